Context: an optimization exercise on an open-source flow, tuned for small area. The choices shown serve that exercise and are no tape-out recipe.
In this exercise RTL edits were held to simulation tests only and were not proved equivalent to the original.
Runs are listed by start time; runs that overlapped did not see each other's results, and the first one shown may already differ from the original design.
The series may have gaps, and a smaller design here may also do less where the tests do not look.
The clock port is modelled as an ideal driver; clocking choices that lean on that would not hold on a real chip.

[design/flow/constraint.sdc]
create_clock -name core_clock -period 15.0 [get_ports {clk}]
set_input_delay 3.0000 -clock core_clock [delete_from_list [all_inputs] [get_ports {clk}]]
set_output_delay 3.0000 -clock core_clock [all_outputs]
set_load 0.01 [all_outputs]
[design/flow/design.v]
module ycpu_core (
    input  wire        clk,
    input  wire        rst,           
    output reg         bus_req,
    output reg         bus_we,
    output reg  [1:0]  bus_sel,       
    output reg  [14:0] bus_addr,
    output reg  [7:0]  bus_wdata,
    input  wire        bus_ack,
    input  wire        bus_err,
    input  wire [7:0]  bus_rdata,
    output wire        halted,
    output wire        fault,
    output wire [7:0]  pc_out
);
    localparam [3:0] S_FETCH0 = 4'd0,
                     S_FETCH1 = 4'd1,
                     S_FETCH2 = 4'd2,
                     S_LOAD1  = 4'd3,
                     S_LOAD2  = 4'd4,
                     S_EXEC   = 4'd5,
                     S_STORE  = 4'd6,
                     S_NEXT   = 4'd7,
                     S_HALT   = 4'd8,
                     S_FAULT  = 4'd9;
    localparam [3:0] OP_NOP = 4'd0,  OP_AND = 4'd1,  OP_OR  = 4'd2,  OP_NOT = 4'd3,
                     OP_ADD = 4'd4,  OP_SUB = 4'd5,  OP_MUL = 4'd6,  OP_DIV = 4'd7,
                     OP_SHL = 4'd8,  OP_SHR = 4'd9,  OP_ROL = 4'd10, OP_ROR = 4'd11,
                     OP_CPY = 4'd12, OP_CEQ = 4'd13, OP_CGT = 4'd14, OP_CLT = 4'd15;
    localparam [2:0] T_REG0 = 3'd0, T_IMEM = 3'd1, T_DMEM = 3'd2,
                     T_IBANK = 3'd3, T_DBANK = 3'd4, T_DEV = 3'd5;
    localparam [1:0] SEL_IMEM = 2'd0, SEL_DMEM = 2'd1, SEL_DEV = 2'd2;
    reg [3:0] state;
    reg [7:0] pc;         
    reg [7:0] ibank;
    reg [7:0] dbank;
    reg [7:0] ir0;        
    reg [7:0] a1, a2;     
    reg [7:0] b1, b2;     
    reg [7:0] res;        
    reg       err;
    reg       skip;
    wire [3:0] op    = ir0[3:0];
    wire       h     = ir0[7];
    wire       s1    = ir0[5];
    wire       s2    = ir0[4];
    wire uses_op2_load = (op == OP_AND) || (op == OP_OR)  || (op == OP_ADD) ||
                         (op == OP_SUB) || (op == OP_MUL) || (op == OP_DIV) ||
                         (op == OP_CEQ) || (op == OP_CGT) || (op == OP_CLT);
    function [2:0] route;
        input [7:0] a;
        begin
            if (a == 8'd0)        route = T_REG0;
            else if (a < 8'd128)  route = T_IMEM;
            else if (a < 8'd192)  route = T_DMEM;
            else if (a == 8'd192) route = T_IBANK;
            else if (a == 8'd193) route = T_DBANK;
            else                  route = T_DEV;
        end
    endfunction
    reg  [7:0] acc_addr;
    always @(*) begin
        case (state)
            S_LOAD1: acc_addr = a1;
            S_LOAD2: acc_addr = a2;
            S_STORE: acc_addr = (op == OP_CPY) ? a2 : a1;
            default: acc_addr = a1;
        endcase
    end
    wire [2:0] acc_tgt    = route(acc_addr);
    wire       acc_on_bus = (acc_tgt == T_IMEM) || (acc_tgt == T_DMEM) || (acc_tgt == T_DEV);
    wire [5:0] acc_slot   = acc_addr - 8'd194;
    reg  [7:0] int_rdata;
    always @(*) begin
        case (acc_tgt)
            T_REG0:  int_rdata = pc;
            T_IBANK: int_rdata = ibank;
            T_DBANK: int_rdata = dbank;
            default: int_rdata = 8'h00;
        endcase
    end
    wire       bus_fail   = (acc_tgt == T_DEV) && bus_err;
    wire [7:0] load_value = acc_on_bus ? (bus_fail ? 8'h00 : bus_rdata) : int_rdata;
    wire [7:0] fetch_addr = (state == S_FETCH0) ? pc :
                            (state == S_FETCH1) ? pc + 8'd1 : pc + 8'd2;
    always @(*) begin
        bus_req   = 1'b0;
        bus_we    = 1'b0;
        bus_sel   = SEL_IMEM;
        bus_addr  = 15'd0;
        bus_wdata = res;
        case (state)
            S_FETCH0, S_FETCH1, S_FETCH2: begin
                bus_req  = (state != S_FETCH0) || (pc < 8'd126);
                bus_sel  = SEL_IMEM;
                bus_addr = {ibank, fetch_addr[6:0]};
            end
            S_LOAD1, S_LOAD2, S_STORE: begin
                bus_req = acc_on_bus;
                bus_we  = (state == S_STORE);
                case (acc_tgt)
                    T_IMEM: begin
                        bus_sel  = SEL_IMEM;
                        bus_addr = {ibank, acc_addr[6:0]};
                    end
                    T_DMEM: begin
                        bus_sel  = SEL_DMEM;
                        bus_addr = {dbank, 1'b0, acc_addr[5:0]};
                    end
                    default: begin
                        bus_sel  = SEL_DEV;
                        bus_addr = {9'd0, acc_slot};
                    end
                endcase
            end
            default: ;
        endcase
    end
    wire signed [8:0] v1 = {s1 & b1[7], b1};
    wire signed [8:0] v2 = {s2 & b2[7], b2};
    wire signed [8:0] quot = v1 / v2;
    wire [15:0] prod = b1 * b2;
    reg [7:0] alu_res;
    reg       alu_store;
    reg       alu_err;
    reg       alu_skip;
    always @(*) begin
        alu_res   = 8'h00;
        alu_store = 1'b1;
        alu_err   = 1'b0;
        alu_skip  = 1'b0;
        case (op)
            OP_NOP: alu_store = 1'b0;
            OP_AND: alu_res = b1 & b2;
            OP_OR:  alu_res = b1 | b2;
            OP_NOT: alu_res = ~b1;
            OP_ADD: alu_res = b1 + b2;
            OP_SUB: alu_res = b1 - b2;
            OP_MUL: alu_res = prod[7:0];
            OP_DIV: begin
                if (v2 == 9'sd0) begin
                    alu_store = 1'b0;
                    alu_err   = 1'b1;
                end else begin
                    alu_res = quot[7:0];
                end
            end
            OP_SHL: alu_res = {b1[6:0], 1'b0};
            OP_SHR: alu_res = {1'b0, b1[7:1]};
            OP_ROL: alu_res = {b1[6:0], b1[7]};
            OP_ROR: alu_res = {b1[0], b1[7:1]};
            OP_CPY: alu_res = b1;
            OP_CEQ: begin alu_store = 1'b0; alu_skip = !(v1 == v2); end
            OP_CGT: begin alu_store = 1'b0; alu_skip = !(v1 >  v2); end
            OP_CLT: begin alu_store = 1'b0; alu_skip = !(v1 <  v2); end
            default: alu_store = 1'b0;
        endcase
    end
    wire acc_done = !acc_on_bus || bus_ack;
    always @(posedge clk) begin
        if (rst) begin
            state <= S_FETCH0;
            pc    <= 8'h00;
            ibank <= 8'h00;
            dbank <= 8'h00;
            err   <= 1'b0;
            skip  <= 1'b0;
        end else begin
            case (state)
                S_FETCH0: begin
                    if (pc >= 8'd126) begin
                        state <= S_FAULT;
                    end else if (bus_ack) begin
                        ir0   <= bus_rdata;
                        state <= S_FETCH1;
                    end
                end
                S_FETCH1: begin
                    if (bus_ack) begin
                        a1    <= bus_rdata;
                        state <= S_FETCH2;
                    end
                end
                S_FETCH2: begin
                    if (bus_ack) begin
                        a2    <= bus_rdata;
                        err   <= 1'b0;
                        skip  <= 1'b0;
                        state <= (op == OP_NOP) ? S_NEXT : S_LOAD1;
                    end
                end
                S_LOAD1: begin
                    if (acc_done) begin
                        b1    <= load_value;
                        err   <= err | bus_fail;
                        state <= uses_op2_load ? S_LOAD2 : S_EXEC;
                    end
                end
                S_LOAD2: begin
                    if (acc_done) begin
                        b2    <= load_value;
                        err   <= err | bus_fail;
                        state <= S_EXEC;
                    end
                end
                S_EXEC: begin
                    res      <= alu_res;
                    err      <= err | alu_err;
                    skip     <= alu_skip;
                    state    <= alu_store ? S_STORE : S_NEXT;
                end
                S_STORE: begin
                    if (acc_done) begin
                        err <= err | bus_fail;
                        case (acc_tgt)
                            T_REG0:  pc    <= res;
                            T_IBANK: ibank <= res;
                            T_DBANK: dbank <= res;
                            default: ;
                        endcase
                        state <= S_NEXT;
                    end
                end
                S_NEXT: begin
                    if (h && err) begin
                        state <= S_HALT;
                    end else begin
                        pc    <= pc + (skip ? 8'd6 : 8'd3);
                        state <= S_FETCH0;
                    end
                end
                S_HALT:  state <= S_HALT;
                S_FAULT: state <= S_FAULT;
                default: state <= S_FETCH0;
            endcase
        end
    end
    assign halted = (state == S_HALT);
    assign fault  = (state == S_FAULT);
    assign pc_out = pc;
endmodule
[design/flow/run.sh]
#!/bin/bash
# synth_recipe.tcl (not shown) runs the flow's synth.tcl, then flattens the netlist and writes it again
# the make line also repeats each setting of config.mk as NAME=value (left out here)
make -C /OpenROAD-flow-scripts/flow DESIGN_CONFIG=/design/flow/config.mk WORK_HOME=/design/flow/orfs CLKGATE_MAP_FILE= SYNTH_SCRIPT=/design/flow/synth_recipe.tcl finish
[design/flow/config.mk]
export PLATFORM = sky130hd
export DESIGN_NAME = ycpu_core
export DESIGN_NICKNAME = ycpu_core
export VERILOG_FILES = /design/flow/design.v
export SDC_FILE = /design/flow/constraint.sdc
export NUM_CORES = 4
export LEC_CHECK = 0
export CAP_MARGIN = 20
export CORE_MARGIN = 2
export CORE_UTILIZATION = 40
export SLEW_MARGIN = 20
==> impl_metrics.py, run 1 <==
metrics = {
    "status": {
        "status": "complete, no violations",
    },
    "timing": {
        "setup_viol": 0,
        "period_share": 0.945,
        "worst_pin_slew_ps": 1070,
        "max_freq_mhz": 70.5,
        "slew_headroom": 0.283,
        "finalHoldViolations": 0,
        "clock-skew-final_ps": 15.5,
        "slew_violations": 0,
        "finalCriticalPeriod_ps": 14180,
        "worst_slack_ps": 824,
    },
    "final_layout": {
        "fillerInstances": 2139,
        "ff_latch_area_mm2": 0.00201,
        "final_cell_mix": "141 x nor2_1, 102 x ha_1, 87 x nand2_1",
        "area_delta_synth_final_pct": 13.3,
        "fin_cells": 1395,
        "layout.nets": 1237,
        "post_route_cells_drive_above_1_share": 0.0915,
        "mostFrequentLayoutCell": "nor2_1",
        "n_antenna_cell": 0,
        "multiInputGateArea_mm2": 0.00645,
    },
    "route": {
        "vias": 8250,
        "drtAntennaViolNets": 0,
        "avgRoutedWirePerCell_um": 19.9,
        "firstDrtPassIters": 5,
        "drtIter0Drc": 749,
        "vias_per_cell": 5.91,
        "drcViolationCount": 0,
        "totalWireLength_mm": 27.7,
    },
    "die": {
        "start_util": 0.408,
        "fp.dieW_um": 153,
        "die_area_mm2": 0.0235,
        "core_mm2": 0.0218,
        "die_height_um": 153,
        "ios": 49,
        "std_cell_rows": 54,
    },
    "setup_path": {
        "critPathCaptureType": "flip-flop",
        "cp.arrival_ps": 14360,
        "path_class": "reg2reg",
        "crit_top_cell": "ha_1",
        "required_ps": 15190,
        "cp_max_fo": 13,
        "ff2ff_setup_slack_ps": 820,
        "slowest_stage": "or4_1",
        "cp-start-kind": "flip-flop",
        "slowest_delay_ps": 540,
        "worstRegToRegCells": 58,
    },
    "place": {
        "io_buffers": 48,
        "place_ws_ps": 474,
        "placed_cells": 1371,
        "place.detailed.hpwl_mm": 21.2,
        "place_congestion": 0.915,
    },
    "global_route": {
        "overflow": 0,
        "grt_max_degree": 35,
        "grt_pass1_wl_mm": 43.6,
        "antenna_found_initial": 0,
        "first_global_vias": 7937,
        "track_usage": 0.232,
    },
    "yosys": {
        "syn_inst": 1068,
        "yosysWarnings": 1,
        "ys_seq_area_frac": 0.226,
        "synth-main-ff-cell": "edfxtp_1",
        "synth_nets": 1195,
        "synthesis.area_per_instance_um2": 8.34,
        "synth_edf_count": 47,
        "synth-async-reset-ratio": 0,
        "synth-seq-cells": 77,
        "yosysUniqueCellTypes": 97,
        "synth_area_mm2": 0.00891,
    },
    "cts": {
        "cts-root-buf": "clkbuf_16",
        "clock_latency_ps": 340,
        "max-clock-path-buffers": 2,
        "cts.sinks": 77,
        "cts_made_buffers": 9,
        "clkTransAtPathRegs_ps": 60,
        "cts_tree": "done",
        "htreeDepth": 3,
    },
    "min_path": {
        "hold-path-cell-count": 2,
        "hold_class": "reg2reg",
    },
    "job": {
        "maxCapViolations": 0,
    },
}
-- critical path, delay by kind of cell, from the launching register on --
kind	cells	cell delay (ps)
simple gates	17	4420
mux	2	730
xor+xnor	1	180
compound gates	26	5040
fa+ha+maj	10	2750
flops	1	440
buf+inv	2	450
-- what timing repair did --
item                                    in CTS  in global routing
endpoints found under the setup margin       0                  8
endpoints found under the hold margin        0                  0
setup buffers                                0                  7
hold buffers                                 0                  0
gates resized for setup                      0                  6
-- synth_stat cells, drive strengths merged (11+ instances only) --
| cell | number | share of area |
|---|---|---|
| xor2 | 16 | 0.016 |
| mux2i | 41 | 0.046 |
| a21o | 12 | 0.010 |
| mux2 | 13 | 0.017 |
| inv | 65 | 0.027 |
| nor2 | 142 | 0.060 |
| or3 | 11 | 0.0079 |
| dfxtp | 30 | 0.067 |
| o21a | 15 | 0.013 |
| nor4 | 12 | 0.0084 |
| nand2 | 89 | 0.039 |
| nor2b | 13 | 0.0091 |
| fa | 13 | 0.029 |
| xnor2 | 50 | 0.049 |
| a211oi | 12 | 0.012 |
| nand3 | 14 | 0.0079 |
| ha | 102 | 0.14 |
| edfxtp | 47 | 0.16 |
| o22ai | 13 | 0.0091 |
| nor3 | 35 | 0.022 |
| a21oi | 65 | 0.037 |
| buf | 20 | 0.015 |
| clkbuf | 28 | 0.012 |
| o21ai | 41 | 0.023 |
-- flip-flops by register name (all words and copies together), names as in the netlist --
name,flops
ibank,8
b1,8
err,1
res,8
a2,8
a1,8
skip,1
ir0,7
dbank,8
b2,8
pc,8
state,4
-- per-stage QoR --
stage	hold WS, ps	area, um2	utilization	TNS (ps)
after floorplan	480	8910	-	0
after global placement	500	9680	0.444	0
after detailed placement	511	9680	0.444	0
after CTS	527	10000	0.458	0
after global routing	556	10100	0.463	-67.7
final	528	10100	0.463	0
-- kinds of logic after synthesis --
kind of cell / count (synthesis) / share of synthesized area
and+or+nand+nor: 370 / 0.200
AOI/OAI and AO/OA: 266 / 0.215
buffers and inverters: 117 / 0.0556
adders and majority gates: 115 / 0.172
DFF: 77 / 0.226
xor gates and xnor gates: 66 / 0.0649
muxes: 55 / 0.0654
other: 2 / 0.000843
-- cell type report --
type | count | area share
clock buffers | 12 | 0.0286
clock inverters | 4 | 0.00322
inverters | 69 | 0.0257
multi-input cells | 875 | 0.639
flip-flops and latches | 77 | 0.199
well taps | 280 | 0.0347
repair buffers | 78 | 0.0699
-- final timing paths --
path / startpoint / to
max: b2[1]$_DFFE_PP_ / res[6]$_DFFE_PP_
min: ibank[2]$_SDFFE_PP0P_ / ibank[2]$_SDFFE_PP0P_
max reg2reg: b2[1]$_DFFE_PP_ / res[6]$_DFFE_PP_
min reg2reg: ibank[2]$_SDFFE_PP0P_ / ibank[2]$_SDFFE_PP0P_
-- layer usage --
layer,global-route usage,wire length (um),up-vias,part of all wire
met4,0.0970,1140,0,0.041
met3,0.0267,1710,69,0.062
li1,-,-,3973,-
met2,0.366,12300,315,0.44
met5,0,0,-,0
met1,0.322,12500,3893,0.45
Power of run 1 is not shown: the default activity estimate is doubtful for this run.
==> run 2: changes to the inputs <==
==> design/flow/design.v (replaced) <==
module ycpu_core (
    input  wire        clk,
    input  wire        rst,           
    output reg         bus_req,
    output reg         bus_we,
    output reg  [1:0]  bus_sel,       
    output reg  [14:0] bus_addr,
    output reg  [7:0]  bus_wdata,
    input  wire        bus_ack,
    input  wire        bus_err,
    input  wire [7:0]  bus_rdata,
    output wire        halted,
    output wire        fault,
    output wire [7:0]  pc_out
);
    localparam [3:0] S_CLR   = 4'd0,    
                     S_F0    = 4'd1,    
                     S_FA1   = 4'd2,    
                     S_F1    = 4'd3,    
                     S_FA2   = 4'd4,    
                     S_F2    = 4'd5,    
                     S_LD1   = 4'd6,    
                     S_LD2   = 4'd7,    
                     S_NEG   = 4'd8,    
                     S_MD    = 4'd9,    
                     S_FIN   = 4'd10,   
                     S_EX    = 4'd11,   
                     S_ST    = 4'd12,   
                     S_NX    = 4'd13,   
                     S_HALT  = 4'd14,
                     S_FAULT = 4'd15;
    localparam [3:0] OP_NOP = 4'd0,  OP_AND = 4'd1,  OP_OR  = 4'd2,  OP_NOT = 4'd3,
                     OP_ADD = 4'd4,  OP_SUB = 4'd5,  OP_MUL = 4'd6,  OP_DIV = 4'd7,
                     OP_SHL = 4'd8,  OP_SHR = 4'd9,  OP_ROL = 4'd10, OP_ROR = 4'd11,
                     OP_CPY = 4'd12, OP_CEQ = 4'd13, OP_CGT = 4'd14, OP_CLT = 4'd15;
    reg [3:0] state;
    reg [5:0] cnt;        
    reg [7:0] pc;         
    reg [7:0] ibank;
    reg [7:0] dbank;
    reg [3:0] op;
    reg       h;
    reg       e1, e2;     
    reg [7:0] a1;         
    reg [7:0] a2;         
    reg [7:0] b1;         
    reg [7:0] r;          
    reg       c;          
    reg       d;          
    reg       err;
    reg       skip;       
    wire st_clr = (state == S_CLR);
    wire st_f0  = (state == S_F0);
    wire st_fa1 = (state == S_FA1);
    wire st_f1  = (state == S_F1);
    wire st_fa2 = (state == S_FA2);
    wire st_f2  = (state == S_F2);
    wire st_ld1 = (state == S_LD1);
    wire st_ld2 = (state == S_LD2);
    wire st_neg = (state == S_NEG);
    wire st_md  = (state == S_MD);
    wire st_fin = (state == S_FIN);
    wire st_ex  = (state == S_EX);
    wire st_st  = (state == S_ST);
    wire st_nx  = (state == S_NX);
    wire c0 = (cnt[2:0] == 3'd0);
    wire c7 = (cnt[2:0] == 3'd7);
    wire is_div = (op == OP_DIV);
    wire is_mul = (op == OP_MUL);
    wire is_cmp = op[3] & op[2] & (op[1] | op[0]);
    wire is_cpy = (op == OP_CPY);
    wire use2   = (op == OP_AND) || (op == OP_OR)  || (op == OP_ADD) ||
                  (op == OP_SUB) || (op == OP_MUL) || (op == OP_DIV) || is_cmp;
    wire halt  = h & err;
    wire pcbad = pc[7] | (&pc[6:1]);           
    wire       use_a2 = st_f1 | st_f2 | st_ld2 | (st_st & is_cpy);
    wire [7:0] ad     = st_f0 ? pc : (use_a2 ? a2 : a1);
    wire       ad_hi  = ad[7] & ad[6];
    wire       ad_lo0 = ~|ad[5:1];
    wire       is_z   = ~|ad;
    wire       is_bnk = ad_hi & ad_lo0;        
    wire       is_int = is_z | is_bnk;
    wire       is_dev = ad_hi & ~ad_lo0;
    wire       data   = st_ld1 | st_ld2 | st_st;
    wire       intl   = data & is_int;
    wire       fail   = bus_err & is_dev;
    wire [7:0] int_val = is_z ? pc : (ad[0] ? dbank : ibank);
    wire [7:0] lv     = intl ? int_val : (bus_rdata & {8{~fail}});
    wire       done   = intl | bus_ack;
    wire       lv_zero = ~|lv;
    always @(*) begin
        bus_req   = (st_f0 & ~pcbad) | st_f1 | st_f2 | (data & ~is_int);
        bus_we    = st_st;
        bus_sel   = {ad_hi, ad[7] & ~ad[6]};
        bus_addr[14:7] = ~ad[7] ? ibank : (~ad[6] ? dbank : 8'd0);
        bus_addr[6]    = ~ad[7] & ad[6];
        bus_addr[5:0]  = ad[5:0] - {4'd0, ad_hi, 1'b0};
        bus_wdata = r;
    end
    wire sk     = skip & is_cmp;
    wire kbit   = (cnt[2:0] == 3'd1) | (c0 & ~sk) | ((cnt[2:0] == 3'd2) & sk);    
    wire subop  = (op == OP_SUB) | is_cmp;
    wire dsub   = ~(skip ^ e2);
    wire neg    = e1 ^ e2;
    reg ax, ay, acin;
    always @(*) begin
        ax = 1'b0; ay = 1'b0; acin = 1'b0;
        case (state)
            S_FA1: begin ax = pc[0]; acin = 1'b1; end
            S_FA2: begin ax = a2[0]; acin = 1'b1; end
            S_NEG: begin ax = b1[0] ^ e1; acin = e1; end
            S_MD: begin
                ax   = c0 ? (is_div & b1[7]) : d;
                ay   = is_div ? (a2[0] ^ dsub) : (skip & a2[0]);
                acin = is_div & dsub;
            end
            S_FIN: begin ax = (c0 ? ~skip : b1[0]) ^ neg; acin = neg; end
            S_EX:  begin ax = b1[0]; ay = a2[0] ^ subop; acin = subop; end
            default: begin    
                ax = (st_st & is_z) ? r[0] : pc[0];
                ay = ~halt & kbit;
            end
        endcase
    end
    wire ce   = c0 ? acin : c;
    wire sum  = ax ^ ay ^ ce;
    wire cout = (ax & ay) | (ce & (ax ^ ay));
    reg rb;
    always @(*) begin
        case (op)
            OP_AND:  rb = b1[0] & a2[0];
            OP_OR:   rb = b1[0] | a2[0];
            OP_NOT:  rb = ~b1[0];
            OP_ADD,
            OP_SUB:  rb = sum;
            OP_SHL:  rb = ~c0 & b1[7];
            OP_SHR:  rb = ~c7 & b1[1];
            OP_ROL:  rb = b1[7];
            OP_ROR:  rb = b1[1];
            default: rb = b1[0];
        endcase
    end
    wire ne  = skip | (b1[0] ^ a2[0]);
    wire esm = ~(e1 ^ e2);
    wire lt  = (e1 & ~e2) | (esm & ~cout);
    wire gt  = (e2 & ~e1) | (esm & cout & ne);
    wire eq  = ~ne & esm;
    wire cmp_skip = (op == OP_CEQ) ? ~eq : (op == OP_CGT) ? ~gt : ~lt;
    wire s8 = r[0] ^ ~skip ^ cout;
    wire pass_st = st_clr | st_fa1 | st_fa2 | st_neg | st_md | st_fin | st_ex | st_nx |
                   (st_st & is_int);
    wire md_last = st_md & (&cnt);
    always @(posedge clk) begin
        c <= cout;
        d <= r[0];
        if (rst)
            cnt <= 6'd0;
        else if (pass_st) begin
            cnt[2:0] <= cnt[2:0] + 3'd1;
            if (st_md & c7)
                cnt[5:3] <= cnt[5:3] + 3'd1;
        end
        if (st_clr)
            pc <= {1'b0, pc[7:1]};
        else if (st_fa1)
            pc <= {pc[0], pc[7:1]};
        else if (st_nx | (st_st & is_int))
            pc <= {sum, pc[7:1]};
        if (st_clr)
            ibank <= {1'b0, ibank[7:1]};
        else if (st_st & is_bnk & ~ad[0])
            ibank <= {r[0], ibank[7:1]};
        if (st_clr)
            dbank <= {1'b0, dbank[7:1]};
        else if (st_st & is_bnk & ad[0])
            dbank <= {r[0], dbank[7:1]};
        if (st_f0 & bus_ack) begin
            h  <= bus_rdata[7];
            e1 <= bus_rdata[5];
            e2 <= bus_rdata[4];
            op <= bus_rdata[3:0];
        end
        if (st_ld1 & done)
            e1 <= e1 & lv[7];
        if (st_ld2 & done)
            e2 <= e2 & lv[7];
        if (st_f1 & bus_ack)
            a1 <= bus_rdata;
        if ((st_f2 & bus_ack) | (st_ld2 & done))
            a2 <= lv;
        else if (st_fa1 | st_fa2)
            a2 <= {sum, a2[7:1]};
        else if (st_ex | st_md)
            a2 <= {a2[0], a2[7:1]};
        if (st_ld1 & done)
            b1 <= lv;
        else if (st_neg)
            b1 <= {sum, b1[7:1]};
        else if (st_ex | st_fin | (st_md & ~c7))
            b1 <= {(st_md & is_div & c0 & (|cnt[5:3])) ? ~skip : b1[0], b1[7:1]};
        if (st_fa1 | st_fa2)
            r <= {1'b0, r[7:1]};
        else if (st_md | st_fin)
            r <= {sum, r[7:1]};
        else if (st_ex)
            r <= {rb, r[7:1]};
        else if (st_st & is_int)
            r <= {r[0], r[7:1]};
        if (st_f2 & bus_ack)
            skip <= 1'b0;
        else if (st_ld2 & done & is_mul)
            skip <= b1[7];
        else if (st_ex & is_cmp)
            skip <= c7 ? cmp_skip : ne;
        else if (st_md & c7)
            skip <= is_div ? s8 : b1[7];
        if (st_f2 & bus_ack)
            err <= 1'b0;
        else if ((data & bus_ack & fail) | (st_ld2 & done & is_div & lv_zero))
            err <= 1'b1;
        if (rst)
            state <= S_CLR;
        else begin
            case (state)
                S_CLR: if (c7) state <= S_F0;
                S_F0:  if (pcbad) state <= S_FAULT;
                       else if (bus_ack) state <= S_FA1;
                S_FA1: if (c7) state <= S_F1;
                S_F1:  if (bus_ack) state <= S_FA2;
                S_FA2: if (c7) state <= S_F2;
                S_F2:  if (bus_ack) state <= (op == OP_NOP) ? S_NX : S_LD1;
                S_LD1: if (done) state <= use2 ? S_LD2 : S_EX;
                S_LD2: if (done) state <= is_div ? (lv_zero ? S_NX : S_NEG) :
                                         is_mul ? S_MD : S_EX;
                S_NEG: if (c7) state <= S_MD;
                S_MD:  if (&cnt) state <= is_div ? S_FIN : S_ST;
                S_FIN: if (c7) state <= S_ST;
                S_EX:  if (c7) state <= is_cmp ? S_NX : S_ST;
                S_ST:  if (is_int) begin
                           if (c7) state <= halt ? S_HALT : S_F0;
                       end else if (bus_ack) state <= S_NX;
                S_NX:  if (c7) state <= halt ? S_HALT : S_F0;
                default: state <= state;    
            endcase
        end
    end
    assign halted = (state == S_HALT);
    assign fault  = (state == S_FAULT);
    assign pc_out = pc;
endmodule
==> impl_metrics.py, run 2 <==
metrics = {
    "status": {
        "status": "complete, no violations",
    },
    "cts": {
        "postCtsHoldBufs": 0,
        "cts.sinks": 77,
        "cts_tree": "done",
        "max-clock-path-buffers": 2,
        "clock_latency_ps": 340,
        "cts_made_buffers": 9,
        "htreeDepth": 3,
        "cts_resized": 0,
        "clkTransAtPathRegs_ps": 60,
        "postCtsSetupRepairBufs": 0,
        "cts-root-buf": "clkbuf_16",
    },
    "setup_path": {
        "required_ps": 12000,
        "cp_max_fo": 22,
        "slowest_delay_ps": 570,
        "critPathCaptureType": "output pin",
        "cp-start-kind": "flip-flop",
        "critPathTopFamily": "compound AO/OA/AOI/OAI gates",
        "slowest_stage": "dfxtp_1",
        "path_class": "reg2out",
        "crit_chain": "nand4bb_4 -> inv_2 -> a21oi_4 -> a221oi_4 -> inv_1 -> nor3_1 -> o21ai_0 -> a32o_1 -> clkdlybuf4s50_1",
        "crit_buf_inv": 3,
        "cp.arrival_ps": 4010,
    },
    "final_layout": {
        "layout.nets": 582,
        "fillerInstances": 1118,
        "ff_latch_area_mm2": 0.00213,
        "final_cell_mix": "59 x edfxtp_1, 49 x nand2_1, 48 x clkdlybuf4s50_1",
        "multiInputGateArea_mm2": 0.00268,
        "area_delta_synth_final_pct": 19.0,
        "mostFrequentLayoutCell": "edfxtp_1",
        "n_antenna_cell": 0,
        "post_route_cells_drive_above_1_share": 0.111,
    },
    "timing": {
        "finalCriticalPeriod_ps": 7010,
        "clock-skew-final_ps": 8.04,
        "worst_pin_slew_ps": 1080,
        "setup_viol": 0,
        "max_freq_mhz": 143,
        "rsz0062_at_grt": "false",
        "slew_headroom": 0.275,
        "slew_violations": 0,
        "finalHoldViolations": 0,
        "finalSetupTns_ps": 0,
        "period_share": 0.468,
    },
    "global_route": {
        "overflow": 0,
        "first_global_vias": 4014,
        "track_usage": 0.228,
        "use_met1": 0.340,
        "grt.busiest_layer": "met1",
        "met3_usage": 0.0426,
        "antenna_found_initial": 0,
        "grt_pass1_wl_mm": 23.1,
        "grt_max_degree": 33,
        "use_met2": 0.338,
    },
    "yosys": {
        "synth_nets": 547,
        "synth-main-ff-cell": "edfxtp_1",
        "yosysWarnings": 1,
        "yosys.area.top_type_share": 0.353,
        "yosysMostFrequentCell": "edfxtp_1",
        "synth_area_mm2": 0.00503,
        "yosysUniqueCellTypes": 76,
        "netlist_top_cells_area": "edfxtp_1 35%, dfxtp_1 7.2%, mux2_2 4.3%",
        "ys_seq_area_frac": 0.424,
        "yosys-top-cells-count": "59 x edfxtp_1, 49 x nand2_1, 42 x o21ai_0",
        "yosys.area.top_type": "edfxtp_1",
        "synth-seq-cells": 77,
        "synth_edf_count": 59,
        "synthesis.area_per_instance_um2": 9.65,
        "syn_inst": 521,
        "synth-async-reset-ratio": 0,
    },
    "die": {
        "start_util": 0.413,
        "ios": 49,
        "fp.dieW_um": 116,
        "die_area_mm2": 0.0135,
        "die_height_um": 116,
        "core_mm2": 0.0122,
        "std_cell_rows": 40,
    },
    "route": {
        "vias": 4384,
        "drtAntennaViolNets": 0,
        "avgRoutedWirePerCell_um": 20.3,
        "vias_per_cell": 6.01,
        "drtIter0Drc": 485,
        "firstDrtPassIters": 8,
        "totalWireLength_mm": 14.8,
        "drcViolationCount": 0,
    },
    "job": {
        "maxCapViolations": 0,
    },
    "place": {
        "io_buffers": 48,
        "place.detailed.hpwl_mm": 11.0,
        "place_congestion": 0.957,
    },
    "min_path": {
        "hold_class": "reg2reg",
    },
}
-- run 2: changes by cell type in the layout (fill, tap and decap cells not counted), sizes merged, moves of 15 or more --
cell and delta:
a21oi -39, o21a -15, nor3 -24, nor2 -100
mux2i -20, xnor2 -43, ha -89, inv -46
nand2 -39, buf -23
-- run 2: area by class of cell --
cell class	instances	area share
Timing Repair Buffer	55	0.0891
Tap cell	168	0.0351
Sequential cell	77	0.356
Clock inverter	6	0.0186
Multi-Input combinational cell	391	0.449
Inverter	22	0.0138
Clock buffer	10	0.0383
-- run 2: cells by family (layout without fill, tap and decap cells) --
logic type	Yosys count	in the layout	share of synthesized area
DFF	77	77	0.424
adders and majority gates	14	14	0.0363
AOI/OAI and AO/OA	152	152	0.213
muxes	40	40	0.0844
and+or+nand+nor	174	174	0.178
buffers and inverters	53	93	0.0443
xor gates and xnor gates	11	11	0.0192
-- run 2: stage by stage --
step | util | setup slack (ps) | hold slack (ps) | instances | area (um2)
detailed placement | 0.463 | 8480 | 442 | 713 | 5630
global placement | 0.463 | 8600 | 430 | 713 | 5630
global route | 0.492 | 7720 | 460 | 729 | 5980
floorplan | - | 9720 | 444 | 521 | 5030
finish | 0.492 | 7990 | 452 | 729 | 5980
CTS | 0.491 | 8090 | 457 | 729 | 5970
-- run 2: final timing paths --
path / startpoint / end / slack [ps] / cells after the start
worst max register to register: state[0]$_SDFFE_PP0P_ / r[7]$_SDFFE_PN0P_ / 10020 / 17
worst min-delay path: r[6]$_DFFE_PP_ / r[5]$_DFFE_PP_ / 450 / 0
worst min register to register: r[6]$_DFFE_PP_ / r[5]$_DFFE_PP_ / 450 / 0
worst max-delay path: state[0]$_SDFFE_PP0P_ / bus_req / 7990 / 9
-- run 2: metal layers --
layer | wire length [um] | vias up
met5 | 0 | -
met4 | 289 | 0
met3 | 1090 | 24
met2 | 6560 | 214
met1 | 6880 | 2093
li1 | - | 2053
Power of run 2 is not shown: the default activity estimate is doubtful for this run.
==> run 3: changes to the inputs <==
--- a/design/flow/design.v
+++ b/design/flow/design.v
@@ -52,7 +52,6 @@
     wire st_clr = (state == S_CLR);
     wire st_f0  = (state == S_F0);
-    wire st_fa1 = (state == S_FA1);
+    wire st_fa  = (state == S_FA1) | (state == S_FA2);
     wire st_f1  = (state == S_F1);
-    wire st_fa2 = (state == S_FA2);
     wire st_f2  = (state == S_F2);
     wire st_ld1 = (state == S_LD1);
@@ -66,4 +65,5 @@
     wire c0 = (cnt[2:0] == 3'd0);
     wire c7 = (cnt[2:0] == 3'd7);
+    wire first = ~|cnt[5:3];
     wire is_div = (op == OP_DIV);
     wire is_mul = (op == OP_MUL);
@@ -74,6 +74,6 @@
     wire halt  = h & err;
     wire pcbad = pc[7] | (&pc[6:1]);           
-    wire       use_a2 = st_f1 | st_f2 | st_ld2 | (st_st & is_cpy);
-    wire [7:0] ad     = st_f0 ? pc : (use_a2 ? a2 : a1);
+    wire       use_a1 = st_ld1 | (st_st & ~is_cpy);
+    wire [7:0] ad     = use_a1 ? a1 : a2;
     wire       ad_hi  = ad[7] & ad[6];
     wire       ad_lo0 = ~|ad[5:1];
@@ -83,31 +83,40 @@
     wire       is_dev = ad_hi & ~ad_lo0;
     wire       data   = st_ld1 | st_ld2 | st_st;
-    wire       intl   = data & is_int;
+    wire       ld2i   = st_ld2 & ~c0;
+    wire       intl   = (data & is_int) | ld2i;
+    wire       dreq   = data & ~intl;
     wire       fail   = bus_err & is_dev;
-    wire [7:0] int_val = is_z ? pc : (ad[0] ? dbank : ibank);
-    wire [7:0] lv     = intl ? int_val : (bus_rdata & {8{~fail}});
-    wire       done   = intl | bus_ack;
-    wire       lv_zero = ~|lv;
+    wire [7:0] lv     = bus_rdata & {8{~fail}};
+    wire       src_z  = ld2i ? skip : is_z;
+    wire       src_d  = ld2i ? d : ad[0];
+    wire       srcbit = src_z ? pc[0] : (src_d ? dbank[0] : ibank[0]);
+    wire       ld_end = intl ? c7 : bus_ack;   
+    wire       bw1 = ad_hi & ~ad[1];
+    wire       bw2 = bw1 & ~ad[2];
+    wire       bw3 = bw2 & ~ad[3];
+    wire       bw4 = bw3 & ~ad[4];
     always @(*) begin
-        bus_req   = (st_f0 & ~pcbad) | st_f1 | st_f2 | (data & ~is_int);
+        bus_req   = (st_f0 & ~pcbad) | st_f1 | st_f2 | dreq;
         bus_we    = st_st;
         bus_sel   = {ad_hi, ad[7] & ~ad[6]};
         bus_addr[14:7] = ~ad[7] ? ibank : (~ad[6] ? dbank : 8'd0);
         bus_addr[6]    = ~ad[7] & ad[6];
-        bus_addr[5:0]  = ad[5:0] - {4'd0, ad_hi, 1'b0};
+        bus_addr[5:0]  = {ad[5] ^ bw4, ad[4] ^ bw3, ad[3] ^ bw2, ad[2] ^ bw1, ad[1] ^ ad_hi, ad[0]};
         bus_wdata = r;
     end
     wire sk     = skip & is_cmp;
+    wire noinc  = skip & is_cpy;               
     wire kbit   = (cnt[2:0] == 3'd1) | (c0 & ~sk) | ((cnt[2:0] == 3'd2) & sk);    
     wire subop  = (op == OP_SUB) | is_cmp;
+    wire subci  = (op == OP_SUB) | (is_cmp & op[0]);
     wire dsub   = ~(skip ^ e2);
     wire neg    = e1 ^ e2;
+    wire ng1    = is_div & e1;
     reg ax, ay, acin;
     always @(*) begin
         ax = 1'b0; ay = 1'b0; acin = 1'b0;
         case (state)
-            S_FA1: begin ax = pc[0]; acin = 1'b1; end
-            S_FA2: begin ax = a2[0]; acin = 1'b1; end
-            S_NEG: begin ax = b1[0] ^ e1; acin = e1; end
+            S_FA1, S_FA2: begin ax = a2[0]; acin = 1'b1; end
+            S_LD2, S_NEG: begin ax = b1[0] ^ ng1; acin = ng1; end
             S_MD: begin
                 ax   = c0 ? (is_div & b1[7]) : d;
@@ -116,8 +125,8 @@
             end
             S_FIN: begin ax = (c0 ? ~skip : b1[0]) ^ neg; acin = neg; end
-            S_EX:  begin ax = b1[0]; ay = a2[0] ^ subop; acin = subop; end
+            S_EX:  begin ax = b1[0]; ay = a2[0] ^ subop; acin = subci; end
             default: begin    
                 ax = (st_st & is_z) ? r[0] : pc[0];
-                ay = ~halt & kbit;
+                ay = ~halt & ~noinc & kbit;
             end
         endcase
@@ -141,38 +150,42 @@
         endcase
     end
-    wire ne  = skip | (b1[0] ^ a2[0]);
-    wire esm = ~(e1 ^ e2);
-    wire lt  = (e1 & ~e2) | (esm & ~cout);
-    wire gt  = (e2 & ~e1) | (esm & cout & ne);
-    wire eq  = ~ne & esm;
-    wire cmp_skip = (op == OP_CEQ) ? ~eq : (op == OP_CGT) ? ~gt : ~lt;
+    wire ne     = skip | (b1[0] ^ a2[0]);
+    wire e_ne   = e1 ^ e2;
+    wire holds  = e_ne ? (op[0] ? e1 : e2) : (cout ^ op[0]);
+    wire cmp_skip = (op == OP_CEQ) ? (ne | e_ne) : ~holds;
     wire s8 = r[0] ^ ~skip ^ cout;
-    wire pass_st = st_clr | st_fa1 | st_fa2 | st_neg | st_md | st_fin | st_ex | st_nx |
-                   (st_st & is_int);
-    wire md_last = st_md & (&cnt);
+    wire a2zero  = ~|a2;
+    wire pass_st = st_clr | st_fa | st_neg | st_md | st_fin | st_ex | st_nx | intl;
     always @(posedge clk) begin
         c <= cout;
-        d <= r[0];
+        if (st_ld2 & c0)
+            d <= ad[0];
+        else if (~st_ld2)
+            d <= r[0];
         if (rst)
             cnt <= 6'd0;
         else if (pass_st) begin
-            cnt[2:0] <= cnt[2:0] + 3'd1;
+            cnt[2:0] <= {cnt[2] ^ (cnt[1] & cnt[0]), cnt[1] ^ cnt[0], ~cnt[0]};
             if (st_md & c7)
-                cnt[5:3] <= cnt[5:3] + 3'd1;
+                cnt[5:3] <= {cnt[5] ^ (cnt[4] & cnt[3]), cnt[4] ^ cnt[3], ~cnt[3]};
         end
         if (st_clr)
             pc <= {1'b0, pc[7:1]};
-        else if (st_fa1)
-            pc <= {pc[0], pc[7:1]};
         else if (st_nx | (st_st & is_int))
             pc <= {sum, pc[7:1]};
+        else if (intl & ~st_st)
+            pc <= {pc[0], pc[7:1]};
         if (st_clr)
             ibank <= {1'b0, ibank[7:1]};
         else if (st_st & is_bnk & ~ad[0])
             ibank <= {r[0], ibank[7:1]};
+        else if (intl & ~st_st)
+            ibank <= {ibank[0], ibank[7:1]};
         if (st_clr)
             dbank <= {1'b0, dbank[7:1]};
         else if (st_st & is_bnk & ad[0])
             dbank <= {r[0], dbank[7:1]};
+        else if (intl & ~st_st)
+            dbank <= {dbank[0], dbank[7:1]};
         if (st_f0 & bus_ack) begin
             h  <= bus_rdata[7];
@@ -181,23 +194,29 @@
             op <= bus_rdata[3:0];
         end
-        if (st_ld1 & done)
-            e1 <= e1 & lv[7];
-        if (st_ld2 & done)
-            e2 <= e2 & lv[7];
+        if (st_ld1 & ld_end)
+            e1 <= e1 & (intl ? srcbit : lv[7]);
+        if (st_ld2 & ld_end)
+            e2 <= e2 & (intl ? srcbit : lv[7]);
         if (st_f1 & bus_ack)
             a1 <= bus_rdata;
-        if ((st_f2 & bus_ack) | (st_ld2 & done))
+        if ((st_f2 & bus_ack) | (st_ld2 & ~intl & bus_ack))
             a2 <= lv;
-        else if (st_fa1 | st_fa2)
+        else if (st_clr)
+            a2 <= {1'b0, a2[7:1]};
+        else if (st_fa | st_nx | (st_st & is_int & ~is_cpy))
             a2 <= {sum, a2[7:1]};
+        else if (st_ld2 & intl)
+            a2 <= {srcbit, a2[7:1]};
         else if (st_ex | st_md)
             a2 <= {a2[0], a2[7:1]};
-        if (st_ld1 & done)
+        if (st_ld1 & ~intl & bus_ack)
             b1 <= lv;
-        else if (st_neg)
+        else if (st_ld1 & intl)
+            b1 <= {srcbit, b1[7:1]};
+        else if (st_neg | (st_ld2 & intl & is_div))
             b1 <= {sum, b1[7:1]};
         else if (st_ex | st_fin | (st_md & ~c7))
-            b1 <= {(st_md & is_div & c0 & (|cnt[5:3])) ? ~skip : b1[0], b1[7:1]};
-        if (st_fa1 | st_fa2)
+            b1 <= {(st_md & is_div & c0 & ~first) ? ~skip : b1[0], b1[7:1]};
+        if (st_fa)
             r <= {1'b0, r[7:1]};
         else if (st_md | st_fin)
@@ -209,13 +228,17 @@
         if (st_f2 & bus_ack)
             skip <= 1'b0;
-        else if (st_ld2 & done & is_mul)
-            skip <= b1[7];
+        else if (st_ld2 & ld_end)
+            skip <= is_mul & b1[7];
+        else if (st_ld2 & c0)
+            skip <= is_z;
         else if (st_ex & is_cmp)
             skip <= c7 ? cmp_skip : ne;
         else if (st_md & c7)
             skip <= is_div ? s8 : b1[7];
+        else if (st_st & is_int & is_cpy & c7)
+            skip <= 1'b1;
         if (st_f2 & bus_ack)
             err <= 1'b0;
-        else if ((data & bus_ack & fail) | (st_ld2 & done & is_div & lv_zero))
+        else if ((dreq & bus_ack & fail) | (st_fin & a2zero))
             err <= 1'b1;
         if (rst)
@@ -230,13 +253,13 @@
                 S_FA2: if (c7) state <= S_F2;
                 S_F2:  if (bus_ack) state <= (op == OP_NOP) ? S_NX : S_LD1;
-                S_LD1: if (done) state <= use2 ? S_LD2 : S_EX;
-                S_LD2: if (done) state <= is_div ? (lv_zero ? S_NX : S_NEG) :
-                                         is_mul ? S_MD : S_EX;
+                S_LD1: if (ld_end) state <= use2 ? S_LD2 : S_EX;
+                S_LD2: if (ld_end) state <= is_div ? (intl ? S_MD : S_NEG) :
+                                            is_mul ? S_MD : S_EX;
                 S_NEG: if (c7) state <= S_MD;
                 S_MD:  if (&cnt) state <= is_div ? S_FIN : S_ST;
-                S_FIN: if (c7) state <= S_ST;
+                S_FIN: if (c7) state <= a2zero ? S_NX : S_ST;
                 S_EX:  if (c7) state <= is_cmp ? S_NX : S_ST;
                 S_ST:  if (is_int) begin
-                           if (c7) state <= halt ? S_HALT : S_F0;
+                           if (c7) state <= halt ? S_HALT : (is_cpy ? S_NX : S_F0);
                        end else if (bus_ack) state <= S_NX;
                 S_NX:  if (c7) state <= halt ? S_HALT : S_F0;
==> impl_metrics.py, run 3 <==
metrics = {
    "status": {
        "status": "complete, no violations",
    },
    "timing": {
        "finalSetupTns_ps": 0,
        "clock-skew-final_ps": 8.70,
        "worst_slack_ps": 8070,
        "finalCriticalPeriod_ps": 6930,
        "rsz0062_at_grt": "false",
        "slew_headroom": 0.432,
        "finalHoldViolations": 0,
        "max_freq_mhz": 144,
        "setup_viol": 0,
        "period_share": 0.462,
        "slew_violations": 0,
        "worst_pin_slew_ps": 851,
    },
    "route": {
        "vias_per_cell": 5.97,
        "vias": 4180,
        "drcViolationCount": 0,
        "totalWireLength_mm": 14.6,
        "drtIter0Drc": 408,
        "avgRoutedWirePerCell_um": 20.8,
        "drtAntennaViolNets": 0,
        "firstDrtPassIters": 5,
    },
    "yosys": {
        "synth-main-ff-cell": "edfxtp_1",
        "yosysMostFrequentCell": "nand2_1",
        "yosysWarnings": 1,
        "ys_seq_area_frac": 0.436,
        "yosys-top-cells-count": "67 x nand2_1, 60 x edfxtp_1, 39 x o21ai_0",
        "synth_edf_count": 60,
        "synth-seq-cells": 77,
        "yosys.area.top_type": "edfxtp_1",
        "synthesis.area_per_instance_um2": 9.47,
        "synth_nets": 545,
        "syn_inst": 519,
        "netlist_top_cells_area": "edfxtp_1 37%, dfxtp_1 6.9%, nand2_1 5.1%",
        "yosys.area.top_type_share": 0.367,
        "synth-async-reset-ratio": 0,
        "yosysUniqueCellTypes": 84,
        "synth_area_mm2": 0.00492,
    },
    "global_route": {
        "use_met2": 0.356,
        "grt.busiest_layer": "met2",
        "first_global_vias": 3966,
        "antenna_found_initial": 0,
        "met3_usage": 0.0438,
        "track_usage": 0.225,
        "grt_max_degree": 29,
        "grt_pass1_wl_mm": 22.4,
        "use_met1": 0.301,
        "overflow": 0,
    },
    "die": {
        "core_mm2": 0.0120,
        "start_util": 0.409,
        "std_cell_rows": 40,
        "fp.dieW_um": 115,
        "die_height_um": 115,
        "ios": 49,
        "die_area_mm2": 0.0132,
    },
    "cts": {
        "max-clock-path-buffers": 2,
        "postCtsHoldBufs": 0,
        "cts.sinks": 77,
        "cts_made_buffers": 9,
        "clkTransAtPathRegs_ps": 60,
        "cts-root-buf": "clkbuf_16",
        "htreeDepth": 3,
        "postCtsSetupRepairBufs": 0,
        "cts_resized": 0,
        "cts_tree": "done",
        "clock_latency_ps": 350,
    },
    "final_layout": {
        "area_delta_synth_final_pct": 17.1,
        "final_cell_mix": "67 x nand2_1, 60 x edfxtp_1, 48 x clkdlybuf4s50_1",
        "final_area_mm2": 0.00576,
        "final_util": 0.479,
        "layout.nets": 574,
        "mostFrequentLayoutCell": "nand2_1",
        "post_route_cells_drive_above_1_share": 0.0832,
        "n_antenna_cell": 0,
    },
    "job": {
        "maxCapViolations": 0,
    },
    "place": {
        "place_area_mm2": 0.00546,
        "place.detailed.hpwl_mm": 10.9,
        "io_buffers": 48,
        "place_congestion": 0.937,
        "place_ws_ps": 8470,
    },
    "setup_path": {
        "ff2ff_setup_slack_ps": 10180,
        "worstRegToRegCells": 14,
        "required_ps": 12000,
        "cp.arrival_ps": 3930,
        "cp-start-kind": "flip-flop",
        "cp_max_fo": 22,
        "critPathCaptureType": "output pin",
        "path_class": "reg2out",
    },
    "min_path": {
        "hold-path-cell-count": 0,
        "hold_class": "reg2reg",
    },
}
[run 3: changes by cell type in the layout (fill, tap and decap cells not counted), sizes merged, moves of 5 or more]
cell and delta:
nand2 +17, a21oi +5, o221ai -5, o211ai -5, nor2b +7, a211oi +5
mux2 -13
[run 3: final timing paths]
path                    startpoint           endpoint
max          state[0]$_SDFFE_PP0P_        bus_addr[5]
min                 r[3]$_DFFE_PP_     r[2]$_DFFE_PP_
max reg2reg  state[0]$_SDFFE_PP0P_  skip$_SDFFE_PP0P_
min reg2reg         r[3]$_DFFE_PP_     r[2]$_DFFE_PP_
[run 3: metrics by stage]
stage / hold WS, ps / cells
after global placement: 438 / 684
after floorplan: 427 / 519
after global routing: 469 / 700
after detailed placement: 438 / 684
final: 454 / 700
after CTS: 453 / 700
[run 3: logic make-up (layout without fill, tap and decap cells)]
| family | Yosys count | in the layout | share of synthesized area |
|---|---|---|---|
| multiplexers | 24 | 24 | 0.0512 |
| flip-flops | 77 | 77 | 0.436 |
| AND/OR/NAND/NOR | 184 | 184 | 0.190 |
| XOR/XNOR | 11 | 11 | 0.0196 |
| adder cells (fa/ha/maj) | 15 | 15 | 0.0392 |
| buffers and inverters | 59 | 93 | 0.0486 |
| AO/OA/AOI/OAI | 149 | 149 | 0.216 |
[run 3: critical path, cell delays in order, from the launching register on]
cell	delay, ps
dfxtp_1	770
nand4bb_2	310
inv_2	110
a21oi_4	540
mux2i_1	270
ha_1	260
ha_1	200
ha_1	200
ha_1	210
xnor2_1	150
clkdlybuf4s50_1	560
[run 3: area by class of cell]
type	count	area, um2
Clock buffer	10	229
Clock inverter	6	65.1
Fill cell	1165	6260
Inverter	26	97.6
Multi-Input combinational cell	383	2530
Sequential cell	77	2140
Tap cell	147	184
Timing Repair Buffer	51	503
[run 3: metal layers]
layer,share of wire,up-vias
met5,0,-
met4,0.029,0
met3,0.051,32
met2,0.47,161
met1,0.44,1998
li1,-,1989
Power of run 3 is not shown: the default activity estimate is doubtful for this run.
==> run 4: changes to the inputs <==
--- a/design/flow/config.mk
+++ b/design/flow/config.mk
@@ -6,6 +6,8 @@
 export NUM_CORES = 4
 export LEC_CHECK = 0
+export ABC_AREA = 1
 export CAP_MARGIN = 20
 export CORE_MARGIN = 2
-export CORE_UTILIZATION = 40
+export CORE_UTILIZATION = 60
+export CTS_BUF_LIST = sky130_fd_sc_hd__clkbuf_8
 export SLEW_MARGIN = 20
==> impl_metrics.py, run 4 <==
metrics = {
    "cts": {
        "max-clock-path-buffers": 2,
        "cts.sinks": 77,
        "cts_resized": 0,
        "cts-root-buf": "clkbuf_8",
        "htreeDepth": 3,
        "postCtsSetupRepairBufs": 0,
        "clkTransAtPathRegs_ps": 80,
        "cts_made_buffers": 9,
        "clock_latency_ps": 350,
        "cts_tree": "done",
        "postCtsHoldBufs": 0,
    },
    "setup_path": {
        "required_ps": 12000,
        "path_class": "reg2out",
        "startpoint": "state[1]$_SDFFE_PP0P_",
        "cp-start-kind": "flip-flop",
        "critPathCaptureType": "output pin",
        "ff2ff_setup_slack_ps": 10690,
        "r2r-start": "state[1]$_SDFFE_PP0P_",
        "cp_max_fo": 12,
        "cp.arrival_ps": 3530,
    },
    "global_route": {
        "overflow": 0,
        "grt_pass1_wl_mm": 22.4,
        "grt_max_degree": 16,
        "track_usage": 0.339,
        "first_global_vias": 4341,
        "antenna_found_initial": 0,
    },
    "route": {
        "drtAntennaViolNets": 0,
        "totalWireLength_mm": 14.1,
        "wl_met2_mm": 6.93,
        "wl_met1_mm": 5.51,
        "routed.top_layer": "met4",
        "vias": 4523,
        "drcViolationCount": 0,
        "met3_wirelength_mm": 1.22,
        "drtIter0Drc": 534,
        "firstDrtPassIters": 5,
        "vias_per_cell": 6.00,
        "avgRoutedWirePerCell_um": 18.7,
    },
    "yosys": {
        "ys_seq_area_frac": 0.447,
        "syn_inst": 596,
        "yosysMostFrequentCell": "nand2_1",
        "synth_area_mm2": 0.00479,
        "netlist_top_cells_area": "edfxtp_1 38%, nand2_1 7.8%, inv_1 7.8%",
        "synth_nets": 622,
        "synth-async-reset-ratio": 0,
        "yosysWarnings": 1,
        "yosys.area.top_type_share": 0.376,
        "yosys-top-cells-count": "100 x nand2_1, 99 x inv_1, 81 x nor2_1",
        "yosys.area.top_type": "edfxtp_1",
        "synthesis.area_per_instance_um2": 8.04,
        "yosysUniqueCellTypes": 48,
        "synth-main-ff-cell": "edfxtp_1",
        "synth-seq-cells": 77,
        "synth_edf_count": 60,
    },
    "timing": {
        "worst_pin_slew_ps": 894,
        "finalCriticalPeriod_ps": 6530,
        "slew_violations": 0,
        "setup_viol": 0,
        "period_share": 0.435,
        "clock-skew-final_ps": 11.0,
        "finalHoldViolations": 0,
        "finalSetupTns_ps": 0,
        "rsz0062_at_grt": "false",
        "slew_headroom": 0.402,
        "max_freq_mhz": 153,
    },
    "place": {
        "place.detailed.hpwl_mm": 11.0,
        "io_buffers": 48,
        "place_congestion": 0.973,
    },
    "min_path": {
        "hold_class": "reg2reg",
        "hold_start": "ibank[7]$_SDFFE_PP0P_",
    },
    "final_layout": {
        "final_cell_mix": "100 x inv_1, 100 x nand2_1, 81 x nor2_1",
        "n_antenna_cell": 0,
        "fillerInstances": 595,
        "area_delta_synth_final_pct": 15.7,
        "layout.nets": 673,
        "ff_latch_area_mm2": 0.00214,
        "multiInputGateArea_mm2": 0.00221,
        "post_route_cells_drive_above_1_share": 0.0890,
    },
    "die": {
        "start_util": 0.620,
        "std_cell_rows": 32,
        "fp.dieW_um": 93.3,
        "core_mm2": 0.00773,
        "die_area_mm2": 0.00871,
        "die_height_um": 93.3,
        "ios": 49,
    },
    "job": {
        "maxCapViolations": 0,
    },
    "status": {
        "status": "complete, no violations",
    },
}
-- run 4: critical path, cell delays in order (launching register included) --
cell	delay (ps)
dfxtp_1	460
inv_2	120
nor2_1	150
nand2_1	310
nand2_4	270
nand2_1	80
nand2_2	180
nor2_2	100
ha_1	210
ha_1	190
ha_1	200
ha_1	200
xnor2_1	140
clkdlybuf4s50_1	550
-- run 4: per-stage QoR --
step	instances	worst slack (ps)	utilization	area, um2	hold slack [ps]
final	754	8470	0.717	5540	456
after global routing	754	8200	0.717	5540	474
after CTS	754	8480	0.717	5540	460
after detailed placement	738	8870	0.693	5350	432
after global placement	738	9010	0.692	5350	418
after floorplan	596	9790	-	4790	408
-- run 4: worst paths after layout --
kind | to | cells past startpoint
worst max-delay path | bus_addr[5] | 13
worst min-delay path | ibank[6]$_DFFE_PP_ | 0
worst max register to register | r[7]$_SDFFE_PN0P_ | 21
worst min register to register | ibank[6]$_DFFE_PP_ | 0
-- run 4: cell families after synthesis --
group                      after synthesis  synth area share
xor gates and xnor gates                 5           0.00914
DFF                                     77             0.447
AOI/OAI and AO/OA                      114             0.141
muxes                                    1           0.00209
buffers and inverters                  111            0.0914
and+or+nand+nor                        274             0.271
adders and majority gates               14            0.0381
-- run 4: per-layer routing --
layer	global-route usage	vias to the layer above
met5	0	-
met4	0.125	0
met3	0.0435	55
met2	0.583	272
met1	0.437	2102
li1	-	2094
-- run 4: final cells by class --
type                       instances  share of cell area
sequential                        77               0.386
clock buffer                       9              0.0223
tap                              102              0.0230
multi-input combinational        408               0.400
inverter                         103              0.0698
clock inverter                     7              0.0122
timing repair buffer              48              0.0867
Power of run 4 is not shown: the default activity estimate is doubtful for this run.
==> run 5: changes to the inputs <==
==> design/flow/flow/run.sh (new file) <==
#!/bin/bash
# Own layout flow: the standard flow (standard.sh) with three changes:
#  1. the combinational gates of the standard synthesis netlist are re-mapped
#     for area with Yosys/ABC (reopt.tcl, reopt.abc); every register keeps its
#     cell and name, and the result is proven equivalent (reopt_eq.tcl)
#     before it is used, else the standard netlist is kept;
#  2. the port buffers are sky130_fd_sc_hd__buf_1;
#  3. clock tree options (CTS_ARGS below).
# Each tool's output goes to a log file of its own in the work folder.
set -euo pipefail
WORK="$(cd "$(dirname "${BASH_SOURCE[0]}")/.." && pwd)"
cd "$WORK"
R="$WORK/orfs/results/$FLOW_PLATFORM/ycpu_core/base"
YOSYS="$FLOW_HOME/../tools/install/yosys/bin/yosys"
LIB="$FLOW_HOME/platforms/$FLOW_PLATFORM/lib/sky130_fd_sc_hd__tt_025C_1v80.lib"

bash standard.sh synth > "$WORK/log_1_standard_synth.log" 2>&1

cp "$R/1_2_yosys.v" "$WORK/netlist_standard.v"
export REOPT_LIB="$LIB" REOPT_IN="$WORK/netlist_standard.v" REOPT_OUT="$WORK/netlist_reopt.v" \
       REOPT_TOP="$FLOW_TOP" REOPT_SCRIPT="$WORK/flow/reopt.abc"
if "$YOSYS" -c "$WORK/flow/reopt.tcl" > "$WORK/log_2_reopt.log" 2>&1 &&
   "$YOSYS" -c "$WORK/flow/reopt_eq.tcl" > "$WORK/log_3_reopt_equiv.log" 2>&1; then
  echo "re-mapped netlist proven equivalent: using it"
  cp "$WORK/netlist_reopt.v" "$R/1_2_yosys.v"
  rm -f "$R/1_synth.odb" "$R/1_synth.sdc"
else
  echo "re-mapping not used: keeping the standard netlist"
fi

bash standard.sh \
  "BUFFER_PORTS_ARGS=-buffer_cell sky130_fd_sc_hd__buf_1" \
  "CTS_ARGS=${CTS_ARGS_OVERRIDE:--sink_clustering_enable -repair_clock_nets -buf_list sky130_fd_sc_hd__clkbuf_8 -dont_use_dummy_load}" \
  finish > "$WORK/log_4_standard_layout.log" 2>&1
==> design/flow/flow/reopt.abc (new file) <==
strash; dc2; &get -n; &deepsyn -T 30; &put; dc2; dch -f; amap; topo
==> design/flow/flow/reopt.tcl (new file) <==
# Re-map the combinational logic of the standard synthesis netlist for area.
# Registers (their cells and names) are kept as they are: only the gates
# between them are re-optimised.
yosys -import
set lib $::env(REOPT_LIB)
read_liberty -ignore_miss_func $lib
read_verilog $::env(REOPT_IN)
hierarchy -top $::env(REOPT_TOP)
set ffs {}
foreach c [split [exec grep -o {sky130_fd_sc_hd__[a-z0-9_]*} $::env(REOPT_IN) | sort -u] "\n"] {
  if {[regexp {__(df|edf|sdf|dl|conb)} $c]} { lappend ffs $c }
}
puts "kept cells: $ffs"
foreach c $ffs { blackbox $c }
flatten
yosys rename -hide w:*.*
opt_clean -purge
stat
abc -liberty $lib -script $::env(REOPT_SCRIPT) -dont_use *probe* -dont_use *lpflow*
opt_clean -purge
setundef -zero
hilomap -singleton -hicell sky130_fd_sc_hd__conb_1 HI -locell sky130_fd_sc_hd__conb_1 LO
insbuf -buf sky130_fd_sc_hd__buf_1 A X
splitnets
# left out here: clean up, hide names made inside functions
stat -liberty $lib
write_verilog -noattr -noexpr -nohex -nodec $::env(REOPT_OUT)
==> design/flow/flow/reopt_eq.tcl (new file) <==
# Prove the re-mapped netlist equivalent to the standard synthesis netlist.
yosys -import
read_liberty -ignore_miss_func $::env(REOPT_LIB)
read_verilog $::env(REOPT_IN)
yosys rename $::env(REOPT_TOP) gold
read_verilog $::env(REOPT_OUT)
yosys rename $::env(REOPT_TOP) gate
flatten gold gate
opt_clean
equiv_make gold gate equiv
hierarchy -top equiv
equiv_simple -seq 2
equiv_induct
equiv_status -assert
==> design/flow/standard.sh (new file) <==
#!/bin/bash
# synth_recipe.tcl (not shown) runs the flow's synth.tcl, then flattens the netlist and writes it again
# the make line also repeats each setting of config.mk as NAME=value (left out here)
make -C /OpenROAD-flow-scripts/flow DESIGN_CONFIG=/design/flow/config.mk WORK_HOME=/design/flow/orfs CLKGATE_MAP_FILE= SYNTH_SCRIPT=/design/flow/synth_recipe.tcl "${@:-finish}"
--- a/design/flow/config.mk
+++ b/design/flow/config.mk
@@ -6,8 +6,6 @@
 export NUM_CORES = 4
 export LEC_CHECK = 0
-export ABC_AREA = 1
 export CAP_MARGIN = 20
 export CORE_MARGIN = 2
 export CORE_UTILIZATION = 60
-export CTS_BUF_LIST = sky130_fd_sc_hd__clkbuf_8
 export SLEW_MARGIN = 20
removed: design/flow/run.sh
==> impl_metrics.py, run 5 <==
metrics = {
    "yosys": {
        "synth_comb_area_leader": "compound AO/OA/AOI/OAI gates",
        "synthSimpleGateAreaFrac": 0.190,
        "synth-main-ff-cell": "edfxtp_1",
        "synth-seq-cells": 77,
        "synth-compound-area-share": 0.216,
        "synth_area_mm2": 0.00492,
        "synth-async-reset-ratio": 0,
        "yosysUniqueCellTypes": 84,
        "synth_edf_count": 60,
        "synthAdderAreaFrac": 0.0392,
        "syn_inst": 519,
        "yosys.area.top_type": "edfxtp_1",
        "netlist_top_cells_area": "edfxtp_1 37%, dfxtp_1 6.9%, nand2_1 5.1%",
        "yosysMostFrequentCell": "nand2_1",
        "synth_xor_area_frac": 0.0196,
        "yosys-top-cells-count": "67 x nand2_1, 60 x edfxtp_1, 39 x o21ai_0",
        "ys_seq_area_frac": 0.436,
        "yosys.area.top_type_share": 0.367,
        "synth_nets": 545,
        "yosysWarnings": 1,
        "muxShareOfSynthArea": 0.0512,
        "synthesis.area_per_instance_um2": 9.47,
    },
    "route": {
        "drtAntennaViolNets": 0,
        "vias": 4268,
        "vias_per_cell": 6.57,
        "drcViolationCount": 0,
        "totalWireLength_mm": 13.5,
        "firstDrtPassIters": 7,
        "avgRoutedWirePerCell_um": 20.8,
        "drtIter0Drc": 527,
    },
    "die": {
        "start_util": 0.607,
        "core_mm2": 0.00809,
        "fp.dieW_um": 94.5,
        "die_area_mm2": 0.00893,
        "die_height_um": 94.5,
        "std_cell_rows": 33,
        "ios": 49,
    },
    "min_path": {
        "hold_start": "r[6]$_DFFE_PP_",
        "hold_class": "reg2reg",
    },
    "place": {
        "io_buffers": 48,
        "place_area_mm2": 0.00510,
        "place_congestion": 1.02,
        "placed_cells": 641,
        "place.detailed.hpwl_mm": 9.97,
    },
    "timing": {
        "rsz0062_at_grt": "false",
        "finalHoldViolations": 0,
        "setup_viol": 0,
        "max_freq_mhz": 152,
        "clock-skew-final_ps": 29.9,
        "hold_ws_ps": 449,
        "worst_pin_slew_ps": 954,
        "finalSetupTns_ps": 0,
        "slew_headroom": 0.363,
        "finalCriticalPeriod_ps": 6590,
        "period_share": 0.439,
        "slew_violations": 0,
    },
    "cts": {
        "cts_made_buffers": 9,
        "clock_latency_ps": 360,
        "postCtsHoldBufs": 0,
        "htreeDepth": 3,
        "cts_resized": 0,
        "clkTransAtPathRegs_ps": 70,
        "max-clock-path-buffers": 2,
        "cts.sinks": 77,
        "cts-root-buf": "clkbuf_8",
        "cts_tree": "done",
        "postCtsSetupRepairBufs": 0,
    },
    "setup_path": {
        "cp_max_fo": 27,
        "cp.arrival_ps": 3590,
        "critPathCaptureType": "output pin",
        "path_class": "reg2out",
        "r2r-start": "state[3]$_SDFFE_PP0P_",
        "required_ps": 12000,
        "cp-start-kind": "flip-flop",
        "startpoint": "state[3]$_SDFFE_PP0P_",
    },
    "global_route": {
        "grt_max_degree": 29,
        "track_usage": 0.312,
        "antenna_found_initial": 0,
        "grt_pass1_wl_mm": 20.9,
        "overflow": 0,
        "first_global_vias": 3850,
    },
    "final_layout": {
        "post_route_cells_drive_above_1_share": 0.0716,
        "area_delta_synth_final_pct": 6.29,
        "fin_cells": 650,
        "mostFrequentLayoutCell": "nand2_1",
        "layout.nets": 573,
        "final_cell_mix": "67 x nand2_1, 60 x edfxtp_1, 48 x buf_1",
        "final_area_mm2": 0.00523,
        "n_antenna_cell": 0,
    },
    "status": {
        "status": "complete, no violations",
    },
    "job": {
        "maxCapViolations": 0,
    },
}
-- run 5: cell count changes after synthesis, moves of 6 or more --
cell / delta
inv_1: -75
nor2_1: -43
nand2_1: -33
clkbuf_1: +19
nand2_2: -17
o21ai_1: -17
mux2i_1: +16
nand3_1: -11
nor2b_1: +11
nand4_1: -10
a211oi_1: +6
nand2_4: -6
xnor2_1: +6
-- run 5: cell families after synthesis --
kind of cell	Yosys count
buffers and inverters	59
muxes	24
xor gates and xnor gates	11
DFF	77
AOI/OAI and AO/OA	149
adders and majority gates	15
and+or+nand+nor	184
-- run 5: critical path, cell delays in order, from the launching register on --
cell	delay, ps
dfxtp_1	870
and4bb_2	370
a21oi_4	510
mux2i_1	750
nor2b_1	330
a22o_1	260
buf_1	120
-- run 5: layer usage --
| metal | vias to the layer above | routed length, um | GRT usage |
|---|---|---|---|
| li1 | 1984 | - | - |
| met4 | 0 | 352 | 0.122 |
| met3 | 39 | 1420 | 0.0734 |
| met2 | 248 | 6040 | 0.461 |
| met1 | 1997 | 5730 | 0.446 |
| met5 | - | 0 | 0 |
-- run 5: worst paths after layout --
path                             to  slack, ps  cells past startpoint
hold reg to reg      r[5]$_DFFE_PP_        450                      0
setup / recovery        bus_addr[7]       8410                      6
hold / removal       r[5]$_DFFE_PP_        450                      0
setup reg to reg  skip$_SDFFE_PP0P_      10080                     13
-- run 5: final cells by class --
cell class / count / area, um2
clock buffers: 9 / 124
fillers: 699 / 2870
inverters: 26 / 97.6
multi-input cells: 383 / 2530
flip-flops and latches: 77 / 2140
well taps: 105 / 131
repair buffers: 50 / 195
-- run 5: through the flow --
stage          utilization  setup slack [ps]
2_1_floorplan            -              9600
3_3_place_gp         0.630              8950
3_5_place_dp         0.630              8840
6_report             0.646              8410
4_1_cts              0.646              8450
5_1_grt              0.646              8160
Power of run 5 is not shown: the default activity estimate is doubtful for this run.
==> run 6: changes to the inputs <==
--- a/design/flow/flow/run.sh
+++ b/design/flow/flow/run.sh
@@ -3,6 +3,7 @@
 #  1. the combinational gates of the standard synthesis netlist are re-mapped
 #     for area with Yosys/ABC (reopt.tcl, reopt.abc); every register keeps its
-#     cell and name, and the result is proven equivalent (reopt_eq.tcl)
-#     before it is used, else the standard netlist is kept;
+#     cell and name, and the result is proven equivalent (registers cut out by
+#     cutregs.py, SAT miter in reopt_eq.tcl) before it is used, else the
+#     standard netlist is kept;
 #  2. the port buffers are sky130_fd_sc_hd__buf_1;
 #  3. clock tree options (CTS_ARGS below).
@@ -20,6 +21,9 @@
 export REOPT_LIB="$LIB" REOPT_IN="$WORK/netlist_standard.v" REOPT_OUT="$WORK/netlist_reopt.v" \
        REOPT_TOP="$FLOW_TOP" REOPT_SCRIPT="$WORK/flow/reopt.abc"
+export REOPT_IN_CUT="$WORK/cut_standard.v" REOPT_OUT_CUT="$WORK/cut_reopt.v"
 if "$YOSYS" -c "$WORK/flow/reopt.tcl" > "$WORK/log_2_reopt.log" 2>&1 &&
-   "$YOSYS" -c "$WORK/flow/reopt_eq.tcl" > "$WORK/log_3_reopt_equiv.log" 2>&1; then
+   python3 "$WORK/flow/cutregs.py" "$REOPT_IN" "$REOPT_IN_CUT" > "$WORK/log_3_cut.log" 2>&1 &&
+   python3 "$WORK/flow/cutregs.py" "$REOPT_OUT" "$REOPT_OUT_CUT" >> "$WORK/log_3_cut.log" 2>&1 &&
+   "$YOSYS" -c "$WORK/flow/reopt_eq.tcl" > "$WORK/log_4_reopt_equiv.log" 2>&1; then
   echo "re-mapped netlist proven equivalent: using it"
   cp "$WORK/netlist_reopt.v" "$R/1_2_yosys.v"
@@ -32,3 +36,3 @@
   "BUFFER_PORTS_ARGS=-buffer_cell sky130_fd_sc_hd__buf_1" \
   "CTS_ARGS=${CTS_ARGS_OVERRIDE:--sink_clustering_enable -repair_clock_nets -buf_list sky130_fd_sc_hd__clkbuf_8 -dont_use_dummy_load}" \
-  finish > "$WORK/log_4_standard_layout.log" 2>&1
+  finish > "$WORK/log_5_standard_layout.log" 2>&1
==> design/flow/flow/cutregs.py (new file) <==
"""Cut the registers out of a mapped netlist for a combinational equivalence check.

Each register instance (a cell whose name matches the register pattern) is removed;
its Q net becomes an input of the module and its other input pins (D, DE, ...) become
outputs named after the instance. Clock pins are dropped."""
import re, sys

src, dst = sys.argv[1], sys.argv[2]
t = open(src).read()
reg = re.compile(r'^\s*(sky130_fd_sc_hd__(?:df|edf|sdf)\w*)\s+(\\\S+|\w+)\s*\((.*?)\);', re.S | re.M)
ins, outs, assigns = [], [], []
def cut(m):
    name = m.group(2).lstrip('\\')
    tag = re.sub(r'\W', '_', name)
    for pin, net in re.findall(r'\.(\w+)\(([^()]*)\)', m.group(3)):
        net = net.strip()
        if pin in ('Q', 'Q_N'):
            ins.append((net, pin, tag))
        elif pin not in ('CLK', 'CLK_N'):
            o = 'cut_' + tag + '_' + pin
            outs.append(o)
            assigns.append('  assign %s = %s ;' % (o, net))
    return ''
t = reg.sub(cut, t)
# the Q nets become module inputs
qnets = []
for net, pin, tag in ins:
    if pin == 'Q_N':
        raise SystemExit('Q_N not handled')
    qnets.append(net)
m = re.search(r'module\s+(\w+)\s*\((.*?)\);', t, re.S)
qin = ['cutq_' + tag for net, pin, tag in ins]
extra = qin + outs
t = t[:m.end(2)] + ', ' + ', '.join(extra) + t[m.end(2):]
decl = []
for i, net in enumerate(qnets):
    decl.append('  input %s;' % qin[i])
    assigns.append('  assign %s = %s;' % (net + ' ' if net.startswith('\\') else net, qin[i]))
for o in outs:
    decl.append('  output %s;' % o)
# insert declarations right after the module header
hdr_end = t.index(';', m.start()) + 1
t = t[:hdr_end] + '\n' + '\n'.join(decl) + '\n' + t[hdr_end:]
end = t.rindex('endmodule')
t = t[:end] + '\n'.join(assigns) + '\n' + t[end:]
open(dst, 'w').write(t)
print('cut %d registers: %d inputs, %d outputs' % (len(qnets), len(qnets), len(outs)))
--- a/design/flow/flow/reopt.tcl
+++ b/design/flow/flow/reopt.tcl
@@ -13,4 +13,5 @@
 puts "kept cells: $ffs"
 foreach c $ffs { blackbox $c }
+yosys rename -hide w:_*
 flatten
 yosys rename -hide w:*.*
==> design/flow/flow/reopt_eq.tcl (replaced) <==
# Prove the re-mapped netlist equivalent to the standard synthesis netlist:
# with the registers cut out (cutregs.py), every output and every register
# input must be the same function of the inputs and register outputs.
yosys -import
read_liberty -ignore_miss_func $::env(REOPT_LIB)
read_verilog $::env(REOPT_IN_CUT)
yosys rename $::env(REOPT_TOP) gold
read_verilog $::env(REOPT_OUT_CUT)
yosys rename $::env(REOPT_TOP) gate
flatten gold gate
opt_clean
miter -equiv -flatten -make_outputs -ignore_gold_x gold gate miter
hierarchy -top miter
sat -verify -prove trigger 0 -show-ports miter
==> impl_metrics.py, run 6 <==
metrics = {
    "die": {
        "fp.dieW_um": 85.2,
        "ios": 49,
        "start_util": 0.623,
        "core_mm2": 0.00635,
        "die_area_mm2": 0.00725,
        "std_cell_rows": 29,
        "die_height_um": 85.2,
    },
    "cts": {
        "cts_resized": 0,
        "htreeDepth": 3,
        "cts-root-buf": "clkbuf_8",
        "cts_tree": "done",
        "cts.sinks": 77,
        "max-clock-path-buffers": 2,
        "postCtsHoldBufs": 0,
        "cts_made_buffers": 9,
        "clock_latency_ps": 360,
        "clkTransAtPathRegs_ps": 70,
        "postCtsSetupRepairBufs": 0,
    },
    "timing": {
        "finalCriticalPeriod_ps": 8170,
        "slew_headroom": 0.503,
        "rsz0062_at_grt": "false",
        "clock-skew-final_ps": 34.2,
        "max_freq_mhz": 122,
        "finalHoldViolations": 0,
        "finalSetupTns_ps": 0,
        "period_share": 0.545,
        "setup_viol": 0,
        "worst_pin_slew_ps": 741,
        "slew_violations": 0,
    },
    "global_route": {
        "first_global_vias": 3453,
        "overflow": 0,
        "grt_max_degree": 16,
        "track_usage": 0.316,
        "antenna_found_initial": 0,
        "grt_pass1_wl_mm": 17.5,
    },
    "yosys": {
        "syn_inst": 441,
        "yosysWarnings": 1,
        "synthesis.area_per_instance_um2": 8.97,
        "synth_area_mm2": 0.00395,
        "synth_nets": 453,
    },
    "setup_path": {
        "path_class": "reg2out",
        "r2r-start": "state[0]$_SDFFE_PP0P_",
        "crit_buf_inv": 9,
        "worstRegToRegCells": 25,
        "slowest_delay_ps": 650,
        "cp_max_fo": 10,
        "critPathCaptureType": "output pin",
        "ff2ff_setup_slack_ps": 9070,
        "slowest_stage": "o22ai_1",
        "critPathTopFamily": "compound AO/OA/AOI/OAI gates",
        "cp-start-kind": "flip-flop",
        "required_ps": 12000,
        "r2r_end": "state[3]$_SDFFE_PP0P_",
        "crit_top_cell": "clkinv_1",
        "crit_chain": "clkinv_1 -> nand2_1 -> nor3_1 -> a21oi_1 -> clkinv_1 -> o22ai_1 -> nor2_1 -> nand2_1 -> clkinv_1 -> nand2_1 -> clkinv_1 -> nand2_1 -> clkinv_1 -> nand2_1 -> clkinv_1 -> nand2_1 -> nand2_1 -> clkinv_1 -> o21ai_0 -> o21ai_0 -> clkinv_1 -> nor2_1 -> buf_1",
        "cp.arrival_ps": 5170,
        "startpoint": "state[0]$_SDFFE_PP0P_",
    },
    "status": {
        "status": "complete, no violations",
    },
    "route": {
        "totalWireLength_mm": 11.0,
        "avgRoutedWirePerCell_um": 19.1,
        "vias_per_cell": 6.55,
        "firstDrtPassIters": 5,
        "drtIter0Drc": 461,
        "drcViolationCount": 0,
        "drtAntennaViolNets": 0,
        "vias": 3770,
    },
    "place": {
        "place_congestion": 1.06,
        "place.detailed.hpwl_mm": 8.65,
        "place_area_mm2": 0.00424,
        "placed_cells": 567,
        "io_buffers": 48,
    },
    "final_layout": {
        "area_delta_synth_final_pct": 10.4,
        "final_area_mm2": 0.00437,
        "mostFrequentLayoutCell": "nor2_1",
        "n_antenna_cell": 0,
        "fin_cells": 576,
        "layout.nets": 513,
        "final_cell_mix": "75 x nor2_1, 69 x clkinv_1, 60 x edfxtp_1",
        "post_route_cells_drive_above_1_share": 0.0220,
    },
    "min_path": {
        "hold_start": "r[4]$_DFFE_PP_",
        "hold_class": "reg2reg",
        "min_to": "r[3]$_DFFE_PP_",
        "hold-path-cell-count": 0,
    },
    "job": {
        "maxCapViolations": 0,
    },
}
## run 6: cell types whose count changed in the layout (fill, tap and decap cells not counted), moves of 9 or more
| cell | before | now |
|---|---|---|
| nand3_1 | 20 | 11 |
| ha_1 | 13 | 0 |
| xnor2_1 | 9 | 0 |
| inv_1 | 24 | 0 |
| a21oi_1 | 28 | 18 |
| nand2_1 | 67 | 46 |
| o22ai_1 | 3 | 18 |
| nor2_1 | 38 | 75 |
| clkinv_1 | 1 | 69 |
| mux2i_1 | 17 | 0 |
| nor2b_1 | 11 | 1 |
## run 6: worst max-delay path by stage
| stage | endpoint | slack [ps] | cells after the start |
|---|---|---|---|
| after floorplan | bus_req | 8300 | 22 |
| after global placement | bus_req | 7470 | 23 |
| after detailed placement | bus_req | 7310 | 23 |
| after CTS | bus_req | 6930 | 23 |
| after global routing | bus_req | 6250 | 23 |
| final | bus_req | 6830 | 23 |
## run 6: layout make-up
| cell class | instances | area [um2] |
|---|---|---|
| flip-flops and latches | 77 | 2140 |
| fillers | 515 | 1980 |
| multi-input cells | 295 | 1560 |
| inverters | 69 | 259 |
| repair buffers | 49 | 188 |
| clock buffers | 9 | 124 |
| well taps | 77 | 96.3 |
## run 6: per-stage QoR
| stage | hold slack, ps | utilization | setup WS (ps) |
|---|---|---|---|
| 2_1_floorplan | 416 | - | 8300 |
| 3_3_place_gp | 422 | 0.667 | 7470 |
| 3_5_place_dp | 432 | 0.668 | 7310 |
| 4_1_cts | 451 | 0.688 | 6930 |
| 5_1_grt | 452 | 0.688 | 6250 |
| 6_report | 441 | 0.688 | 6830 |
## run 6: routing by layer
layer | up-vias | GRT usage | wire length, um
met1 | 1725 | 0.438 | 4490
met2 | 270 | 0.476 | 4920
met4 | 0 | 0.140 | 323
met5 | - | 0 | 0
li1 | 1739 | - | -
met3 | 36 | 0.0778 | 1280
Power of run 6 is not shown: the default activity estimate is doubtful for this run.
==> run 7: changes to the inputs <==
--- a/design/flow/flow/run.sh
+++ b/design/flow/flow/run.sh
@@ -1,12 +1,3 @@
 #!/bin/bash
-# Own layout flow: the standard flow (standard.sh) with three changes:
-#  1. the combinational gates of the standard synthesis netlist are re-mapped
-#     for area with Yosys/ABC (reopt.tcl, reopt.abc); every register keeps its
-#     cell and name, and the result is proven equivalent (registers cut out by
-#     cutregs.py, SAT miter in reopt_eq.tcl) before it is used, else the
-#     standard netlist is kept;
-#  2. the port buffers are sky130_fd_sc_hd__buf_1;
-#  3. clock tree options (CTS_ARGS below).
-# Each tool's output goes to a log file of its own in the work folder.
 set -euo pipefail
 WORK="$(cd "$(dirname "${BASH_SOURCE[0]}")/.." && pwd)"
@@ -36,3 +27,4 @@
   "BUFFER_PORTS_ARGS=-buffer_cell sky130_fd_sc_hd__buf_1" \
   "CTS_ARGS=${CTS_ARGS_OVERRIDE:--sink_clustering_enable -repair_clock_nets -buf_list sky130_fd_sc_hd__clkbuf_8 -dont_use_dummy_load}" \
+  "POST_CTS_TCL=$WORK/flow/post_cts.tcl" \
   finish > "$WORK/log_5_standard_layout.log" 2>&1
==> design/flow/flow/post_cts.tcl (new file) <==
set clk_slew_target 0.110
set sizes {sky130_fd_sc_hd__clkbuf_2 sky130_fd_sc_hd__clkbuf_4 sky130_fd_sc_hd__clkbuf_8 sky130_fd_sc_hd__clkbuf_16}
proc worst_clk_slew {} {
  set worst 0
  foreach p [get_pins -hierarchical */CLK] {
    set s [get_property $p slew_max]
    if {$s > $worst} { set worst $s }
  }
  return $worst
}
set block [ord::get_db_block]
set bufs {}
foreach inst [$block getInsts] {
  if {[string match "clkbuf_*" [$inst getName]] && [string match "sky130_fd_sc_hd__clkbuf_*" [[$inst getMaster] getName]]} {
    lappend bufs $inst
  }
}
foreach inst $bufs {
  set orig [[$inst getMaster] getName]
  foreach m $sizes {
    if {$m eq $orig} { break }
    replace_cell [$inst getName] $m
    estimate_parasitics -placement
    if {[worst_clk_slew] <= $clk_slew_target} {
      puts "post_cts: [$inst getName] $orig -> $m"
      set orig_kept 0
      break
    }
    replace_cell [$inst getName] $orig
  }
}
estimate_parasitics -placement
puts "post_cts: worst flip-flop clock pin slew [worst_clk_slew]"
detailed_placement
==> impl_metrics.py, run 7 <==
metrics = {
    "place": {
        "place.detailed.hpwl_mm": 8.65,
        "io_buffers": 48,
        "place_congestion": 1.06,
    },
    "die": {
        "fp.dieW_um": 85.2,
        "die_height_um": 85.2,
        "ios": 49,
        "start_util": 0.623,
        "core_mm2": 0.00635,
        "std_cell_rows": 29,
        "die_area_mm2": 0.00725,
    },
    "yosys": {
        "synth_nets": 453,
        "synth_area_mm2": 0.00395,
        "synthesis.area_per_instance_um2": 8.97,
        "syn_inst": 441,
        "yosysWarnings": 1,
    },
    "setup_path": {
        "crit_top_cell": "clkinv_1",
        "slowest_delay_ps": 640,
        "crit_chain": "clkinv_1 -> nand2_1 -> nor3_1 -> a21oi_1 -> clkinv_1 -> o22ai_1 -> nor2_1 -> nand2_1 -> clkinv_1 -> nand2_1 -> clkinv_1 -> nand2_1 -> clkinv_1 -> nand2_1 -> clkinv_1 -> nand2_1 -> nand2_1 -> clkinv_1 -> o21ai_0 -> o21ai_0 -> clkinv_1 -> nor2_1 -> buf_1",
        "critPathCaptureType": "output pin",
        "cp.arrival_ps": 5330,
        "cp-start-kind": "flip-flop",
        "path_class": "reg2out",
        "slowest_stage": "o22ai_1",
        "required_ps": 12000,
        "cp_max_fo": 10,
    },
    "global_route": {
        "track_usage": 0.315,
        "overflow": 0,
        "grt_pass1_wl_mm": 17.5,
        "antenna_found_initial": 0,
        "grt_max_degree": 16,
        "first_global_vias": 3456,
    },
    "timing": {
        "hold_ws_ps": 441,
        "finalHoldViolations": 0,
        "max_freq_mhz": 120,
        "rsz0062_at_grt": "false",
        "finalSetupTns_ps": 0,
        "setup_viol": 0,
        "finalCriticalPeriod_ps": 8330,
        "worst_pin_slew_ps": 732,
        "period_share": 0.555,
        "clock-skew-final_ps": 28.9,
        "slew_violations": 0,
        "slew_headroom": 0.509,
    },
    "final_layout": {
        "layout.nets": 513,
        "final_util": 0.681,
        "mostFrequentLayoutCell": "nor2_1",
        "post_route_cells_drive_above_1_share": 0.0220,
        "n_antenna_cell": 0,
        "final_cell_mix": "75 x nor2_1, 69 x clkinv_1, 60 x edfxtp_1",
        "area_delta_synth_final_pct": 9.43,
    },
    "min_path": {
        "hold_class": "reg2reg",
    },
    "job": {
        "maxCapViolations": 0,
    },
    "route": {
        "firstDrtPassIters": 5,
        "totalWireLength_mm": 11.0,
        "vias": 3771,
        "drtIter0Drc": 469,
        "drtAntennaViolNets": 0,
        "avgRoutedWirePerCell_um": 19.2,
        "drcViolationCount": 0,
        "vias_per_cell": 6.55,
    },
    "cts": {
        "clock_latency_ps": 520,
        "clkTransAtPathRegs_ps": 100,
        "cts_tree": "done",
        "cts.sinks": 77,
    },
    "status": {
        "status": "complete, no violations",
    },
}
run 7: cell type report:
| type | instances | area [um2] |
|---|---|---|
| Sequential cell | 77 | 2140 |
| Fill cell | 527 | 2020 |
| Multi-Input combinational cell | 295 | 1560 |
| Inverter | 69 | 259 |
| Timing Repair Buffer | 49 | 188 |
| Tap cell | 77 | 96.3 |
| Clock buffer | 9 | 83.8 |
run 7: final timing paths:
check | start | end | slack [ps] | cells after the start
hold reg to reg | r[4]$_DFFE_PP_ | r[3]$_DFFE_PP_ | 440 | 0
hold / removal | r[4]$_DFFE_PP_ | r[3]$_DFFE_PP_ | 440 | 0
setup reg to reg | state[0]$_SDFFE_PP0P_ | state[3]$_SDFFE_PP0P_ | 9040 | 25
setup / recovery | state[0]$_SDFFE_PP0P_ | bus_req | 6670 | 23
run 7: metrics by stage:
stage,instance area (um2),instances,setup slack [ps]
5_1_grt,4330,576,6050
2_1_floorplan,3950,441,8300
3_5_place_dp,4240,567,7310
6_report,4330,576,6670
3_3_place_gp,4240,567,7470
run 7: critical path: cells and delay by family, from the launching register on:
kind	cells	cell delay (ps)
simple gates	10	1390
compound gates	4	1460
buf+inv	9	1420
flops	1	540
run 7: metal layers:
| layer | track usage | vias to the layer above | wire [um] |
|---|---|---|---|
| met5 | 0 | - | 0 |
| met4 | 0.134 | 0 | 341 |
| met3 | 0.0720 | 45 | 1430 |
| met2 | 0.477 | 292 | 4920 |
| met1 | 0.439 | 1698 | 4340 |
| li1 | - | 1736 | - |
Power of run 7 is not shown: the default activity estimate is doubtful for this run.
==> run 8: changes to the inputs <==
--- a/design/flow/design.v
+++ b/design/flow/design.v
@@ -14,26 +14,26 @@
     output wire [7:0]  pc_out
 );
-    localparam [3:0] S_CLR   = 4'd0,    
-                     S_F0    = 4'd1,    
-                     S_FA1   = 4'd2,    
-                     S_F1    = 4'd3,    
-                     S_FA2   = 4'd4,    
-                     S_F2    = 4'd5,    
-                     S_LD1   = 4'd6,    
-                     S_LD2   = 4'd7,    
-                     S_NEG   = 4'd8,    
-                     S_MD    = 4'd9,    
-                     S_FIN   = 4'd10,   
-                     S_EX    = 4'd11,   
-                     S_ST    = 4'd12,   
-                     S_NX    = 4'd13,   
-                     S_HALT  = 4'd14,
-                     S_FAULT = 4'd15;
+    localparam [4:0] S_CLR   = 5'd0,    
+                     S_F0    = 5'd1,    
+                     S_FA1   = 5'd2,    
+                     S_F1    = 5'd3,    
+                     S_FA2   = 5'd4,    
+                     S_F2    = 5'd5,    
+                     S_LD1   = 5'd6,    
+                     S_LD2   = 5'd7,    
+                     S_NEG   = 5'd8,    
+                     S_MD    = 5'd16,   
+                     S_FIN   = 5'd10,   
+                     S_EX    = 5'd11,   
+                     S_ST    = 5'd12,   
+                     S_NX    = 5'd13,   
+                     S_HALT  = 5'd14,
+                     S_FAULT = 5'd15;
     localparam [3:0] OP_NOP = 4'd0,  OP_AND = 4'd1,  OP_OR  = 4'd2,  OP_NOT = 4'd3,
                      OP_ADD = 4'd4,  OP_SUB = 4'd5,  OP_MUL = 4'd6,  OP_DIV = 4'd7,
                      OP_SHL = 4'd8,  OP_SHR = 4'd9,  OP_ROL = 4'd10, OP_ROR = 4'd11,
                      OP_CPY = 4'd12, OP_CEQ = 4'd13, OP_CGT = 4'd14, OP_CLT = 4'd15;
-    reg [3:0] state;
-    reg [5:0] cnt;        
+    reg [4:0] state;
+    reg [2:0] cnt;        
     reg [7:0] pc;         
     reg [7:0] ibank;
@@ -58,5 +58,5 @@
     wire st_ld2 = (state == S_LD2);
     wire st_neg = (state == S_NEG);
-    wire st_md  = (state == S_MD);
+    wire st_md  = state[4];
     wire st_fin = (state == S_FIN);
     wire st_ex  = (state == S_EX);
@@ -65,5 +65,5 @@
     wire c0 = (cnt[2:0] == 3'd0);
     wire c7 = (cnt[2:0] == 3'd7);
-    wire first = ~|cnt[5:3];
+    wire first = ~|state[2:0];                
     wire is_div = (op == OP_DIV);
     wire is_mul = (op == OP_MUL);
@@ -83,11 +83,11 @@
     wire       is_dev = ad_hi & ~ad_lo0;
     wire       data   = st_ld1 | st_ld2 | st_st;
-    wire       ld2i   = st_ld2 & ~c0;
-    wire       intl   = (data & is_int) | ld2i;
+    wire       lat    = (st_ld2 | st_st) & ~c0;
+    wire       intl   = (data & is_int) | lat;
     wire       dreq   = data & ~intl;
     wire       fail   = bus_err & is_dev;
     wire [7:0] lv     = bus_rdata & {8{~fail}};
-    wire       src_z  = ld2i ? skip : is_z;
-    wire       src_d  = ld2i ? d : ad[0];
+    wire       src_z  = lat ? skip : is_z;
+    wire       src_d  = lat ? d : ad[0];
     wire       srcbit = src_z ? pc[0] : (src_d ? dbank[0] : ibank[0]);
     wire       ld_end = intl ? c7 : bus_ack;   
@@ -106,6 +106,5 @@
     end
     wire sk     = skip & is_cmp;
-    wire noinc  = skip & is_cpy;               
-    wire kbit   = (cnt[2:0] == 3'd1) | (c0 & ~sk) | ((cnt[2:0] == 3'd2) & sk);    
+    wire kbit   = ~cnt[2] & ~cnt[1];          
     wire subop  = (op == OP_SUB) | is_cmp;
     wire subci  = (op == OP_SUB) | (is_cmp & op[0]);
@@ -116,19 +115,20 @@
     always @(*) begin
         ax = 1'b0; ay = 1'b0; acin = 1'b0;
-        case (state)
-            S_FA1, S_FA2: begin ax = a2[0]; acin = 1'b1; end
-            S_LD2, S_NEG: begin ax = b1[0] ^ ng1; acin = ng1; end
-            S_MD: begin
-                ax   = c0 ? (is_div & b1[7]) : d;
-                ay   = is_div ? (a2[0] ^ dsub) : (skip & a2[0]);
-                acin = is_div & dsub;
-            end
-            S_FIN: begin ax = (c0 ? ~skip : b1[0]) ^ neg; acin = neg; end
-            S_EX:  begin ax = b1[0]; ay = a2[0] ^ subop; acin = subci; end
-            default: begin    
-                ax = (st_st & is_z) ? r[0] : pc[0];
-                ay = ~halt & ~noinc & kbit;
-            end
-        endcase
+        if (st_md) begin
+            ax   = c0 ? (is_div & b1[7]) : d;
+            ay   = is_div ? (a2[0] ^ dsub) : (skip & a2[0]);
+            acin = is_div & dsub;
+        end else begin
+            case (state)
+                S_FA1, S_FA2: begin ax = a2[0]; acin = 1'b1; end
+                S_LD2, S_NEG: begin ax = b1[0] ^ ng1; acin = ng1; end
+                S_FIN: begin ax = (c0 ? ~skip : b1[0]) ^ neg; acin = neg; end
+                S_EX:  begin ax = b1[0]; ay = a2[0] ^ subop; acin = subci; end
+                default: begin    
+                    ax = (st_st & src_z) ? r[0] : pc[0];
+                    ay = ~halt & kbit;
+                end
+            endcase
+        end
     end
     wire ce   = c0 ? acin : c;
@@ -159,18 +159,16 @@
     always @(posedge clk) begin
         c <= cout;
-        if (st_ld2 & c0)
+        if ((st_ld2 | st_st) & c0)
             d <= ad[0];
-        else if (~st_ld2)
+        else if (~lat)
             d <= r[0];
         if (rst)
-            cnt <= 6'd0;
+            cnt <= 3'd0;
         else if (pass_st) begin
-            cnt[2:0] <= {cnt[2] ^ (cnt[1] & cnt[0]), cnt[1] ^ cnt[0], ~cnt[0]};
-            if (st_md & c7)
-                cnt[5:3] <= {cnt[5] ^ (cnt[4] & cnt[3]), cnt[4] ^ cnt[3], ~cnt[3]};
+            cnt <= {cnt[2] ^ (cnt[1] & cnt[0]), cnt[1] ^ cnt[0], ~cnt[0]};
         end
         if (st_clr)
             pc <= {1'b0, pc[7:1]};
-        else if (st_nx | (st_st & is_int))
+        else if (st_nx | (st_st & intl))
             pc <= {sum, pc[7:1]};
         else if (intl & ~st_st)
@@ -178,5 +176,5 @@
         if (st_clr)
             ibank <= {1'b0, ibank[7:1]};
-        else if (st_st & is_bnk & ~ad[0])
+        else if (st_st & intl & ~src_z & ~src_d)
             ibank <= {r[0], ibank[7:1]};
         else if (intl & ~st_st)
@@ -184,5 +182,5 @@
         if (st_clr)
             dbank <= {1'b0, dbank[7:1]};
-        else if (st_st & is_bnk & ad[0])
+        else if (st_st & intl & ~src_z & src_d)
             dbank <= {r[0], dbank[7:1]};
         else if (intl & ~st_st)
@@ -204,5 +202,5 @@
         else if (st_clr)
             a2 <= {1'b0, a2[7:1]};
-        else if (st_fa | st_nx | (st_st & is_int & ~is_cpy))
+        else if (st_fa | st_nx | (st_st & intl))
             a2 <= {sum, a2[7:1]};
         else if (st_ld2 & intl)
@@ -224,5 +222,5 @@
         else if (st_ex)
             r <= {rb, r[7:1]};
-        else if (st_st & is_int)
+        else if (st_st & intl)
             r <= {r[0], r[7:1]};
         if (st_f2 & bus_ack)
@@ -230,5 +228,5 @@
         else if (st_ld2 & ld_end)
             skip <= is_mul & b1[7];
-        else if (st_ld2 & c0)
+        else if ((st_ld2 | st_st) & c0)
             skip <= is_z;
         else if (st_ex & is_cmp)
@@ -236,6 +234,6 @@
         else if (st_md & c7)
             skip <= is_div ? s8 : b1[7];
-        else if (st_st & is_int & is_cpy & c7)
-            skip <= 1'b1;
+        else if (st_nx & c7)
+            skip <= 1'b0;
         if (st_f2 & bus_ack)
             err <= 1'b0;
@@ -257,13 +255,14 @@
                                             is_mul ? S_MD : S_EX;
                 S_NEG: if (c7) state <= S_MD;
-                S_MD:  if (&cnt) state <= is_div ? S_FIN : S_ST;
+                default: if (st_md & c7)    
+                             state <= (&state[2:0]) ? (is_div ? S_FIN : S_ST) :
+                                      {2'b10, state[2] ^ (state[1] & state[0]), state[1] ^ state[0], ~state[0]};
                 S_FIN: if (c7) state <= a2zero ? S_NX : S_ST;
                 S_EX:  if (c7) state <= is_cmp ? S_NX : S_ST;
-                S_ST:  if (is_int) begin
-                           if (c7) state <= halt ? S_HALT : (is_cpy ? S_NX : S_F0);
+                S_ST:  if (intl) begin
+                           if (c7) state <= halt ? S_HALT : S_F0;
                        end else if (bus_ack) state <= S_NX;
-                S_NX:  if (c7) state <= halt ? S_HALT : S_F0;
-                default: state <= state;    
-            endcase
+                S_NX:  if (c7) state <= halt ? S_HALT : (sk ? S_NX : S_F0);
+                            endcase
         end
     end
==> impl_metrics.py, run 8 <==
metrics = {
    "yosys": {
        "synthesis.area_per_instance_um2": 9.09,
        "synth_nets": 437,
        "syn_inst": 425,
        "yosysWarnings": 1,
        "synth_area_mm2": 0.00386,
    },
    "status": {
        "status": "complete, no violations",
    },
    "final_layout": {
        "ff_latch_area_mm2": 0.00210,
        "final_util": 0.674,
        "multiInputGateArea_mm2": 0.00151,
        "mostFrequentLayoutCell": "nor2_1",
        "fillerInstances": 533,
        "n_antenna_cell": 0,
        "layout.nets": 497,
        "post_route_cells_drive_above_1_share": 0.0207,
        "area_delta_synth_final_pct": 9.52,
        "final_cell_mix": "76 x nor2_1, 67 x clkinv_1, 60 x edfxtp_1",
    },
    "setup_path": {
        "path_class": "reg2out",
        "crit_top_cell": "clkinv_1",
        "required_ps": 12000,
        "cp-start-kind": "flip-flop",
        "cp_max_fo": 11,
        "ff2ff_setup_slack_ps": 8180,
        "crit_chain": "clkinv_1 -> nor2_1 -> clkinv_1 -> nor2_1 -> clkinv_1 -> o21ai_1 -> clkinv_1 -> o22ai_1 -> clkinv_1 -> nor2_1 -> nand2_1 -> nor2_1 -> nand2_1 -> clkinv_1 -> nand2_1 -> clkinv_1 -> a21oi_1 -> clkinv_1 -> nand2_1 -> o21ai_0 -> clkinv_1 -> nand2_1 -> clkinv_1 -> buf_1",
        "r2r_end": "state[3]$_SDFFE_PP0P_",
        "r2r-start": "state[1]$_SDFFE_PP0P_",
        "startpoint": "state[1]$_SDFFE_PP0P_",
        "cp.arrival_ps": 5610,
        "worstRegToRegCells": 29,
        "endpoint": "bus_req",
        "critPathCaptureType": "output pin",
        "slowest_stage": "dfxtp_1",
        "slowest_delay_ps": 480,
    },
    "route": {
        "drtAntennaViolNets": 0,
        "avgRoutedWirePerCell_um": 21.7,
        "firstDrtPassIters": 11,
        "totalWireLength_mm": 12.2,
        "vias_per_cell": 6.74,
        "drcViolationCount": 0,
        "vias": 3775,
        "drtIter0Drc": 472,
    },
    "place": {
        "place_congestion": 0.970,
        "io_buffers": 48,
        "place.detailed.hpwl_mm": 9.51,
        "place_ws_ps": 6920,
    },
    "min_path": {
        "hold_class": "reg2reg",
    },
    "global_route": {
        "antenna_found_initial": 0,
        "track_usage": 0.348,
        "overflow": 0,
        "first_global_vias": 3609,
        "grt_max_degree": 15,
        "grt_pass1_wl_mm": 19.1,
    },
    "die": {
        "start_util": 0.616,
        "die_area_mm2": 0.00710,
        "fp.dieW_um": 84.2,
        "die_height_um": 84.2,
        "std_cell_rows": 29,
        "ios": 49,
        "core_mm2": 0.00628,
    },
    "timing": {
        "rsz0062_at_grt": "false",
        "max_freq_mhz": 116,
        "worst_slack_ps": 6390,
        "finalCriticalPeriod_ps": 8610,
        "period_share": 0.574,
        "slew_headroom": 0.341,
        "worst_pin_slew_ps": 984,
        "slew_violations": 0,
        "hold_ws_ps": 443,
        "finalSetupTns_ps": 0,
        "clock-skew-final_ps": 31.6,
        "setup_viol": 0,
        "finalHoldViolations": 0,
    },
    "cts": {
        "cts.sinks": 75,
        "cts_tree": "done",
        "clkTransAtPathRegs_ps": 90,
        "clock_latency_ps": 530,
    },
    "job": {
        "maxCapViolations": 0,
    },
}
-- run 8: cell types whose count changed in the layout (fill, tap and decap cells not counted), sizes merged, moves of 3 or more --
cell,delta
nor3,-3
a222oi,-3
o221a,+3
a32o,+8
a22oi,-5
o22ai,+5
o21ai,-8
o21a,-3
or3,-3
o211ai,-3
-- run 8: final cells by class --
class,instances,area share
clock buffers,9,0.0198
repair buffers,49,0.0444
well taps,77,0.0228
flip-flops and latches,75,0.497
multi-input cells,283,0.357
inverters,67,0.0594
-- run 8: per-stage QoR --
| step | std cells | cell area, um2 |
|---|---|---|
| after floorplan | 425 | 3860 |
| final | 560 | 4230 |
| after global routing | 560 | 4230 |
| after global placement | 551 | 4150 |
| after detailed placement | 551 | 4150 |
-- run 8: worst max-delay path, delay by kind of cell, from the launching register on --
kind                   cells  cell delay, ps
buffers and inverters     11            1950
AO/OA/AOI/OAI              4            1080
flip-flops                 1             480
AND/OR/NAND/NOR            9            1550
-- run 8: per-layer routing --
metal / global-route usage / up-vias / routed length [um]
met1: 0.483 / 1757 / 4630
met5: 0 / - / 0
met3: 0.0610 / 61 / 1450
li1: - / 1672 / -
met2: 0.553 / 285 / 5610
met4: 0.129 / 0 / 462
-- run 8: worst min-delay path by stage --
stage / start / end / cells past startpoint / slack, ps
2_1_floorplan: ibank[7]$_SDFFE_PP0P_ / ibank[6]$_DFFE_PP_ / 0 / 420
3_3_place_gp: ibank[7]$_SDFFE_PP0P_ / ibank[6]$_DFFE_PP_ / 0 / 420
3_5_place_dp: ibank[7]$_SDFFE_PP0P_ / ibank[6]$_DFFE_PP_ / 0 / 430
5_1_grt: ibank[6]$_DFFE_PP_ / ibank[5]$_DFFE_PP_ / 0 / 460
6_report: dbank[5]$_DFFE_PP_ / dbank[4]$_DFFE_PP_ / 0 / 440
Power of run 8 is not shown: the default activity estimate is doubtful for this run.
==> run 9: changes to the inputs <==
--- a/design/flow/design.v
+++ b/design/flow/design.v
@@ -157,4 +157,20 @@
     wire a2zero  = ~|a2;
     wire pass_st = st_clr | st_fa | st_neg | st_md | st_fin | st_ex | st_nx | intl;
+    wire       a2_ld = bus_ack & (st_f2 | (st_ld2 & ~intl));
+    wire       a2_sh = st_clr | st_fa | st_nx | (st_st & intl) | (st_ld2 & intl) | st_ex | st_md;
+    wire       a2_in = st_clr ? 1'b0 :
+                       (st_fa | st_nx | st_st) ? sum :
+                       st_ld2 ? srcbit : a2[0];
+    wire [7:0] a2_next = ({8{a2_ld}} & lv) |
+                         ({8{~a2_ld & a2_sh}} & {a2_in, a2[7:1]}) |
+                         ({8{~a2_ld & ~a2_sh}} & a2);
+    wire       b1_ld = bus_ack & st_ld1 & ~intl;
+    wire       b1_sh = (st_ld1 & intl) | st_neg | (st_ld2 & intl & is_div) | st_ex | st_fin | (st_md & ~c7);
+    wire       b1_in = st_ld1 ? srcbit :
+                       (st_neg | st_ld2) ? sum :
+                       ((st_md & is_div & c0 & ~first) ? ~skip : b1[0]);
+    wire [7:0] b1_next = ({8{b1_ld}} & lv) |
+                         ({8{~b1_ld & b1_sh}} & {b1_in, b1[7:1]}) |
+                         ({8{~b1_ld & ~b1_sh}} & b1);
     always @(posedge clk) begin
         c <= cout;
@@ -198,22 +214,6 @@
         if (st_f1 & bus_ack)
             a1 <= bus_rdata;
-        if ((st_f2 & bus_ack) | (st_ld2 & ~intl & bus_ack))
-            a2 <= lv;
-        else if (st_clr)
-            a2 <= {1'b0, a2[7:1]};
-        else if (st_fa | st_nx | (st_st & intl))
-            a2 <= {sum, a2[7:1]};
-        else if (st_ld2 & intl)
-            a2 <= {srcbit, a2[7:1]};
-        else if (st_ex | st_md)
-            a2 <= {a2[0], a2[7:1]};
-        if (st_ld1 & ~intl & bus_ack)
-            b1 <= lv;
-        else if (st_ld1 & intl)
-            b1 <= {srcbit, b1[7:1]};
-        else if (st_neg | (st_ld2 & intl & is_div))
-            b1 <= {sum, b1[7:1]};
-        else if (st_ex | st_fin | (st_md & ~c7))
-            b1 <= {(st_md & is_div & c0 & ~first) ? ~skip : b1[0], b1[7:1]};
+        a2 <= a2_next;
+        b1 <= b1_next;
         if (st_fa)
             r <= {1'b0, r[7:1]};
==> impl_metrics.py, run 9 <==
metrics = {
    "status": {
        "status": "complete, no violations",
    },
    "final_layout": {
        "layout.nets": 522,
        "fillerInstances": 507,
        "mostFrequentLayoutCell": "nor2_1",
        "final_cell_mix": "83 x nor2_1, 66 x clkinv_1, 48 x buf_1",
        "n_antenna_cell": 0,
        "fin_cells": 585,
        "post_route_cells_drive_above_1_share": 0.0315,
        "area_delta_synth_final_pct": 10.7,
    },
    "die": {
        "start_util": 0.611,
        "fp.dieW_um": 83.7,
        "die_height_um": 83.7,
        "core_mm2": 0.00624,
        "ios": 49,
        "die_area_mm2": 0.00701,
        "std_cell_rows": 29,
    },
    "global_route": {
        "antenna_found_initial": 0,
        "overflow": 0,
        "grt_max_degree": 17,
        "first_global_vias": 3632,
        "grt_pass1_wl_mm": 19.4,
        "track_usage": 0.356,
    },
    "cts": {
        "clkTransAtPathRegs_ps": 100,
        "clock_latency_ps": 500,
        "cts.sinks": 75,
        "cts_tree": "done",
    },
    "timing": {
        "finalSetupTns_ps": 0,
        "finalCriticalPeriod_ps": 8540,
        "rsz0062_at_grt": "false",
        "finalHoldViolations": 0,
        "worst_pin_slew_ps": 925,
        "clock-skew-final_ps": 28.1,
        "setup_viol": 0,
        "hold_ws_ps": 427,
        "max_freq_mhz": 117,
        "slew_violations": 0,
        "slew_headroom": 0.383,
        "period_share": 0.570,
    },
    "setup_path": {
        "required_ps": 12000,
        "cp.arrival_ps": 5540,
        "cp-start-kind": "flip-flop",
        "path_class": "reg2out",
        "critPathCaptureType": "output pin",
        "cp_max_fo": 11,
    },
    "route": {
        "totalWireLength_mm": 12.3,
        "vias_per_cell": 6.84,
        "vias": 4002,
        "drtAntennaViolNets": 0,
        "firstDrtPassIters": 5,
        "avgRoutedWirePerCell_um": 21.1,
        "drcViolationCount": 0,
        "drtIter0Drc": 639,
    },
    "place": {
        "place_congestion": 1.07,
        "io_buffers": 48,
        "place.detailed.hpwl_mm": 9.66,
        "placed_cells": 576,
    },
    "yosys": {
        "synth_nets": 456,
        "synthesis.area_per_instance_um2": 8.59,
        "synth_area_mm2": 0.00381,
        "syn_inst": 444,
        "yosysWarnings": 1,
    },
    "job": {
        "maxCapViolations": 0,
    },
    "min_path": {
        "hold_class": "reg2reg",
    },
}
-- run 9: cell types whose count changed in the layout (fill, tap and decap cells not counted), sizes merged, moves of 4 or more --
cell    before  now
a21oi       16   28
a32o         8    0
buf         49   55
dfxtp       15   31
edfxtp      60   44
nand2       46   30
nand3        9   13
nor2        76   83
nor3         8   28
o21ai       31   25
o221ai       6   11
o22ai       23   16
-- run 9: layer usage --
metal,global-route usage,part of all wire,vias up
met3,0.0722,0.12,60
met2,0.555,0.46,327
li1,-,-,1774
met1,0.491,0.39,1841
met5,0,0,-
met4,0.139,0.038,0
-- run 9: final cells by class --
cell class	instances	area, um2	share of cell area
repair buffers	55	233	0.0551
inverters	66	248	0.0587
well taps	77	96.3	0.0228
multi-input cells	303	1630	0.385
flip-flops and latches	75	1940	0.460
clock buffers	9	77.6	0.0184
-- run 9: worst max-delay path, stage by stage (launching register included) --
cell	delay, ps
dfxtp_1	470
clkinv_1	220
nor2_1	180
clkinv_1	170
nor2_1	340
nand2_1	250
o21ai_1	630
clkinv_1	410
o22ai_1	650
nor2_1	190
nand2_1	120
clkinv_1	90
nand2_1	90
clkinv_1	80
nand2_1	80
clkinv_1	80
nand2_1	100
clkinv_1	90
nand2_1	80
nand2_1	80
clkinv_1	90
nor2_1	150
a21oi_1	230
buf_1	190
-- run 9: path summary, 6_finish.rpt --
check / start / slack (ps) / cells after the start / to
worst max register to register: state[3]$_SDFFE_PP0P_ / 8170 / 30 / a2[7]$_DFF_P_
worst max-delay path: state[3]$_SDFFE_PP0P_ / 6460 / 23 / bus_req
worst min register to register: dbank[7]$_SDFFE_PP0P_ / 430 / 0 / dbank[6]$_DFFE_PP_
worst min-delay path: dbank[7]$_SDFFE_PP0P_ / 430 / 0 / dbank[6]$_DFFE_PP_
-- run 9: metrics by stage --
stage,util,area [um2],worst slack [ps]
detailed placement,0.664,4140,6820
global placement,0.664,4140,7260
finish,0.676,4220,6460
global route,0.676,4220,6000
floorplan,-,3810,7980
Power of run 9 is not shown: the default activity estimate is doubtful for this run.
==> run 10: changes to the inputs <==
--- a/design/flow/config.mk
+++ b/design/flow/config.mk
@@ -9,3 +9,4 @@
 export CORE_MARGIN = 2
 export CORE_UTILIZATION = 60
+export GPL_TIMING_DRIVEN = 0
 export SLEW_MARGIN = 20
==> impl_metrics.py, run 10 <==
metrics = {
    "timing": {
        "finalSetupTns_ps": 0,
        "finalCriticalPeriod_ps": 8610,
        "worst_pin_slew_ps": 1050,
        "finalHoldViolations": 0,
        "period_share": 0.574,
        "rsz0062_at_grt": "false",
        "slew_violations": 0,
        "clock-skew-final_ps": 24.4,
        "setup_viol": 0,
        "max_freq_mhz": 116,
        "slew_headroom": 0.294,
    },
    "route": {
        "avgRoutedWirePerCell_um": 19.8,
        "vias": 3839,
        "drcViolationCount": 0,
        "totalWireLength_mm": 11.5,
        "drtIter0Drc": 478,
        "firstDrtPassIters": 6,
        "vias_per_cell": 6.62,
        "drtAntennaViolNets": 0,
    },
    "place": {
        "io_buffers": 48,
        "place_congestion": 1.00,
        "place.detailed.hpwl_mm": 8.79,
    },
    "final_layout": {
        "final_cell_mix": "83 x nor2_1, 66 x clkinv_1, 48 x buf_1",
        "final_util": 0.672,
        "n_antenna_cell": 0,
        "layout.nets": 517,
        "fillerInstances": 532,
        "mostFrequentLayoutCell": "nor2_1",
        "post_route_cells_drive_above_1_share": 0.0258,
        "ff_latch_area_mm2": 0.00194,
        "multiInputGateArea_mm2": 0.00164,
        "area_delta_synth_final_pct": 9.87,
    },
    "setup_path": {
        "critPathTopFamily": "simple AND/OR/NAND/NOR gates",
        "slowest_delay_ps": 720,
        "crit_chain": "clkinv_1 -> nor2_1 -> clkinv_1 -> nor2_1 -> nand2_1 -> o21ai_1 -> clkinv_1 -> o22ai_1 -> nor2_1 -> nand2_1 -> clkinv_1 -> nand2_1 -> clkinv_1 -> nand2_1 -> clkinv_1 -> nand2_1 -> clkinv_1 -> nand2_1 -> nand2_1 -> clkinv_1 -> nor2_1 -> a21oi_1 -> buf_1",
        "crit_top_cell": "clkinv_1",
        "cp-start-kind": "flip-flop",
        "cp_max_fo": 11,
        "critPathCaptureType": "output pin",
        "path_class": "reg2out",
        "slowest_stage": "o22ai_1",
        "cp.arrival_ps": 5610,
        "crit_buf_inv": 9,
        "required_ps": 12000,
    },
    "global_route": {
        "first_global_vias": 3543,
        "grt_pass1_wl_mm": 18.3,
        "antenna_found_initial": 0,
        "grt_max_degree": 17,
        "track_usage": 0.335,
        "overflow": 0,
    },
    "yosys": {
        "synth_area_mm2": 0.00381,
        "synth_nets": 456,
        "synthesis.area_per_instance_um2": 8.59,
        "syn_inst": 444,
        "yosysWarnings": 1,
    },
    "die": {
        "die_area_mm2": 0.00701,
        "ios": 49,
        "core_mm2": 0.00624,
        "die_height_um": 83.7,
        "fp.dieW_um": 83.7,
        "std_cell_rows": 29,
        "start_util": 0.611,
    },
    "cts": {
        "cts_tree": "done",
        "clkTransAtPathRegs_ps": 100,
        "cts.sinks": 75,
        "clock_latency_ps": 520,
    },
    "job": {
        "maxCapViolations": 0,
    },
    "min_path": {
        "hold_class": "reg2reg",
    },
    "status": {
        "status": "complete, no violations",
    },
}
## run 10: worst paths after layout
kind,start,end,slack [ps],cells after the start
worst max register to register,state[3]$_SDFFE_PP0P_,a2[7]$_DFF_P_,7880,29
worst max-delay path,state[3]$_SDFFE_PP0P_,bus_req,6390,23
worst min-delay path,dbank[7]$_SDFFE_PP0P_,dbank[6]$_DFFE_PP_,450,0
worst min register to register,dbank[7]$_SDFFE_PP0P_,dbank[6]$_DFFE_PP_,450,0
## run 10: area by class of cell
type,instances,area share
sequential,75,0.463
clock buffer,9,0.0185
tap,77,0.0230
multi-input combinational,303,0.390
inverter,66,0.0591
timing repair buffer,50,0.0460
## run 10: stage by stage
| stage | hold WS [ps] | instance area, um2 | instances | worst slack [ps] |
|---|---|---|---|---|
| after floorplan | 416 | 3810 | 444 | 7980 |
| after global placement | 420 | 4090 | 569 | 6900 |
| after detailed placement | 422 | 4090 | 569 | 6740 |
| after global routing | 465 | 4190 | 580 | 5750 |
| final | 446 | 4190 | 580 | 6390 |
## run 10: worst register-to-register path, delay by kind of cell (launching register included)
family | cells | cell delay [ps]
compound gates | 4 | 2100
buf+inv | 9 | 1330
flops | 1 | 450
simple gates | 16 | 3120
## run 10: metal layers
layer,share of wire,global-route usage,vias to the layer above
met5,0,0,-
met1,0.40,0.447,1784
met3,0.098,0.0633,46
met4,0.035,0.133,0
met2,0.47,0.542,244
li1,-,-,1765
Power of run 10 is not shown: the default activity estimate is doubtful for this run.
==> run 11: changes to the inputs <==
==> design/flow/flow/run.sh (replaced) <==
#!/bin/bash
set -euo pipefail
WORK="$(cd "$(dirname "${BASH_SOURCE[0]}")/.." && pwd)"
cd "$WORK"
R="$WORK/orfs/results/$FLOW_PLATFORM/ycpu_core/base"
YOSYS="$FLOW_HOME/../tools/install/yosys/bin/yosys"
LIB="$FLOW_HOME/platforms/$FLOW_PLATFORM/lib/sky130_fd_sc_hd__tt_025C_1v80.lib"

bash standard.sh synth > "$WORK/log_1_standard_synth.log" 2>&1

cp "$R/1_2_yosys.v" "$WORK/netlist_standard.v"
python3 "$WORK/flow/cutregs.py" "$WORK/netlist_standard.v" "$WORK/cut_standard.v" > "$WORK/log_3_cut.log" 2>&1
export REOPT_LIB="$LIB" REOPT_IN="$WORK/netlist_standard.v" REOPT_TOP="$FLOW_TOP" \
       REOPT_IN_CUT="$WORK/cut_standard.v"
best=""; best_area=""
for i in 1 2 3; do
  export REOPT_OUT="$WORK/netlist_reopt$i.v" REOPT_OUT_CUT="$WORK/cut_reopt$i.v" \
         REOPT_SCRIPT="$WORK/flow/reopt$i.abc"
  if "$YOSYS" -c "$WORK/flow/reopt.tcl" > "$WORK/log_2_reopt$i.log" 2>&1 &&
     python3 "$WORK/flow/cutregs.py" "$REOPT_OUT" "$REOPT_OUT_CUT" >> "$WORK/log_3_cut.log" 2>&1 &&
     "$YOSYS" -c "$WORK/flow/reopt_eq.tcl" > "$WORK/log_4_reopt_equiv$i.log" 2>&1; then
    a=$(grep "Chip area" "$WORK/log_2_reopt$i.log" | tail -1 | awk '{print $NF}')
    echo "re-mapping $i proven equivalent, area $a"
    if [[ -z "$best" ]] || awk -v a="$a" -v b="$best_area" 'BEGIN{exit !(a < b)}'; then
      best="$REOPT_OUT"; best_area="$a"
    fi
  else
    echo "re-mapping $i not used"
  fi
done
if [[ -n "$best" ]]; then
  echo "using $best (area $best_area)"
  cp "$best" "$R/1_2_yosys.v"
  rm -f "$R/1_synth.odb" "$R/1_synth.sdc"
else
  echo "keeping the standard netlist"
fi

bash standard.sh \
  "BUFFER_PORTS_ARGS=-buffer_cell sky130_fd_sc_hd__buf_1" \
  "CTS_ARGS=${CTS_ARGS_OVERRIDE:--sink_clustering_enable -repair_clock_nets -buf_list sky130_fd_sc_hd__clkbuf_8 -dont_use_dummy_load}" \
  "POST_CTS_TCL=$WORK/flow/post_cts.tcl" \
  finish > "$WORK/log_5_standard_layout.log" 2>&1
==> design/flow/flow/reopt1.abc (new file) <==
strash; dc2; &get -n; &deepsyn -T 30 -S 1; &put; dc2; dch -f; amap; topo
==> design/flow/flow/reopt2.abc (new file) <==
strash; dc2; &get -n; &deepsyn -T 30 -S 2; &put; dc2; dch -f; amap; topo
==> design/flow/flow/reopt3.abc (new file) <==
strash; dc2; &get -n; &deepsyn -T 30 -S 3; &put; dc2; dch -f; amap; topo
removed: design/flow/flow/reopt.abc
==> impl_metrics.py, run 11 <==
metrics = {
    "final_layout": {
        "n_antenna_cell": 0,
        "final_cell_mix": "75 x clkinv_1, 75 x nor2_1, 48 x buf_1",
        "area_delta_synth_final_pct": 9.58,
        "fin_cells": 579,
        "post_route_cells_drive_above_1_share": 0.0219,
        "layout.nets": 516,
    },
    "timing": {
        "finalCriticalPeriod_ps": 9620,
        "max_freq_mhz": 104,
        "finalHoldViolations": 0,
        "finalSetupTns_ps": 0,
        "period_share": 0.641,
        "slew_headroom": 0.307,
        "slew_violations": 0,
        "worst_pin_slew_ps": 1030,
        "clock-skew-final_ps": 29.0,
        "setup_viol": 0,
        "rsz0062_at_grt": "false",
    },
    "min_path": {
        "hold_class": "reg2reg",
        "hold_start": "r[4]$_DFFE_PP_",
        "hold-path-cell-count": 0,
        "min_to": "r[3]$_DFFE_PP_",
    },
    "global_route": {
        "antenna_found_initial": 0,
        "first_global_vias": 3460,
        "grt_max_degree": 15,
        "overflow": 0,
        "grt_pass1_wl_mm": 17.8,
        "track_usage": 0.327,
    },
    "route": {
        "totalWireLength_mm": 11.3,
        "vias": 3781,
        "drtIter0Drc": 388,
        "avgRoutedWirePerCell_um": 19.5,
        "vias_per_cell": 6.53,
        "drtAntennaViolNets": 0,
        "drcViolationCount": 0,
        "firstDrtPassIters": 6,
    },
    "place": {
        "io_buffers": 48,
        "place_congestion": 0.969,
        "place.detailed.hpwl_mm": 8.74,
        "placed_cells": 570,
    },
    "setup_path": {
        "required_ps": 12000,
        "cp.arrival_ps": 6620,
        "r2r-start": "state[3]$_SDFFE_PP0P_",
        "cp_max_fo": 10,
        "path_class": "reg2out",
        "worstRegToRegCells": 26,
        "r2r_end": "state[2]$_SDFFE_PP0P_",
        "ff2ff_setup_slack_ps": 7840,
        "cp-start-kind": "flip-flop",
        "critPathCaptureType": "output pin",
    },
    "yosys": {
        "synth_area_mm2": 0.00383,
        "yosysWarnings": 1,
        "synth_nets": 457,
        "syn_inst": 445,
        "synthesis.area_per_instance_um2": 8.60,
    },
    "job": {
        "maxCapViolations": 0,
    },
    "cts": {
        "clkTransAtPathRegs_ps": 100,
        "clock_latency_ps": 500,
        "cts_tree": "done",
        "cts.sinks": 75,
    },
    "die": {
        "ios": 49,
        "core_mm2": 0.00624,
        "fp.dieW_um": 83.9,
        "die_height_um": 83.9,
        "std_cell_rows": 29,
        "start_util": 0.613,
        "die_area_mm2": 0.00703,
    },
    "status": {
        "status": "complete, no violations",
    },
}
## run 11: per-layer routing
metal | vias to the layer above | wire length (um) | global-route usage
li1 | 1733 | - | -
met1 | 1771 | 4660 | 0.445
met2 | 235 | 5170 | 0.523
met3 | 42 | 1100 | 0.0663
met4 | 0 | 364 | 0.116
met5 | - | 0 | 0
## run 11: cell type report
class / instances / area (um2)
fill: 538 / 2050
sequential: 75 / 1940
multi-input combinational: 295 / 1620
inverter: 75 / 282
timing repair buffer: 48 / 180
tap: 77 / 96.3
clock buffer: 9 / 77.6
## run 11: metrics by stage
stage	utilization	hold WS, ps	cell area, um2	worst slack, ps
6_report	0.672	452	4190	5380
5_1_grt	0.672	466	4190	4800
3_5_place_dp	0.658	433	4110	6140
3_3_place_gp	0.657	426	4100	6260
2_1_floorplan	-	416	3830	7600
## run 11: worst max path at each step
stage                     endpoint                  start  slack [ps]
final                      bus_req  state[3]$_SDFFE_PP0P_        5380
after global routing       bus_req  state[3]$_SDFFE_PP0P_        4800
after detailed placement   bus_req  state[3]$_SDFFE_PP0P_        6140
after global placement     bus_req  state[3]$_SDFFE_PP0P_        6260
after floorplan            bus_req  state[3]$_SDFFE_PP0P_        7600
## run 11: worst max-delay path, cell delays in order, from the launching register on
cell and delay [ps]:
dfxtp_1 400, clkinv_1 100, nor2_1 420, nand2_1 250, nor2_1 200, nand2_1 250
o21ai_0 890, clkinv_1 490, o22ai_1 350, clkinv_1 130, nor2_1 230, nand2_1 150
nor2_1 210, nand2_1 120, nor2_1 190, nand2_1 80, and3_1 230, nor2_1 360
clkinv_1 250, o31ai_1 170, clkinv_1 240, o21ai_0 170, nor2_1 80, buf_1 140
Power of run 11 is not shown: the default activity estimate is doubtful for this run.
==> run 12: changes to the inputs <==
--- a/design/flow/flow/run.sh
+++ b/design/flow/flow/run.sh
@@ -13,15 +13,23 @@
 export REOPT_LIB="$LIB" REOPT_IN="$WORK/netlist_standard.v" REOPT_TOP="$FLOW_TOP" \
        REOPT_IN_CUT="$WORK/cut_standard.v"
+# four ABC runs with different seeds, in parallel
+reopt_one() {
+  local i=$1
+  REOPT_OUT="$WORK/netlist_reopt$i.v" REOPT_OUT_CUT="$WORK/cut_reopt$i.v" \
+  REOPT_SCRIPT="$WORK/flow/reopt$i.abc" bash -c '
+    "$0" -c "$1/flow/reopt.tcl" > "$1/log_2_reopt$2.log" 2>&1 &&
+    python3 "$1/flow/cutregs.py" "$REOPT_OUT" "$REOPT_OUT_CUT" > "$1/log_3_cut$2.log" 2>&1 &&
+    "$0" -c "$1/flow/reopt_eq.tcl" > "$1/log_4_reopt_equiv$2.log" 2>&1 &&
+    touch "$1/reopt_ok$2"' "$YOSYS" "$WORK" "$i" || true
+}
+for i in 1 2 3 4; do reopt_one $i & done
+wait
 best=""; best_area=""
-for i in 1 2 3; do
-  export REOPT_OUT="$WORK/netlist_reopt$i.v" REOPT_OUT_CUT="$WORK/cut_reopt$i.v" \
-         REOPT_SCRIPT="$WORK/flow/reopt$i.abc"
-  if "$YOSYS" -c "$WORK/flow/reopt.tcl" > "$WORK/log_2_reopt$i.log" 2>&1 &&
-     python3 "$WORK/flow/cutregs.py" "$REOPT_OUT" "$REOPT_OUT_CUT" >> "$WORK/log_3_cut.log" 2>&1 &&
-     "$YOSYS" -c "$WORK/flow/reopt_eq.tcl" > "$WORK/log_4_reopt_equiv$i.log" 2>&1; then
+for i in 1 2 3 4; do
+  if [[ -f "$WORK/reopt_ok$i" ]]; then
     a=$(grep "Chip area" "$WORK/log_2_reopt$i.log" | tail -1 | awk '{print $NF}')
     echo "re-mapping $i proven equivalent, area $a"
     if [[ -z "$best" ]] || awk -v a="$a" -v b="$best_area" 'BEGIN{exit !(a < b)}'; then
-      best="$REOPT_OUT"; best_area="$a"
+      best="$WORK/netlist_reopt$i.v"; best_area="$a"
     fi
   else
--- a/design/flow/flow/post_cts.tcl
+++ b/design/flow/flow/post_cts.tcl
@@ -1,3 +1,3 @@
-set clk_slew_target 0.110
+set clk_slew_target 0.115
 set sizes {sky130_fd_sc_hd__clkbuf_2 sky130_fd_sc_hd__clkbuf_4 sky130_fd_sc_hd__clkbuf_8 sky130_fd_sc_hd__clkbuf_16}
 proc worst_clk_slew {} {
==> design/flow/flow/reopt1.abc (replaced) <==
strash; dc2; &get -n; &deepsyn -T 40 -S 1; &put; dc2; dch -f; amap; topo
==> design/flow/flow/reopt2.abc (replaced) <==
strash; dc2; &get -n; &deepsyn -T 40 -S 2; &put; dc2; dch -f; amap; topo
==> design/flow/flow/reopt3.abc (replaced) <==
strash; dc2; &get -n; &deepsyn -T 40 -S 3; &put; dc2; dch -f; amap; topo
==> design/flow/flow/reopt4.abc (new file) <==
strash; dc2; &get -n; &deepsyn -T 40 -S 4; &put; dc2; dch -f; amap; topo
==> impl_metrics.py, run 12 <==
metrics = {
    "die": {
        "ios": 49,
        "start_util": 0.631,
        "die_height_um": 83.4,
        "die_area_mm2": 0.00695,
        "fp.dieW_um": 83.4,
        "std_cell_rows": 28,
        "core_mm2": 0.00599,
    },
    "place": {
        "io_buffers": 48,
        "place_congestion": 1.06,
        "place.detailed.hpwl_mm": 8.57,
        "placed_cells": 559,
    },
    "final_layout": {
        "fin_cells": 569,
        "post_route_cells_drive_above_1_share": 0.0243,
        "n_antenna_cell": 0,
        "layout.nets": 508,
        "final_cell_mix": "75 x nor2_1, 64 x clkinv_1, 48 x buf_1",
        "mostFrequentLayoutCell": "nor2_1",
        "area_delta_synth_final_pct": 9.70,
    },
    "cts": {
        "cts_tree": "done",
        "clock_latency_ps": 520,
        "cts.sinks": 75,
        "clkTransAtPathRegs_ps": 80,
    },
    "setup_path": {
        "critPathCaptureType": "output pin",
        "r2r_end": "b1[7]$_DFF_P_",
        "ff2ff_setup_slack_ps": 8300,
        "r2r-start": "state[4]$_SDFFE_PP0P_",
        "cp.arrival_ps": 5710,
        "startpoint": "state[4]$_SDFFE_PP0P_",
        "path_class": "reg2out",
        "worstRegToRegCells": 26,
        "cp_max_fo": 11,
        "required_ps": 12000,
        "endpoint": "bus_req",
        "cp-start-kind": "flip-flop",
    },
    "route": {
        "drtAntennaViolNets": 0,
        "drtIter0Drc": 502,
        "firstDrtPassIters": 6,
        "vias_per_cell": 6.66,
        "vias": 3792,
        "drcViolationCount": 0,
        "totalWireLength_mm": 11.2,
        "avgRoutedWirePerCell_um": 19.6,
    },
    "global_route": {
        "track_usage": 0.323,
        "grt_max_degree": 16,
        "first_global_vias": 3401,
        "antenna_found_initial": 0,
        "grt_pass1_wl_mm": 17.6,
        "overflow": 0,
    },
    "yosys": {
        "synth_area_mm2": 0.00378,
        "synth_nets": 448,
        "synthesis.area_per_instance_um2": 8.67,
        "yosysWarnings": 1,
        "syn_inst": 436,
    },
    "timing": {
        "finalSetupTns_ps": 0,
        "worst_pin_slew_ps": 1000,
        "max_freq_mhz": 115,
        "rsz0062_at_grt": "false",
        "slew_headroom": 0.325,
        "clock-skew-final_ps": 31.0,
        "period_share": 0.581,
        "setup_viol": 0,
        "finalHoldViolations": 0,
        "finalCriticalPeriod_ps": 8710,
        "slew_violations": 0,
    },
    "job": {
        "maxCapViolations": 0,
    },
    "min_path": {
        "hold_class": "reg2reg",
    },
    "status": {
        "status": "complete, no violations",
    },
}
==> run 12: worst min-delay path by stage <==
stage                     slack (ps)                  start                 end  depth (start not counted)
final                            460         r[2]$_DFFE_PP_      r[1]$_DFFE_PP_                          0
after global routing             460     dbank[4]$_DFFE_PP_  dbank[3]$_DFFE_PP_                          0
after detailed placement         430  ibank[7]$_SDFFE_PP0P_  ibank[6]$_DFFE_PP_                          0
after global placement           430  dbank[7]$_SDFFE_PP0P_  dbank[6]$_DFFE_PP_                          0
after floorplan                  420  dbank[7]$_SDFFE_PP0P_  dbank[6]$_DFFE_PP_                          0
==> run 12: layout make-up <==
type	count	area, um2
sequential	75	1940
fill	486	1840
multi-input combinational	297	1610
inverter	64	240
timing repair buffer	49	185
tap	75	93.8
clock buffer	9	77.6
==> run 12: per-layer routing <==
metal,GRT usage,part of all wire
met2,0.499,0.44
met5,0,0
met4,0.106,0.032
met1,0.461,0.40
met3,0.0616,0.13
==> run 12: critical path: stages (launching register included) <==
cell and delay, ps:
dfxtp_1 550, nor2_1 180, clkinv_1 190, nor2_1 90, nand2_1 210, clkinv_1 350
a21oi_1 670, clkinv_1 460, o22ai_1 600, nor2_1 190, nand2_1 120, clkinv_1 70
nand2_1 90, clkinv_1 80, nand2_1 80, clkinv_1 80, nand2_1 90, clkinv_1 80
nand2_1 100, nand3_1 120, nand2_1 160, o31ai_1 160, clkinv_1 110, o21ai_0 110
nor2_1 120, buf_1 150
==> run 12: metrics by stage <==
| stage | worst slack (ps) | area (um2) | util | hold WS [ps] |
|---|---|---|---|---|
| 6_report | 6290 | 4150 | 0.692 | 457 |
| 5_1_grt | 5800 | 4150 | 0.692 | 458 |
| 3_5_place_dp | 7010 | 4060 | 0.678 | 433 |
| 3_3_place_gp | 7210 | 4060 | 0.677 | 430 |
| 2_1_floorplan | 8210 | 3780 | - | 416 |
Power of run 12 is not shown: the default activity estimate is doubtful for this run.
==> run 13: changes to the inputs <==
--- a/design/flow/flow/run.sh
+++ b/design/flow/flow/run.sh
@@ -13,5 +13,5 @@
 export REOPT_LIB="$LIB" REOPT_IN="$WORK/netlist_standard.v" REOPT_TOP="$FLOW_TOP" \
        REOPT_IN_CUT="$WORK/cut_standard.v"
-# four ABC runs with different seeds, in parallel
+# eight ABC runs with different seeds, four at a time
 reopt_one() {
   local i=$1
@@ -25,6 +25,8 @@
 for i in 1 2 3 4; do reopt_one $i & done
 wait
+for i in 5 6 7 8; do reopt_one $i & done
+wait
 best=""; best_area=""
-for i in 1 2 3 4; do
+for i in 1 2 3 4 5 6 7 8; do
   if [[ -f "$WORK/reopt_ok$i" ]]; then
     a=$(grep "Chip area" "$WORK/log_2_reopt$i.log" | tail -1 | awk '{print $NF}')
==> design/flow/flow/reopt5.abc (new file) <==
strash; dc2; &get -n; &deepsyn -T 40 -S 5; &put; dc2; dch -f; amap; topo
==> design/flow/flow/reopt6.abc (new file) <==
strash; dc2; &get -n; &deepsyn -T 40 -S 6; &put; dc2; dch -f; amap; topo
==> design/flow/flow/reopt7.abc (new file) <==
strash; dc2; &get -n; &deepsyn -T 40 -S 7; &put; dc2; dch -f; amap; topo
==> design/flow/flow/reopt8.abc (new file) <==
strash; dc2; &get -n; &deepsyn -T 40 -S 8; &put; dc2; dch -f; amap; topo
==> impl_metrics.py, run 13 <==
metrics = {
    "final_layout": {
        "area_delta_synth_final_pct": 9.70,
        "final_util": 0.692,
        "layout.nets": 508,
        "n_antenna_cell": 0,
        "mostFrequentLayoutCell": "nor2_1",
        "final_cell_mix": "75 x nor2_1, 64 x clkinv_1, 48 x buf_1",
        "post_route_cells_drive_above_1_share": 0.0243,
    },
    "global_route": {
        "first_global_vias": 3401,
        "track_usage": 0.323,
        "grt_pass1_wl_mm": 17.6,
        "antenna_found_initial": 0,
        "overflow": 0,
        "grt_max_degree": 16,
    },
    "job": {
        "maxCapViolations": 0,
    },
    "yosys": {
        "synth_area_mm2": 0.00378,
        "synth_nets": 448,
        "yosysWarnings": 1,
        "synthesis.area_per_instance_um2": 8.67,
        "syn_inst": 436,
    },
    "setup_path": {
        "path_class": "reg2out",
        "slowest_stage": "a21oi_1",
        "worst-path-stages": 25,
        "cp_max_fo": 11,
        "cp-start-kind": "flip-flop",
        "crit_buf_inv": 9,
        "critPathTopFamily": "buffers and inverters",
        "cp.arrival_ps": 5710,
        "crit_top_cell": "clkinv_1",
        "required_ps": 12000,
        "worstRegToRegCells": 26,
        "critPathCaptureType": "output pin",
        "slowest_delay_ps": 670,
    },
    "place": {
        "io_buffers": 48,
        "place.detailed.hpwl_mm": 8.57,
        "place_congestion": 1.06,
        "place_ws_ps": 7010,
    },
    "route": {
        "drtIter0Drc": 502,
        "totalWireLength_mm": 11.2,
        "avgRoutedWirePerCell_um": 19.6,
        "firstDrtPassIters": 6,
        "vias": 3792,
        "drcViolationCount": 0,
        "drtAntennaViolNets": 0,
        "vias_per_cell": 6.66,
    },
    "min_path": {
        "hold-path-cell-count": 0,
        "hold_class": "reg2reg",
    },
    "timing": {
        "max_freq_mhz": 115,
        "rsz0062_at_grt": "false",
        "finalCriticalPeriod_ps": 8710,
        "hold_ws_ps": 457,
        "finalSetupTns_ps": 0,
        "worst_pin_slew_ps": 1000,
        "clock-skew-final_ps": 31.0,
        "setup_viol": 0,
        "slew_headroom": 0.325,
        "finalHoldViolations": 0,
        "slew_violations": 0,
        "period_share": 0.581,
        "worst_slack_ps": 6290,
    },
    "die": {
        "fp.dieW_um": 83.4,
        "die_area_mm2": 0.00695,
        "std_cell_rows": 28,
        "ios": 49,
        "die_height_um": 83.4,
        "start_util": 0.631,
        "core_mm2": 0.00599,
    },
    "cts": {
        "cts_tree": "done",
        "clock_latency_ps": 520,
        "clkTransAtPathRegs_ps": 80,
        "cts.sinks": 75,
    },
    "status": {
        "status": "complete, no violations",
    },
}
[run 13: cell counts in the layout (fill, tap and decap cells not counted)]
No cell type changed its count.
[run 13: worst register-to-register path, delay by kind of cell (launching register included)]
kind / cells / cell delay [ps]
flip-flops: 1 / 550
buffers and inverters: 8 / 1560
AND/OR/NAND/NOR: 12 / 1650
AO/OA/AOI/OAI: 6 / 2840
[run 13: metrics by stage]
stage               cell area (um2)  cells
detailed placement             4060    559
global placement               4060    559
floorplan                      3780    436
global route                   4150    569
finish                         4150    569
[run 13: area by class of cell]
class | count | area, um2
multi-input combinational | 297 | 1610
timing repair buffer | 49 | 185
sequential | 75 | 1940
tap | 75 | 93.8
fill | 486 | 1840
clock buffer | 9 | 77.6
inverter | 64 | 240
[run 13: worst paths after layout]
path                    endpoint  slack [ps]                   from
setup reg to reg   b1[7]$_DFF_P_        8300  state[4]$_SDFFE_PP0P_
hold reg to reg   r[1]$_DFFE_PP_         460         r[2]$_DFFE_PP_
setup / recovery         bus_req        6290  state[4]$_SDFFE_PP0P_
hold / removal    r[1]$_DFFE_PP_         460         r[2]$_DFFE_PP_
[run 13: per-layer routing]
layer / vias to the layer above / global-route usage / wire (um)
met4: 0 / 0.106 / 354
met3: 46 / 0.0616 / 1420
met2: 266 / 0.499 / 4950
met1: 1753 / 0.461 / 4450
met5: - / 0 / 0
li1: 1727 / - / -
Power of run 13 is not shown: the default activity estimate is doubtful for this run.

-- separate check: timing with driven ports --
In the flow no input, the clock included, has a driving cell. The finished layouts below were timed again as built, in two steps.
Step 1, drivers: a clkbuf_16 drives clk and a buf_2 each remaining input, both assumed.
Step 2 times the ports against the registers' clock, not the clock port: input delays grow and output delays shrink by t, the midpoint of the rising clock arrivals with the driver on.
Three values: ideal ports, drivers, drivers and shift; two values: the first two.
run	t, ns	setup slack, ns	slew at the worst register clock pin (ns)
run 1	0.373	0.824 / 0.824 / 0.824	0.07 / 0.07
run 2	0.379	7.986 / 7.946 / 8.325	0.06 / 0.06
run 3	0.387	8.070 / 8.029 / 8.416	0.06 / 0.06
run 4	0.384	8.475 / 8.440 / 8.824	0.09 / 0.09
run 5	0.381	8.412 / 8.379 / 8.760	0.09 / 0.09
run 6	0.372	6.827 / 6.797 / 7.169	0.09 / 0.09
run 7	0.528	6.672 / 6.645 / 7.173	0.10 / 0.10
run 8	0.538	6.394 / 6.365 / 6.903	0.10 / 0.10
run 9	0.514	6.457 / 6.428 / 6.942	0.10 / 0.10
run 10	0.535	6.394 / 6.367 / 6.902	0.10 / 0.10
run 11	0.514	5.380 / 5.352 / 5.866	0.10 / 0.10
run 12	0.534	6.288 / 6.261 / 6.794	0.11 / 0.11
run 13	0.534	6.288 / 6.261 / 6.794	0.11 / 0.11
After both steps setup and hold are still met in every run listed.
